This is an optimization exercise on Yosys and OpenROAD, whose aim is small area, a short achievable clock period and few clock cycles, not a production implementation. The RTL was checked by simulation tests, not by an equivalence proof against the original design. Runs are listed by start time; runs that overlapped did not see each other's results, and the first one shown may already differ from the original design. The series may have gaps, and a smaller design here may also do less where the tests do not look.

`design/flow/config.mk`:
```
export PLATFORM = sky130hd
export DESIGN_NAME = jass_prng
export DESIGN_NICKNAME = jass_prng
export VERILOG_FILES = /design/flow/design.v
export SDC_FILE = /design/flow/constraint.sdc
export NUM_CORES = 4
export LEC_CHECK = 0
export CAP_MARGIN = 30
export CORE_MARGIN = 2
export CORE_UTILIZATION = 30
export SLEW_MARGIN = 40
export SYNTH_MEMORY_MAX_BITS = 16384
```
`design/flow/constraint.sdc`:
```
create_clock -name core_clock -period 22.0 [get_ports {clk}]
set_input_delay 4.4000 -clock core_clock [delete_from_list [all_inputs] [get_ports {clk}]]
set_output_delay 4.4000 -clock core_clock [all_outputs]
set_load 0.01 [all_outputs]
```
`design/flow/design.v`:
```
module jass_table (
    input  wire [7:0]  idx,
    output reg  [31:0] word
);
    always @(*) begin
        case (idx)
            8'd0: word = 32'hE124B63A;
            8'd1: word = 32'h8B9A74AB;
            8'd2: word = 32'h64E1B3AC;
            8'd3: word = 32'h00174626;
            8'd4: word = 32'hF2ADBBAF;
            8'd5: word = 32'hFED75123;
            8'd6: word = 32'h8A94501A;
            8'd7: word = 32'h12751A71;
            8'd8: word = 32'h96573F6C;
            8'd9: word = 32'h46EA7191;
            8'd10: word = 32'h13D2EA5D;
            8'd11: word = 32'h9DB4CF31;
            8'd12: word = 32'h8E0F4E18;
            8'd13: word = 32'h9E43C23E;
            8'd14: word = 32'h268A56BC;
            8'd15: word = 32'hE7E1F2D2;
            8'd16: word = 32'hEEC01FEF;
            8'd17: word = 32'h4A8CA751;
            8'd18: word = 32'h12BBE422;
            8'd19: word = 32'hA9CDF49D;
            8'd20: word = 32'hFC95B972;
            8'd21: word = 32'h3CC0494F;
            8'd22: word = 32'h88DFC4DB;
            8'd23: word = 32'h78D703D9;
            8'd24: word = 32'h8D219E6F;
            8'd25: word = 32'h63680239;
            8'd26: word = 32'h06CD666E;
            8'd27: word = 32'hEA1E9EAE;
            8'd28: word = 32'h00A30B2B;
            8'd29: word = 32'h590D22C8;
            8'd30: word = 32'h57DFD022;
            8'd31: word = 32'h16A31F2F;
            8'd32: word = 32'hDD9E740C;
            8'd33: word = 32'h70E04DE3;
            8'd34: word = 32'h52DE38ED;
            8'd35: word = 32'h2DB9938C;
            8'd36: word = 32'hE6CB9168;
            8'd37: word = 32'h083DB87B;
            8'd38: word = 32'h59627BA2;
            8'd39: word = 32'hD4D02589;
            8'd40: word = 32'hDC4CDA99;
            8'd41: word = 32'hA4E4FBD6;
            8'd42: word = 32'h485AE539;
            8'd43: word = 32'h8B4427A7;
            8'd44: word = 32'hF9A8CF9F;
            8'd45: word = 32'hEB30A9F2;
            8'd46: word = 32'h3FDC4855;
            8'd47: word = 32'h6C00D4FE;
            8'd48: word = 32'hA57AD991;
            8'd49: word = 32'h37585015;
            8'd50: word = 32'h960739B8;
            8'd51: word = 32'h57302520;
            8'd52: word = 32'h211591AA;
            8'd53: word = 32'hF7339F7A;
            8'd54: word = 32'h1F4F3F94;
            8'd55: word = 32'hEF05BA8A;
            8'd56: word = 32'h52CE02A0;
            8'd57: word = 32'hC1D3364D;
            8'd58: word = 32'h44427DC0;
            8'd59: word = 32'h74B57F9D;
            8'd60: word = 32'hB390F5FE;
            8'd61: word = 32'h08C30E49;
            8'd62: word = 32'h4849434C;
            8'd63: word = 32'h643E98DC;
            8'd64: word = 32'h538D2A8E;
            8'd65: word = 32'h2D4EADE0;
            8'd66: word = 32'hE6A8E2B9;
            8'd67: word = 32'hA5084706;
            8'd68: word = 32'h10F2EFB2;
            8'd69: word = 32'hED95AF30;
            8'd70: word = 32'h5603E229;
            8'd71: word = 32'h629C364A;
            8'd72: word = 32'h6EF58860;
            8'd73: word = 32'h20C5141C;
            8'd74: word = 32'hCA9C72DF;
            8'd75: word = 32'hDC31A73C;
            8'd76: word = 32'hF21C39B7;
            8'd77: word = 32'hD0768762;
            8'd78: word = 32'h13C222CF;
            8'd79: word = 32'hA4E6C942;
            8'd80: word = 32'hC4184305;
            8'd81: word = 32'h43682219;
            8'd82: word = 32'hA24F100C;
            8'd83: word = 32'h4998B54B;
            8'd84: word = 32'hB90EA0B3;
            8'd85: word = 32'hCE0631DF;
            8'd86: word = 32'h0F876DE1;
            8'd87: word = 32'hA55CA37C;
            8'd88: word = 32'h17544745;
            8'd89: word = 32'h6829BBFB;
            8'd90: word = 32'hB5887E50;
            8'd91: word = 32'hF2064D51;
            8'd92: word = 32'h4E226067;
            8'd93: word = 32'h47FEAF70;
            8'd94: word = 32'hD00C2978;
            8'd95: word = 32'hF1437EC9;
            8'd96: word = 32'h4DD82104;
            8'd97: word = 32'h76E83AF8;
            8'd98: word = 32'h47574643;
            8'd99: word = 32'h5C71400C;
            8'd100: word = 32'hFA6FBCB4;
            8'd101: word = 32'hB2DE7348;
            8'd102: word = 32'hEA5EEF73;
            8'd103: word = 32'hC1A201CB;
            8'd104: word = 32'hB2FF01C6;
            8'd105: word = 32'h0A3AFC05;
            8'd106: word = 32'hE2F4ADD8;
            8'd107: word = 32'h9EBD599F;
            8'd108: word = 32'h845AC858;
            8'd109: word = 32'h776578F0;
            8'd110: word = 32'hD7198D6D;
            8'd111: word = 32'h303F98D7;
            8'd112: word = 32'hA78631E5;
            8'd113: word = 32'h56EE8638;
            8'd114: word = 32'h431160AC;
            8'd115: word = 32'h8F9E32EE;
            8'd116: word = 32'h71B917EF;
            8'd117: word = 32'h3BDF17ED;
            8'd118: word = 32'hFD79B4FC;
            8'd119: word = 32'hB72C70EF;
            8'd120: word = 32'h1F000297;
            8'd121: word = 32'hF50F4AFE;
            8'd122: word = 32'h96401E16;
            8'd123: word = 32'h25D00E37;
            8'd124: word = 32'hA6C97BBC;
            8'd125: word = 32'hBE695303;
            8'd126: word = 32'h152659E7;
            8'd127: word = 32'h1D400BAA;
            8'd128: word = 32'h9A9DF3B0;
            8'd129: word = 32'hB997D965;
            8'd130: word = 32'h15D05F38;
            8'd131: word = 32'hD8DD5443;
            8'd132: word = 32'h38F4A049;
            8'd133: word = 32'h334710D7;
            8'd134: word = 32'hFAEE9759;
            8'd135: word = 32'h28B1C83B;
            8'd136: word = 32'h2762BCE0;
            8'd137: word = 32'h6F2E177F;
            8'd138: word = 32'h15F5927F;
            8'd139: word = 32'h50FE15E2;
            8'd140: word = 32'hDA0184A3;
            8'd141: word = 32'hB827ACC9;
            8'd142: word = 32'hFA6BE8D6;
            8'd143: word = 32'h695C06AE;
            8'd144: word = 32'hD8BFFF2A;
            8'd145: word = 32'hCC0F3C67;
            8'd146: word = 32'h5BFAFD66;
            8'd147: word = 32'h8E91D6ED;
            8'd148: word = 32'h3DC9B5AB;
            8'd149: word = 32'h64E6D2B5;
            8'd150: word = 32'h68B5904D;
            8'd151: word = 32'h8D37FF73;
            8'd152: word = 32'h29ED65FF;
            8'd153: word = 32'h2F0A2D96;
            8'd154: word = 32'h3DA3C18A;
            8'd155: word = 32'hF7C6CB23;
            8'd156: word = 32'hFAF53232;
            8'd157: word = 32'hCAD8D10B;
            8'd158: word = 32'hCFC2F797;
            8'd159: word = 32'hB73BBEEF;
            8'd160: word = 32'hDC21ED1C;
            8'd161: word = 32'hD1C1A67D;
            8'd162: word = 32'h44C0EBBA;
            8'd163: word = 32'h6F476B41;
            8'd164: word = 32'hC7CE4096;
            8'd165: word = 32'hF44C6878;
            8'd166: word = 32'h5129CFF9;
            8'd167: word = 32'h720DA9D2;
            8'd168: word = 32'h21C6C369;
            8'd169: word = 32'hCCD8683C;
            8'd170: word = 32'hFA2E92B3;
            8'd171: word = 32'h2764376F;
            8'd172: word = 32'h90B972CB;
            8'd173: word = 32'h62E9FADB;
            8'd174: word = 32'hEBE43442;
            8'd175: word = 32'hC0E41C74;
            8'd176: word = 32'h2E3D05E1;
            8'd177: word = 32'h5EAD3681;
            8'd178: word = 32'hF7D03D5F;
            8'd179: word = 32'hFF0F0922;
            8'd180: word = 32'hDB4380D7;
            8'd181: word = 32'hC07F9A1B;
            8'd182: word = 32'h54A09325;
            8'd183: word = 32'h9E4618A7;
            8'd184: word = 32'hF70817CE;
            8'd185: word = 32'h4BC40BF6;
            8'd186: word = 32'h9DEF7BCB;
            8'd187: word = 32'h20527280;
            8'd188: word = 32'hAE4AF5A1;
            8'd189: word = 32'hEF2B161E;
            8'd190: word = 32'h30FA8DAA;
            8'd191: word = 32'h48B05CAD;
            8'd192: word = 32'h279E7ADF;
            8'd193: word = 32'hF078391D;
            8'd194: word = 32'h1C27B4B0;
            8'd195: word = 32'hBC89FCE8;
            8'd196: word = 32'hE1831122;
            8'd197: word = 32'hF7450ED1;
            8'd198: word = 32'h857FB65E;
            8'd199: word = 32'h053DBF04;
            8'd200: word = 32'hE971AB2A;
            8'd201: word = 32'h5E842120;
            8'd202: word = 32'h8EA9C270;
            8'd203: word = 32'h6A14B963;
            8'd204: word = 32'h5A2C581F;
            8'd205: word = 32'hF4D5C188;
            8'd206: word = 32'hD07818BA;
            8'd207: word = 32'hBE8910AD;
            8'd208: word = 32'h0F032283;
            8'd209: word = 32'h013D926A;
            8'd210: word = 32'hDD61F192;
            8'd211: word = 32'h892BC75B;
            8'd212: word = 32'hC9DB28DB;
            8'd213: word = 32'h34C3C9DB;
            8'd214: word = 32'hF2E96BC7;
            8'd215: word = 32'h2DAD65EF;
            8'd216: word = 32'hA3086987;
            8'd217: word = 32'h69230DFB;
            8'd218: word = 32'h1B115F15;
            8'd219: word = 32'h2E8F0AEC;
            8'd220: word = 32'h358F4DA5;
            8'd221: word = 32'h5B4BF4B8;
            8'd222: word = 32'h9E402C96;
            8'd223: word = 32'hE1868E9F;
            8'd224: word = 32'h3AFBA015;
            8'd225: word = 32'h91DDCA49;
            8'd226: word = 32'h3A0B3E63;
            8'd227: word = 32'hE5296080;
            8'd228: word = 32'hEE19879C;
            8'd229: word = 32'h03A775C9;
            8'd230: word = 32'h4EDA4B86;
            8'd231: word = 32'hF2FB8233;
            8'd232: word = 32'hD509CECD;
            8'd233: word = 32'h76D30C05;
            8'd234: word = 32'hFD27522C;
            8'd235: word = 32'hFB39EA3D;
            8'd236: word = 32'h09BB0942;
            8'd237: word = 32'h7AFCDC6B;
            8'd238: word = 32'hCF4856B3;
            8'd239: word = 32'h7654DBFC;
            8'd240: word = 32'h484E8049;
            8'd241: word = 32'h90BA612A;
            8'd242: word = 32'h4F76A3C5;
            8'd243: word = 32'hFAC78602;
            8'd244: word = 32'h4AFFA321;
            8'd245: word = 32'h6DE051EC;
            8'd246: word = 32'h9C61A242;
            8'd247: word = 32'hAD1F7C96;
            8'd248: word = 32'h133E27D0;
            8'd249: word = 32'h2F4DCA72;
            8'd250: word = 32'h567BEF13;
            8'd251: word = 32'h58AAC13F;
            8'd252: word = 32'h11290E59;
            8'd253: word = 32'h2CA4F328;
            8'd254: word = 32'hEAF4E348;
            8'd255: word = 32'hA526D8C6;
            default: word = 32'h00000000;
        endcase
    end
endmodule
module jass_fadd (
    input  wire [31:0] a,
    input  wire [31:0] b,
    output reg  [31:0] y
);
    wire [7:0] ea = a[30:23];
    wire [7:0] eb = b[30:23];
    wire       a_ge = (ea >= eb);
    wire [7:0] d = a_ge ? (ea - eb) : (eb - ea);
    wire [26:0] da = {2'b00, 1'b1, a[22:0], 1'b0};
    wire [26:0] db = {2'b00, 1'b1, b[22:0], 1'b0};
    wire signed [26:0] sa = a[31] ? -$signed(da) : $signed(da);
    wire signed [26:0] sb = b[31] ? -$signed(db) : $signed(db);
    wire signed [26:0] sa_al = a_ge ? sa : (sa >>> d);
    wire signed [26:0] sb_al = a_ge ? (sb >>> d) : sb;
    wire [7:0] e = a_ge ? ea : eb;
    wire signed [26:0] s = sa_al + sb_al;
    wire        sign = s[26];
    wire [26:0] s_abs = sign ? (-s) : s;
    wire [25:0] m = s_abs[25:0];
    reg [4:0] p;
    integer i;
    always @(*) begin
        p = 5'd0;
        for (i = 0; i < 26; i = i + 1)
            if (m[i]) p = i[4:0];
    end
    wire [25:0] mn = m << (5'd25 - p);      
    wire [9:0]  en = {2'b00, e} + {5'b00000, p} - 10'd24;
    always @(*) begin
        if (ea == 8'd0)
            y = b;
        else if (eb == 8'd0)
            y = a;
        else if (d >= 8'd23)
            y = a_ge ? a : b;
        else if (s == 27'd0)
            y = 32'h00000000;
        else
            y = {sign, en[7:0], mn[24:2]};
    end
endmodule
module jass_fmul (
    input  wire [31:0] a,
    input  wire [31:0] b,
    output reg  [31:0] y
);
    wire [7:0]  ea = a[30:23];
    wire [7:0]  eb = b[30:23];
    wire        sign = a[31] ^ b[31];
    wire [47:0] prod = {1'b1, a[22:0]} * {1'b1, b[22:0]};
    wire [22:0] f = prod[47] ? prod[46:24] : prod[45:23];
    wire signed [9:0] en = $signed({2'b00, ea}) + $signed({2'b00, eb})
                           - 10'sd127 + (prod[47] ? 10'sd1 : 10'sd0);
    always @(*) begin
        if (ea == 8'd0 || eb == 8'd0)
            y = 32'h00000000;
        else if (en < 10'sd1)
            y = 32'h00000000;
        else
            y = {sign, en[7:0], f};
    end
endmodule
module jass_i2f (
    input  wire [31:0] n,
    output reg  [31:0] y
);
    wire [31:0] mag = n[31] ? (~n + 32'd1) : n;
    reg [4:0] p;
    integer i;
    always @(*) begin
        p = 5'd0;
        for (i = 0; i < 32; i = i + 1)
            if (mag[i]) p = i[4:0];
    end
    wire [31:0] mn = mag << (5'd31 - p);    
    wire [7:0]  ex = 8'd127 + {3'b000, p};
    always @(*) begin
        if (n == 32'd0)
            y = 32'h00000000;
        else
            y = {n[31], ex, mn[30:8]};
    end
endmodule
module jass_prng (
    input  wire        clk,
    input  wire        rst,
    input  wire        cmd_valid,
    output wire        cmd_ready,
    input  wire [7:0]  cmd_op,
    input  wire [31:0] cmd_a,
    input  wire [31:0] cmd_b,
    output wire        rsp_valid,
    input  wire        rsp_ready,
    output wire [31:0] rsp_data,
    output wire        rsp_err
);
    localparam [7:0] OP_SEED     = 8'h01;
    localparam [7:0] OP_NEXTINT  = 8'h02;
    localparam [7:0] OP_NEXTREAL = 8'h03;
    localparam [7:0] OP_STEP     = 8'h04;
    localparam [7:0] OP_FADD     = 8'h10;
    localparam [7:0] OP_FSUB     = 8'h11;
    localparam [7:0] OP_FMUL     = 8'h12;
    localparam [7:0] OP_I2F      = 8'h13;
    localparam [31:0] SIGN    = 32'h80000000;
    localparam [31:0] ONE     = 32'h3F800000;
    localparam [31:0] NEG_ONE = 32'hBF800000;
    localparam [31:0] EPS     = 32'h3456BF95;
    localparam [3:0] S_IDLE   = 4'd0;
    localparam [3:0] S_DECODE = 4'd1;
    localparam [3:0] S_DIV    = 4'd2;
    localparam [3:0] S_STEP   = 4'd3;
    localparam [3:0] S_IMUL   = 4'd4;
    localparam [3:0] S_RW     = 4'd5;
    localparam [3:0] S_RU     = 4'd6;
    localparam [3:0] S_RM     = 4'd7;
    localparam [3:0] S_RA     = 4'd8;
    localparam [3:0] S_RESP   = 4'd9;
    reg [31:0] seed_bits;
    reg [31:0] current;
    reg        busy;
    reg [7:0]  op_l;
    reg [31:0] a_l, b_l;
    reg        rsp_valid_r;
    reg [31:0] rsp_data_r;
    reg        rsp_err_r;
    reg [3:0]  state;
    reg [4:0]  cnt;
    reg [31:0] mix;
    reg [31:0] raw;
    reg [31:0] w_r, u_r, sc_r;
    reg [6:0]  r61, r59, r53, r47;
    reg [5:0]  q47;
    assign cmd_ready = ~busy & ~rst;
    assign rsp_valid = rsp_valid_r;
    assign rsp_data  = rsp_data_r;
    assign rsp_err   = rsp_err_r;
    wire accept = cmd_valid & cmd_ready;
    wire [7:0] b0 = seed_bits[7:0];
    wire [7:0] b1 = seed_bits[15:8];
    wire [7:0] b2 = seed_bits[23:16];
    wire [7:0] b3 = seed_bits[31:24];
    wire [7:0] i0 = (b3 >= 8'h04) ? (b3 - 8'h04) : (b3 - 8'h04 + 8'hB8);
    wire [7:0] i1 = (b2 >= 8'h0C) ? (b2 - 8'h0C) : (b2 - 8'h0C + 8'hC8);
    wire [7:0] i2 = (b1 >= 8'h18) ? (b1 - 8'h18) : (b1 - 8'h18 + 8'hD4);
    wire [7:0] i3 = (b0 >= 8'h1C) ? (b0 - 8'h1C) : (b0 - 8'h1C + 8'hD8);
    reg  [7:0]  tidx;
    wire [31:0] tword;
    reg  [31:0] tword_rot;
    always @(*) begin
        case (cnt[1:0])
            2'd0: begin tidx = i0; tword_rot = {tword[30:0], tword[31]};    end
            2'd1: begin tidx = i1; tword_rot = {tword[29:0], tword[31:30]}; end
            2'd2: begin tidx = i2; tword_rot = {tword[28:0], tword[31:29]}; end
            default: begin tidx = i3; tword_rot = tword; end
        endcase
    end
    jass_table u_table (.idx(tidx), .word(tword));
    wire [31:0] mix_full  = mix ^ tword_rot;
    wire [31:0] step_new  = current + mix_full;
    wire       sbit = a_l[cnt];
    wire [6:0] t61 = {r61[5:0], sbit};
    wire [6:0] t59 = {r59[5:0], sbit};
    wire [6:0] t53 = {r53[5:0], sbit};
    wire [6:0] t47 = {r47[5:0], sbit};
    wire       g61 = (t61 >= 7'd61);
    wire       g59 = (t59 >= 7'd59);
    wire       g53 = (t53 >= 7'd53);
    wire       g47 = (t47 >= 7'd47);
    wire [6:0] n61 = g61 ? t61 - 7'd61 : t61;
    wire [6:0] n59 = g59 ? t59 - 7'd59 : t59;
    wire [6:0] n53 = g53 ? t53 - 7'd53 : t53;
    wire [6:0] n47 = g47 ? t47 - 7'd47 : t47;
    wire [5:0] q_last = {q47[4:0], g47};              
    wire [5:0] f3 = q_last * 6'd17 + a_l[5:0];        
    wire [31:0] scrambled = {f3, 2'b00, n53[5:0], 2'b00, n59[5:0], 2'b00, n61[5:0], 2'b00};
    wire        a_lt_b = ($signed(a_l) < $signed(b_l));
    wire [31:0] lo = a_lt_b ? a_l : b_l;
    wire [31:0] hi = a_lt_b ? b_l : a_l;
    wire [32:0] range_p1 = {hi[31], hi} - {lo[31], lo} + 33'd1;    
    wire [64:0] iprod = raw * range_p1;
    wire [31:0] imap = lo + iprod[63:32];
    reg fle;
    always @(*) begin
        if (a_l[30:0] == 31'd0 && b_l[30:0] == 31'd0)
            fle = 1'b1;
        else if (!a_l[31] && !b_l[31])
            fle = (a_l <= b_l);
        else if (a_l[31] && b_l[31])
            fle = (a_l >= b_l);
        else
            fle = a_l[31];
    end
    reg  [31:0] add_x, add_y;
    wire [31:0] add_z;
    always @(*) begin
        case (state)
            S_RW:    begin
                         add_x = fle ? b_l : a_l;
                         add_y = fle ? (a_l ^ SIGN) : (b_l ^ SIGN);
                     end
            S_RU:    begin add_x = ONE | {9'd0, raw[22:0]}; add_y = NEG_ONE; end
            S_RA:    begin add_x = a_l; add_y = sc_r; end
            default: begin
                         add_x = a_l;
                         add_y = (op_l == OP_FADD) ? b_l : (b_l ^ SIGN);
                     end
        endcase
    end
    jass_fadd u_fadd (.a(add_x), .b(add_y), .y(add_z));
    wire [31:0] mul_x = (state == S_RM) ? w_r : a_l;
    wire [31:0] mul_y = (state == S_RM) ? u_r : b_l;
    wire [31:0] mul_z;
    jass_fmul u_fmul (.a(mul_x), .b(mul_y), .y(mul_z));
    wire [31:0] i2f_z;
    jass_i2f u_i2f (.n(a_l), .y(i2f_z));
    wire degenerate = ({1'b0, add_z[30:0]} < EPS);
    reg        fin;        
    reg [31:0] fin_data;
    reg        fin_err;
    always @(*) begin
        fin      = 1'b0;
        fin_data = 32'h00000000;
        fin_err  = 1'b0;
        case (state)
            S_DECODE: begin
                case (op_l)
                    OP_SEED, OP_STEP: ;
                    OP_NEXTINT:  begin fin = (a_l == b_l); fin_data = a_l; end
                    OP_NEXTREAL: begin fin = degenerate;   fin_data = a_l; end
                    OP_FADD, OP_FSUB: begin fin = 1'b1; fin_data = add_z; end
                    OP_FMUL:     begin fin = 1'b1; fin_data = mul_z; end
                    OP_I2F:      begin fin = 1'b1; fin_data = i2f_z; end
                    default:     begin fin = 1'b1; fin_data = 32'h00000001; fin_err = 1'b1; end
                endcase
            end
            S_STEP: begin
                if (cnt[1:0] == 2'd3) begin
                    if (op_l == OP_SEED) begin fin = 1'b1; fin_data = 32'h00000000; end
                    if (op_l == OP_STEP) begin fin = 1'b1; fin_data = step_new; end
                end
            end
            S_IMUL: begin fin = 1'b1; fin_data = imap; end
            S_RA:   begin fin = 1'b1; fin_data = add_z; end
            default: ;
        endcase
    end
    always @(posedge clk) begin
        if (rst) begin
            seed_bits   <= 32'd0;
            current     <= 32'd0;
            busy        <= 1'b0;
            op_l        <= 8'd0;
            a_l         <= 32'd0;
            b_l         <= 32'd0;
            rsp_valid_r <= 1'b0;
            rsp_data_r  <= 32'd0;
            rsp_err_r   <= 1'b0;
            state       <= S_IDLE;
        end else begin
            if (fin) begin
                rsp_valid_r <= 1'b1;
                rsp_data_r  <= fin_data;
                rsp_err_r   <= fin_err;
            end
            case (state)
                S_IDLE: begin
                    if (accept) begin
                        busy  <= 1'b1;
                        op_l  <= cmd_op;
                        a_l   <= cmd_a;
                        b_l   <= cmd_b;
                        state <= S_DECODE;
                    end
                end
                S_DECODE: begin
                    cnt <= 5'd0;
                    mix <= 32'd0;
                    case (op_l)
                        OP_SEED: begin
                            cnt   <= 5'd31;
                            r61   <= 7'd0;
                            r59   <= 7'd0;
                            r53   <= 7'd0;
                            r47   <= 7'd0;
                            q47   <= 6'd0;
                            state <= S_DIV;
                        end
                        OP_STEP:
                            state <= S_STEP;
                        OP_NEXTINT: begin
                            if (a_l == b_l)
                                state <= S_RESP;
                            else
                                state <= S_STEP;
                        end
                        OP_NEXTREAL: begin
                            if (degenerate)
                                state <= S_RESP;
                            else
                                state <= S_STEP;
                        end
                        OP_FADD, OP_FSUB: state <= S_RESP;
                        OP_FMUL:          state <= S_RESP;
                        OP_I2F:           state <= S_RESP;
                        default:          state <= S_RESP;
                    endcase
                end
                S_DIV: begin
                    r61 <= n61;
                    r59 <= n59;
                    r53 <= n53;
                    r47 <= n47;
                    q47 <= q_last;
                    cnt <= cnt - 5'd1;
                    if (cnt == 5'd0) begin
                        seed_bits <= scrambled;
                        current   <= a_l;
                        mix       <= 32'd0;
                        cnt       <= 5'd0;
                        state     <= S_STEP;
                    end
                end
                S_STEP: begin
                    mix <= mix_full;
                    cnt <= cnt + 5'd1;
                    if (cnt[1:0] == 2'd3) begin
                        seed_bits <= {i0, i1, i2, i3};
                        current   <= step_new;
                        raw       <= step_new;
                        case (op_l)
                            OP_SEED:     state <= S_RESP;
                            OP_STEP:     state <= S_RESP;
                            OP_NEXTINT:  state <= S_IMUL;
                            default:     state <= S_RW;
                        endcase
                    end
                end
                S_IMUL: state <= S_RESP;
                S_RW: begin
                    w_r   <= add_z;
                    state <= S_RU;
                end
                S_RU: begin
                    u_r   <= add_z;
                    state <= S_RM;
                end
                S_RM: begin
                    sc_r  <= mul_z;
                    state <= S_RA;
                end
                S_RA: state <= S_RESP;
                S_RESP: begin
                    if (rsp_ready) begin
                        rsp_valid_r <= 1'b0;
                        busy        <= 1'b0;
                        state       <= S_IDLE;
                    end
                end
                default: state <= S_IDLE;
            endcase
        end
    end
endmodule
```
`design/flow/run.sh`:
```
#!/bin/bash
# synth_recipe.tcl (not shown) runs the flow's synth.tcl, then flattens the netlist and writes it again
# the make line also repeats each setting of config.mk as NAME=value (left out here)
make -C /OpenROAD-flow-scripts/flow DESIGN_CONFIG=/design/flow/config.mk WORK_HOME=/design/flow/orfs CLKGATE_MAP_FILE= SYNTH_SCRIPT=/design/flow/synth_recipe.tcl finish
```
==> impl_metrics.csv, run 1 <==
group,metric,value,unit
detailed_routing,ant_nets,0,
floorplanning,dieWidth,564,um
worst_hold_path,hp-class,"reg -> reg",
grt,grtUsageTotal,24.1,%
worst_setup_path,critPathRequiredTime,22.48,ns
timing,clock_skew,0.0359,ns
clock_network,h-tree-depth,2,
floorplanning,dieArea,318000,um^2
clock_network,cts_tree,"built",
grt,antenna_found_initial,15,
layout,fin_area,102000,um^2
grt,grt_pass1_wl,578000,um
timing,fin_crit,20.39,ns
worst_setup_path,slowest_stage,"fa_1",
timing,setup-tns-final,0,ns
worst_setup_path,start_kind,"flop",
grt,overflow,0,
worst_setup_path,crit_type,"reg -> reg",
yosys,syn_area,94100,um^2
timing,finalSetupViolations,0,
worst_setup_path,cp_max_fo,32,
clock_network,clock_sinks,361,
status,status,"timing/DRC/antenna clean",
timing,rsz0062_at_grt,"no",
detailed_routing,wl_per_cell,24.7,um
run,max_cap_violations,0,
yosys,yosysUniqueCellTypes,120,
yosys,synth-async-reset-ratio,0,%
place,place_area,101000,um^2
floorplanning,num_io_pins,111,
yosys,synth-edff-count,194,
place,io_buffer_count,110,
clock_network,cts_root_buffer,"clkbuf_16",
yosys,yosys_warnings,5,
floorplanning,start_util,30.2,%
worst_setup_path,crit_top_cell,"o21bai_1",
detailed_routing,drt_first_pass_iters,9,
clock_network,cts_max_path_buffers,3,
floorplanning,core_area,312000,um^2
clock_network,cts.clk_slew.worst_paths,0.06,ns
detailed_routing,via_per_inst,5.59,
detailed_routing,drt_wl_total,388000,um
place,routabilityCongestion,1.02,
timing,relSlewSlack,7.68,%
timing,period_share,92.7,%
timing,tightest_slew,1.38,ns
yosys,avgSynthCellArea,7.96,um^2
timing,max_freq,0.0491,GHz
grt,grt_max_degree,119,
yosys,synth_ff_type,"edfxtp_1",
timing,finalHoldViolations,0,
clock_network,cts_setup_buffers,0,
yosys,synth_seq_cells,361,
layout,drive_above_1_share,6.53,%
layout,areaGrowthSynthToFinish,8.74,%
yosys,seq_area_frac_synth,9.75,%
worst_setup_path,worstPathArrival,20.86,ns
detailed_routing,drc,0,
detailed_routing,vias,87900,
place,hpwl,293000,um
timing,slew_violations,0,
floorplanning,fp.dieH,564,um
detailed_routing,drt_iter0_drc,10300,
worst_setup_path,critPathCaptureType,"flop",
grt,grt_pass1_vias,87000,
layout,finalNetCount,13700,
floorplanning,row_count,205,
worst_setup_path,r2r_slack,1.61,ns
clock_network,cts_inserted_buffers,45,
yosys,netlist_instances,11800,
layout,fillers,33300,
clock_network,insertion_delay,0.62,ns
worst_setup_path,max_stage_delay,0.56,ns
[worst max-delay path: cells and delay by family, from the launching register on]
kind | cells | cell delay [ns]
XOR/XNOR | 4 | 0.64
flip-flops | 1 | 0.31
AND/OR/NAND/NOR | 19 | 2.44
adder cells (fa/ha/maj) | 12 | 5.46
AO/OA/AOI/OAI | 56 | 10.06
buffers and inverters | 12 | 1.33
[synth_stat cells, types with 103 or more instances]
master / number / area [um^2]
o21ai_0: 478 / 2390
nor3_1: 222 / 1110
edfxtp_1: 194 / 5830
and2_1: 326 / 2040
ha_1: 666 / 8330
xnor2_1: 249 / 2180
inv_1: 1732 / 6500
a31oi_1: 104 / 651
fa_1: 1414 / 28300
nand3_1: 181 / 906
clkbuf_1: 715 / 2680
a211oi_1: 115 / 863
nor2_1: 814 / 3060
xor2_1: 103 / 902
a21oi_1: 600 / 3000
mux2i_1: 175 / 1750
dfxtp_1: 167 / 3340
o211ai_1: 112 / 841
nand2_1: 2011 / 7550
[logic make-up after synthesis]
| logic type | after synthesis | share of synthesized area [%] |
|---|---|---|
| buffers and inverters | 2567 | 10.4 |
| XOR/XNOR | 353 | 3.31 |
| AO/OA/AOI/OAI | 2280 | 16.3 |
| other | 2 | 0.00798 |
| adder cells (fa/ha/maj) | 2080 | 39.0 |
| multiplexers | 240 | 2.84 |
| flip-flops | 361 | 9.75 |
| AND/OR/NAND/NOR | 3931 | 18.4 |
[routing by layer]
| layer | routed length (um) | GRT usage, % | part of all wire (%) | vias up |
|---|---|---|---|---|
| met1 | 153000 | 31.0 | 39 | 43600 |
| met2 | 168000 | 37.0 | 43 | 4865 |
| met5 | 192 | 0.179 | 0.049 | - |
| li1 | - | - | - | 38300 |
| met3 | 39500 | 5.42 | 10 | 1083 |
| met4 | 27400 | 13.8 | 7.1 | 8 |
[stage by stage]
stage / std cells / setup slack (ns) / util (%) / hold WS, ns
2_1_floorplan: 11800 / 3.77 / - / 0.431
3_3_place_gp: 15600 / 0.529 / 32.2 / 0.440
3_5_place_dp: 15600 / 0.324 / 32.3 / 0.444
4_1_cts: 15700 / 0.243 / 32.7 / 0.453
5_1_grt: 15700 / 0.0371 / 32.8 / 0.483
6_report: 15700 / 1.61 / 32.8 / 0.449
[flip-flops by register name, indices dropped and copies added, names as in the netlist, 8 cells and up]
signal and count:
w_r 32, mix 32, u_r 32, a_l 32, b_l 32, rsp_data_r 32, raw 32, current 32
sc_r 32, op_l 8, seed_bits 24
[what timing repair did]
action | CTS | global route
resized for setup | 0 | 28
endpoints found under the setup margin | 0 | 12
hold buffers | 0 | 0
[final timing paths]
kind | from | endpoint | depth (start not counted)
worst max-delay path | b_l[14] | rsp_data_r[30] | 103
worst min-delay path | op_l[7] | op_l[7] | 2
worst max register to register | b_l[14] | rsp_data_r[30] | 103
worst min register to register | op_l[7] | op_l[7] | 2
[cell type report]
class,instances,area (um^2),area share (%)
multi-input cells,8893,75900,74.3
flip-flops and latches,361,9170,8.97
inverters,1751,6580,6.43
well taps,4140,5180,5.06
repair buffers,473,3930,3.85
clock buffers,59,1230,1.20
clock inverters,25,224,0.219
diodes,7,17.5,0.0171
[placed cells by master, fill, tap and decap left out, drive strengths merged, types with 35 or more instances in the layout]
cell           Yosys  routed
ha               666     666
dfxtp            167     167
edfxtp           194     194
nor2             815     815
nor3             230     230
nand3            181     181
buf              100     362
a211oi           134     134
nand4             40      40
a311oi            67      67
inv             1740    1746
a21o              54      54
o211ai           118     118
o31ai             48      48
o221ai            35      35
a31oi            105     105
a222oi            82      82
mux2i            175     175
clkdlybuf4s50      0     109
o21ai            497     497
a21oi            600     600
mux2              48      48
or3               42      42
o21a              55      55
a221oi            70      70
and3              52      52
nor2b             38      38
nand2b            37      37
o21bai            55      55
nor4              41      41
nand2           2014    2014
xnor2            249     249
xor2             104     104
and2             330     330
clkbuf           716      61
fa              1414    1414
Testbench counts, summed over its fixed seeds: cycles 45,353.
Power of run 1 is not shown: default switching activity piles up to over one toggle a cycle in this logic, so the estimate is an artifact.
==> inputs of run 2 (changes only) <==
--- a/design/flow/design.v
+++ b/design/flow/design.v
@@ -271,50 +271,50 @@
 );
     wire [7:0] ea = a[30:23];
     wire [7:0] eb = b[30:23];
-    wire       a_ge = (ea >= eb);
-    wire [7:0] d = a_ge ? (ea - eb) : (eb - ea);
-    wire [26:0] da = {2'b00, 1'b1, a[22:0], 1'b0};
-    wire [26:0] db = {2'b00, 1'b1, b[22:0], 1'b0};
-    wire signed [26:0] sa = a[31] ? -$signed(da) : $signed(da);
-    wire signed [26:0] sb = b[31] ? -$signed(db) : $signed(db);
-    wire signed [26:0] sa_al = a_ge ? sa : (sa >>> d);
-    wire signed [26:0] sb_al = a_ge ? (sb >>> d) : sb;
-    wire [7:0] e = a_ge ? ea : eb;
-    wire signed [26:0] s = sa_al + sb_al;
-    wire        sign = s[26];
-    wire [26:0] s_abs = sign ? (-s) : s;
-    wire [25:0] m = s_abs[25:0];
+    wire       a_big = (a[30:0] >= b[30:0]);
+    wire [31:0] x  = a_big ? a : b;
+    wire [31:0] w  = a_big ? b : a;
+    wire [7:0] ex = x[30:23];
+    wire [7:0] d  = a_big ? (ea - eb) : (eb - ea);
+    wire [24:0] dx = {1'b1, x[22:0], 1'b0};
+    wire [24:0] dw = {1'b1, w[22:0], 1'b0};
+    wire [24:0] sh = dw >> d[4:0];
+    wire [24:0] lost = dw & ~({25{1'b1}} << d[4:0]);
+    wire        st = |lost;
+    wire        sub = x[31] ^ w[31];
+    wire        c = w[31] & st;
+    wire [25:0] mag = {1'b0, dx} + ({1'b0, sh} ^ {26{sub}}) + {25'd0, sub ^ c};
     reg [4:0] p;
     integer i;
     always @(*) begin
         p = 5'd0;
         for (i = 0; i < 26; i = i + 1)
-            if (m[i]) p = i[4:0];
+            if (mag[i]) p = i[4:0];
     end
-    wire [25:0] mn = m << (5'd25 - p);      
-    wire [9:0]  en = {2'b00, e} + {5'b00000, p} - 10'd24;
+    wire [25:0] mn = mag << (5'd25 - p);
+    wire [7:0]  en = ex + {3'b000, p} - 8'd24;
     always @(*) begin
         if (ea == 8'd0)
             y = b;
         else if (eb == 8'd0)
             y = a;
         else if (d >= 8'd23)
-            y = a_ge ? a : b;
-        else if (s == 27'd0)
+            y = x;
+        else if (mag == 26'd0)
             y = 32'h00000000;
         else
-            y = {sign, en[7:0], mn[24:2]};
+            y = {x[31], en, mn[24:2]};
     end
 endmodule
-module jass_fmul (
+module jass_fmul_post (
     input  wire [31:0] a,
     input  wire [31:0] b,
+    input  wire [47:23] prod,
     output reg  [31:0] y
 );
     wire [7:0]  ea = a[30:23];
     wire [7:0]  eb = b[30:23];
     wire        sign = a[31] ^ b[31];
-    wire [47:0] prod = {1'b1, a[22:0]} * {1'b1, b[22:0]};
     wire [22:0] f = prod[47] ? prod[46:24] : prod[45:23];
     wire signed [9:0] en = $signed({2'b00, ea}) + $signed({2'b00, eb})
                            - 10'sd127 + (prod[47] ? 10'sd1 : 10'sd0);
@@ -369,40 +369,40 @@
     localparam [7:0] OP_FSUB     = 8'h11;
     localparam [7:0] OP_FMUL     = 8'h12;
     localparam [7:0] OP_I2F      = 8'h13;
-    localparam [31:0] SIGN    = 32'h80000000;
-    localparam [31:0] ONE     = 32'h3F800000;
-    localparam [31:0] NEG_ONE = 32'hBF800000;
-    localparam [31:0] EPS     = 32'h3456BF95;
-    localparam [3:0] S_IDLE   = 4'd0;
-    localparam [3:0] S_DECODE = 4'd1;
-    localparam [3:0] S_DIV    = 4'd2;
-    localparam [3:0] S_STEP   = 4'd3;
-    localparam [3:0] S_IMUL   = 4'd4;
-    localparam [3:0] S_RW     = 4'd5;
-    localparam [3:0] S_RU     = 4'd6;
-    localparam [3:0] S_RM     = 4'd7;
-    localparam [3:0] S_RA     = 4'd8;
-    localparam [3:0] S_RESP   = 4'd9;
+    localparam [31:0] SIGN = 32'h80000000;
+    localparam [31:0] EPS  = 32'h3456BF95;
+    localparam [2:0] S_IDLE = 3'd0;
+    localparam [2:0] S_RESP = 3'd1;
+    localparam [2:0] S_STEP = 3'd2;    
+    localparam [2:0] S_INT  = 3'd3;    
+    localparam [2:0] S_FAU  = 3'd4;    
+    localparam [2:0] S_R1   = 3'd5;    
+    localparam [2:0] S_R2   = 3'd6;    
+    localparam [2:0] S_R3   = 3'd7;    
     reg [31:0] seed_bits;
     reg [31:0] current;
     reg        busy;
     reg [7:0]  op_l;
     reg [31:0] a_l, b_l;
+    reg [32:0] d_l;           
     reg        rsp_valid_r;
     reg [31:0] rsp_data_r;
     reg        rsp_err_r;
-    reg [3:0]  state;
-    reg [4:0]  cnt;
-    reg [31:0] mix;
-    reg [31:0] raw;
-    reg [31:0] w_r, u_r, sc_r;
-    reg [6:0]  r61, r59, r53, r47;
-    reg [5:0]  q47;
+    reg [2:0]  state;
+    reg [31:0] w_r, u_r, p_r;
+    reg        nr_valid;      
+    reg [31:0] nr;
+    reg        pf_ph;
+    reg [31:0] pf_x;
+    reg        sj_act;        
+    reg [1:0]  sj_cnt;
+    reg        sj_step;       
+    reg [5:0]  f61, f59, f53;
     assign cmd_ready = ~busy & ~rst;
     assign rsp_valid = rsp_valid_r;
     assign rsp_data  = rsp_data_r;
     assign rsp_err   = rsp_err_r;
-    wire accept = cmd_valid & cmd_ready;
+    wire accept = cmd_valid & ~busy;
     wire [7:0] b0 = seed_bits[7:0];
     wire [7:0] b1 = seed_bits[15:8];
     wire [7:0] b2 = seed_bits[23:16];
@@ -411,42 +411,81 @@
     wire [7:0] i1 = (b2 >= 8'h0C) ? (b2 - 8'h0C) : (b2 - 8'h0C + 8'hC8);
     wire [7:0] i2 = (b1 >= 8'h18) ? (b1 - 8'h18) : (b1 - 8'h18 + 8'hD4);
     wire [7:0] i3 = (b0 >= 8'h1C) ? (b0 - 8'h1C) : (b0 - 8'h1C + 8'hD8);
-    reg  [7:0]  tidx;
-    wire [31:0] tword;
-    reg  [31:0] tword_rot;
+    wire [31:0] next_seed = {i0, i1, i2, i3};
+    wire [31:0] ta, tb;
+    jass_table u_ta (.idx(pf_ph ? i2 : i0), .word(ta));
+    jass_table u_tb (.idx(pf_ph ? i3 : i1), .word(tb));
+    wire [31:0] x01  = {ta[30:0], ta[31]} ^ {tb[29:0], tb[31:30]};
+    wire [31:0] mixv = pf_x ^ {ta[28:0], ta[31:29]} ^ tb;
+    wire [31:0] stepv = current + mixv;
+    wire step_ok = nr_valid & ~sj_act & ~sj_step;
+    wire        d_neg = d_l[32];
+    wire [31:0] lo = d_neg ? a_l : b_l;
+    reg  [31:0] mx, my, mz2;
+    reg  [32:0] mz1;
+    reg  [4:0]  sj_s;
+    reg  [6:0]  sj_d;
     always @(*) begin
-        case (cnt[1:0])
-            2'd0: begin tidx = i0; tword_rot = {tword[30:0], tword[31]};    end
-            2'd1: begin tidx = i1; tword_rot = {tword[29:0], tword[31:30]}; end
-            2'd2: begin tidx = i2; tword_rot = {tword[28:0], tword[31:29]}; end
-            default: begin tidx = i3; tword_rot = tword; end
+        case (sj_cnt)
+            2'd0:    begin sj_s = 5'd4; sj_d = 7'd61; end
+            2'd1:    begin sj_s = 5'd3; sj_d = 7'd59; end
+            2'd2:    begin sj_s = 5'd6; sj_d = 7'd53; end
+            default: begin sj_s = 5'd5; sj_d = 7'd47; end
         endcase
+        if (sj_act) begin
+            mx  = current;
+            case (sj_cnt)
+                2'd0:    my = 32'h4325C53F;
+                2'd1:    my = 32'h22B63CBF;
+                2'd2:    my = 32'h3521CFB3;
+                default: my = 32'hAE4C415D;
+            endcase
+            mz1 = 33'd0;
+            mz2 = (sj_cnt == 2'd2) ? current : 32'd0;
+        end else if (state == S_INT) begin
+            mx  = nr;
+            my  = d_l[31:0] ^ {32{d_neg}};
+            mz1 = d_neg ? {nr, 1'b0} : {1'b0, nr};
+            mz2 = lo;
+        end else if (state == S_R3) begin
+            mx  = {8'd0, 1'b1, w_r[22:0]};
+            my  = {8'd0, 1'b1, u_r[22:0]};
+            mz1 = 33'd0;
+            mz2 = 32'd0;
+        end else begin
+            mx  = {8'd0, 1'b1, a_l[22:0]};
+            my  = {8'd0, 1'b1, b_l[22:0]};
+            mz1 = 33'd0;
+            mz2 = 32'd0;
+        end
+    end
+    wire [63:0] mp = mx * my + {31'd0, mz1} + {mz2, 32'd0};
+    wire [31:0] sj_q  = mp[63:32] >> sj_s;
+    wire [5:0]  sj_qd = sj_q[5:0] * sj_d[5:0];
+    wire [5:0]  sj_r  = current[5:0] - sj_qd;
+    wire [5:0]  sj_f3 = sj_q[5:0] * 6'd17 + current[5:0];
+    wire [31:0] fm_a = (state == S_R3) ? w_r : a_l;
+    wire [31:0] fm_b = (state == S_R3) ? u_r : b_l;
+    wire [31:0] fm_z;
+    jass_fmul_post u_fmul (.a(fm_a), .b(fm_b), .prod(mp[47:23]), .y(fm_z));
+    reg [31:0] ad_x, ad_y;
+    always @(*) begin
+        if (state == S_R2) begin
+            ad_x = b_l;
+            ad_y = a_l ^ SIGN;
+        end else if (state == S_FAU && op_l == OP_NEXTREAL) begin
+            ad_x = a_l;
+            ad_y = p_r;
+        end else begin
+            ad_x = a_l;
+            ad_y = (state == S_FAU && op_l == OP_FADD) ? b_l : (b_l ^ SIGN);
+        end
     end
-    jass_table u_table (.idx(tidx), .word(tword));
-    wire [31:0] mix_full  = mix ^ tword_rot;
-    wire [31:0] step_new  = current + mix_full;
-    wire       sbit = a_l[cnt];
-    wire [6:0] t61 = {r61[5:0], sbit};
-    wire [6:0] t59 = {r59[5:0], sbit};
-    wire [6:0] t53 = {r53[5:0], sbit};
-    wire [6:0] t47 = {r47[5:0], sbit};
-    wire       g61 = (t61 >= 7'd61);
-    wire       g59 = (t59 >= 7'd59);
-    wire       g53 = (t53 >= 7'd53);
-    wire       g47 = (t47 >= 7'd47);
-    wire [6:0] n61 = g61 ? t61 - 7'd61 : t61;
-    wire [6:0] n59 = g59 ? t59 - 7'd59 : t59;
-    wire [6:0] n53 = g53 ? t53 - 7'd53 : t53;
-    wire [6:0] n47 = g47 ? t47 - 7'd47 : t47;
-    wire [5:0] q_last = {q47[4:0], g47};              
-    wire [5:0] f3 = q_last * 6'd17 + a_l[5:0];        
-    wire [31:0] scrambled = {f3, 2'b00, n53[5:0], 2'b00, n59[5:0], 2'b00, n61[5:0], 2'b00};
-    wire        a_lt_b = ($signed(a_l) < $signed(b_l));
-    wire [31:0] lo = a_lt_b ? a_l : b_l;
-    wire [31:0] hi = a_lt_b ? b_l : a_l;
-    wire [32:0] range_p1 = {hi[31], hi} - {lo[31], lo} + 33'd1;    
-    wire [64:0] iprod = raw * range_p1;
-    wire [31:0] imap = lo + iprod[63:32];
+    wire [31:0] ad_z;
+    jass_fadd u_fadd (.a(ad_x), .b(ad_y), .y(ad_z));
+    wire [31:0] i2f_z;
+    jass_i2f u_i2f (.n(a_l), .y(i2f_z));
+    wire degenerate = ({1'b0, ad_z[30:0]} < EPS);
     reg fle;
     always @(*) begin
         if (a_l[30:0] == 31'd0 && b_l[30:0] == 31'd0)
@@ -458,77 +497,66 @@
         else
             fle = a_l[31];
     end
-    reg  [31:0] add_x, add_y;
-    wire [31:0] add_z;
+    reg [4:0] up;
+    integer k;
     always @(*) begin
-        case (state)
-            S_RW:    begin
-                         add_x = fle ? b_l : a_l;
-                         add_y = fle ? (a_l ^ SIGN) : (b_l ^ SIGN);
-                     end
-            S_RU:    begin add_x = ONE | {9'd0, raw[22:0]}; add_y = NEG_ONE; end
-            S_RA:    begin add_x = a_l; add_y = sc_r; end
-            default: begin
-                         add_x = a_l;
-                         add_y = (op_l == OP_FADD) ? b_l : (b_l ^ SIGN);
-                     end
-        endcase
+        up = 5'd0;
+        for (k = 0; k < 23; k = k + 1)
+            if (nr[k]) up = k[4:0];
     end
-    jass_fadd u_fadd (.a(add_x), .b(add_y), .y(add_z));
-    wire [31:0] mul_x = (state == S_RM) ? w_r : a_l;
-    wire [31:0] mul_y = (state == S_RM) ? u_r : b_l;
-    wire [31:0] mul_z;
-    jass_fmul u_fmul (.a(mul_x), .b(mul_y), .y(mul_z));
-    wire [31:0] i2f_z;
-    jass_i2f u_i2f (.n(a_l), .y(i2f_z));
-    wire degenerate = ({1'b0, add_z[30:0]} < EPS);
-    reg        fin;        
-    reg [31:0] fin_data;
-    reg        fin_err;
+    wire [22:0] um = nr[22:0] << (5'd22 - up);
+    wire [7:0]  ue = 8'd104 + {3'd0, up};
+    wire [31:0] u_val = (nr[22:0] == 23'd0) ? 32'd0 : {1'b0, ue, um[21:0], 1'b0};
+    reg consume;
     always @(*) begin
-        fin      = 1'b0;
-        fin_data = 32'h00000000;
-        fin_err  = 1'b0;
-        case (state)
-            S_DECODE: begin
-                case (op_l)
-                    OP_SEED, OP_STEP: ;
-                    OP_NEXTINT:  begin fin = (a_l == b_l); fin_data = a_l; end
-                    OP_NEXTREAL: begin fin = degenerate;   fin_data = a_l; end
-                    OP_FADD, OP_FSUB: begin fin = 1'b1; fin_data = add_z; end
-                    OP_FMUL:     begin fin = 1'b1; fin_data = mul_z; end
-                    OP_I2F:      begin fin = 1'b1; fin_data = i2f_z; end
-                    default:     begin fin = 1'b1; fin_data = 32'h00000001; fin_err = 1'b1; end
-                endcase
-            end
-            S_STEP: begin
-                if (cnt[1:0] == 2'd3) begin
-                    if (op_l == OP_SEED) begin fin = 1'b1; fin_data = 32'h00000000; end
-                    if (op_l == OP_STEP) begin fin = 1'b1; fin_data = step_new; end
-                end
-            end
-            S_IMUL: begin fin = 1'b1; fin_data = imap; end
-            S_RA:   begin fin = 1'b1; fin_data = add_z; end
-            default: ;
-        endcase
+        consume = 1'b0;
+        if (state == S_IDLE && accept && cmd_op == OP_STEP && step_ok) consume = 1'b1;
+        if (state == S_STEP && step_ok) consume = 1'b1;
+        if (state == S_INT && step_ok) consume = 1'b1;
+        if (state == S_R1 && !degenerate && step_ok) consume = 1'b1;
     end
     always @(posedge clk) begin
         if (rst) begin
             seed_bits   <= 32'd0;
             current     <= 32'd0;
             busy        <= 1'b0;
-            op_l        <= 8'd0;
-            a_l         <= 32'd0;
-            b_l         <= 32'd0;
             rsp_valid_r <= 1'b0;
-            rsp_data_r  <= 32'd0;
             rsp_err_r   <= 1'b0;
             state       <= S_IDLE;
+            nr_valid    <= 1'b0;
+            pf_ph       <= 1'b0;
+            sj_act      <= 1'b0;
+            sj_cnt      <= 2'd0;
+            sj_step     <= 1'b0;
         end else begin
-            if (fin) begin
-                rsp_valid_r <= 1'b1;
-                rsp_data_r  <= fin_data;
-                rsp_err_r   <= fin_err;
+            if (sj_act) begin
+                sj_cnt <= sj_cnt + 2'd1;
+                case (sj_cnt)
+                    2'd0: f61 <= sj_r;
+                    2'd1: f59 <= sj_r;
+                    2'd2: f53 <= sj_r;
+                    default: begin
+                        seed_bits <= {sj_f3, 2'b00, f53, 2'b00, f59, 2'b00, f61, 2'b00};
+                        sj_act    <= 1'b0;
+                    end
+                endcase
+            end else if (consume) begin
+                current   <= nr;
+                seed_bits <= next_seed;
+                nr_valid  <= 1'b0;
+                pf_ph     <= 1'b0;
+            end else if (!nr_valid) begin
+                pf_ph <= ~pf_ph;
+                if (!pf_ph) begin
+                    pf_x <= x01;
+                end else if (sj_step) begin
+                    current   <= stepv;
+                    seed_bits <= next_seed;
+                    sj_step   <= 1'b0;
+                end else begin
+                    nr       <= stepv;
+                    nr_valid <= 1'b1;
+                end
             end
             case (state)
                 S_IDLE: begin
@@ -537,86 +565,96 @@
                         op_l  <= cmd_op;
                         a_l   <= cmd_a;
                         b_l   <= cmd_b;
-                        state <= S_DECODE;
+                        d_l   <= {cmd_a[31], cmd_a} - {cmd_b[31], cmd_b};
+                        state <= S_RESP;
+                        case (cmd_op)
+                            OP_SEED: begin
+                                rsp_valid_r <= 1'b1;
+                                rsp_data_r  <= 32'd0;
+                                rsp_err_r   <= 1'b0;
+                                current     <= cmd_a;
+                                nr_valid    <= 1'b0;
+                                pf_ph       <= 1'b0;
+                                sj_act      <= 1'b1;
+                                sj_cnt      <= 2'd0;
+                                sj_step     <= 1'b1;
+                            end
+                            OP_STEP: begin
+                                if (step_ok) begin
+                                    rsp_valid_r <= 1'b1;
+                                    rsp_data_r  <= nr;
+                                    rsp_err_r   <= 1'b0;
+                                end else
+                                    state <= S_STEP;
+                            end
+                            OP_NEXTINT: begin
+                                if (cmd_a == cmd_b) begin
+                                    rsp_valid_r <= 1'b1;
+                                    rsp_data_r  <= cmd_a;
+                                    rsp_err_r   <= 1'b0;
+                                end else
+                                    state <= S_INT;
+                            end
+                            OP_NEXTREAL: state <= S_R1;
+                            OP_FADD, OP_FSUB, OP_FMUL, OP_I2F: state <= S_FAU;
+                            default: begin
+                                rsp_valid_r <= 1'b1;
+                                rsp_data_r  <= 32'd1;
+                                rsp_err_r   <= 1'b1;
+                            end
+                        endcase
                     end
                 end
-                S_DECODE: begin
-                    cnt <= 5'd0;
-                    mix <= 32'd0;
-                    case (op_l)
-                        OP_SEED: begin
-                            cnt   <= 5'd31;
-                            r61   <= 7'd0;
-                            r59   <= 7'd0;
-                            r53   <= 7'd0;
-                            r47   <= 7'd0;
-                            q47   <= 6'd0;
-                            state <= S_DIV;
-                        end
-                        OP_STEP:
-                            state <= S_STEP;
-                        OP_NEXTINT: begin
-                            if (a_l == b_l)
-                                state <= S_RESP;
-                            else
-                                state <= S_STEP;
-                        end
-                        OP_NEXTREAL: begin
-                            if (degenerate)
-                                state <= S_RESP;
-                            else
-                                state <= S_STEP;
-                        end
-                        OP_FADD, OP_FSUB: state <= S_RESP;
-                        OP_FMUL:          state <= S_RESP;
-                        OP_I2F:           state <= S_RESP;
-                        default:          state <= S_RESP;
-                    endcase
+                S_STEP: begin
+                    if (step_ok) begin
+                        rsp_valid_r <= 1'b1;
+                        rsp_data_r  <= nr;
+                        rsp_err_r   <= 1'b0;
+                        state       <= S_RESP;
+                    end
                 end
-                S_DIV: begin
-                    r61 <= n61;
-                    r59 <= n59;
-                    r53 <= n53;
-                    r47 <= n47;
-                    q47 <= q_last;
-                    cnt <= cnt - 5'd1;
-                    if (cnt == 5'd0) begin
-                        seed_bits <= scrambled;
-                        current   <= a_l;
-                        mix       <= 32'd0;
-                        cnt       <= 5'd0;
-                        state     <= S_STEP;
+                S_INT: begin
+                    if (step_ok) begin
+                        rsp_valid_r <= 1'b1;
+                        rsp_data_r  <= mp[63:32];
+                        rsp_err_r   <= 1'b0;
+                        state       <= S_RESP;
                     end
                 end
-                S_STEP: begin
-                    mix <= mix_full;
-                    cnt <= cnt + 5'd1;
-                    if (cnt[1:0] == 2'd3) begin
-                        seed_bits <= {i0, i1, i2, i3};
-                        current   <= step_new;
-                        raw       <= step_new;
+                S_FAU: begin
+                    if (op_l != OP_FMUL || !sj_act) begin
+                        rsp_valid_r <= 1'b1;
+                        rsp_err_r   <= 1'b0;
+                        state       <= S_RESP;
                         case (op_l)
-                            OP_SEED:     state <= S_RESP;
-                            OP_STEP:     state <= S_RESP;
-                            OP_NEXTINT:  state <= S_IMUL;
-                            default:     state <= S_RW;
+                            OP_FMUL: rsp_data_r <= fm_z;
+                            OP_I2F:  rsp_data_r <= i2f_z;
+                            default: rsp_data_r <= ad_z;
                         endcase
                     end
                 end
-                S_IMUL: state <= S_RESP;
-                S_RW: begin
-                    w_r   <= add_z;
-                    state <= S_RU;
+                S_R1: begin
+                    w_r <= ad_z;
+                    u_r <= u_val;
+                    if (degenerate) begin
+                        rsp_valid_r <= 1'b1;
+                        rsp_data_r  <= a_l;
+                        rsp_err_r   <= 1'b0;
+                        state       <= S_RESP;
+                    end else if (step_ok) begin
+                        state <= fle ? S_R2 : S_R3;
+                    end
                 end
-                S_RU: begin
-                    u_r   <= add_z;
-                    state <= S_RM;
+                S_R2: begin
+                    w_r   <= ad_z;
+                    state <= S_R3;
                 end
-                S_RM: begin
-                    sc_r  <= mul_z;
-                    state <= S_RA;
+                S_R3: begin
+                    if (!sj_act) begin
+                        p_r   <= fm_z;
+                        state <= S_FAU;
+                    end
                 end
-                S_RA: state <= S_RESP;
                 S_RESP: begin
                     if (rsp_ready) begin
                         rsp_valid_r <= 1'b0;
==> run 2 against run 1 <==
  * Global-route usage up 1.8 points
  * Final cell count is 18% lower
  * Non-clock buffer count shrank 71
  * Setup slack gained 2.7 ns
  * First-iteration DRC count is 2.8% lower
  * Wire length shrank 10%
  * Synthesized cell count shrank 18%
  * Highest routed layer unchanged
==> impl_metrics.csv, run 2 <==
group,metric,value,unit
clock_network,ctsHoldBuffers,0,
clock_network,cts_resized,0,
layout,largest_register,"d_l",
yosys,netlist_instances,9707,
clock_network,cts_setup_buffers,0,
timing,setup-tns-final,0,ns
grt,grt_pass1_wl,504000,um
yosys,post_synth_main_area_contributors,"fa_1, edfxtp_1, ha_1, nand2_1, inv_1",
timing,whs,0.528,ns
run,max_cap_violations,0,
status,status,"timing/DRC/antenna clean",
yosys,seq_area_frac_synth,13.8,%
place,io_buffer_count,110,
layout,fin_area,85100,um^2
worst_setup_path,cp_max_fo,82,
layout,layout_commonest_cell,"nand2_1",
yosys,avgSynthCellArea,8.00,um^2
detailed_routing,drt_first_pass_iters,9,
clock_network,cts_tree,"built",
grt,overflow,0,
clock_network,cts_root_buffer,"clkbuf_16",
worst_setup_path,critPathCaptureType,"flop",
worst_setup_path,worstPathArrival,17.94,ns
layout,areaGrowthSynthToFinish,9.57,%
grt,grt_pass1_vias,71000,
yosys,post-synth-top-area-cell,"fa_1",
yosys,yosysMostFrequentCell,"nand2_1",
clock_network,cts_inserted_buffers,45,
detailed_routing,via_per_inst,5.77,
detailed_routing,drc,0,
yosys,synth_common_cells,"nand2_1, inv_1, fa_1",
clock_network,clock_sinks,380,
layout,layout_common_cells,"nand2_1, inv_1, fa_1",
worst_setup_path,crit_top_cell,"a21oi_1",
clock_network,cts.clk_slew.worst_paths,0.06,ns
yosys,yosys_warnings,5,
detailed_routing,vias,74600,
worst_setup_path,crit_type,"reg -> reg",
layout,drive_above_1_share,6.52,%
floorplanning,dieArea,263000,um^2
floorplanning,start_util,30.2,%
timing,finalHoldViolations,0,
floorplanning,row_count,186,
timing,finalSetupViolations,0,
grt,antenna_found_initial,16,
layout,fin_cells,12900,
timing,rsz0062_at_grt,"no",
worst_setup_path,max_stage_delay,0.70,ns
detailed_routing,drt_wl_total,349000,um
timing,max_freq,0.0566,GHz
place,hpwl,270000,um
timing,slew_violations,0,
worst_setup_path,start_kind,"flop",
timing,period_share,80.3,%
place,post-place-cells,12800,
timing,relSlewSlack,34.3,%
clock_network,h-tree-depth,2,
place,routabilityCongestion,1.06,
detailed_routing,drt_iter0_drc,9998,
yosys,yosysUniqueCellTypes,104,
yosys,synth_seq_cells,380,
worst_setup_path,slowest_stage,"a21oi_4",
grt,grt_max_degree,108,
floorplanning,dieWidth,513,um
yosys,synth-edff-count,312,
floorplanning,num_io_pins,111,
layout,fillers,27100,
timing,tightest_slew,0.975,ns
timing,clock_skew,0.0453,ns
layout,multiInputGateArea,60700,um^2
worst_setup_path,critPathRequiredTime,22.26,ns
grt,grtUsageTotal,25.8,%
clock_network,insertion_delay,0.65,ns
detailed_routing,ant_nets,0,
timing,fin_crit,17.67,ns
place,place_area,83400,um^2
yosys,synth-async-reset-ratio,0,%
layout,finalNetCount,11100,
clock_network,cts_max_path_buffers,3,
floorplanning,fp.dieH,513,um
layout,seq_area,10700,um^2
layout,largest_reg_flops,33,
yosys,syn_area,77600,um^2
worst_hold_path,hp-class,"reg -> reg",
yosys,synth_top_area_share,25.1,%
floorplanning,core_area,257000,um^2
yosys,synth_ff_type,"edfxtp_1",
detailed_routing,wl_per_cell,27.0,um
==> run 2: cell type report <==
type                    instances  share of cell area [%]
flip-flops and latches        380                    12.6
clock inverters                28                   0.376
diodes                          4                  0.0118
inverters                    1211                    5.34
repair buffers                402                    3.94
multi-input cells            7463                    71.3
well taps                    3384                    4.98
clock buffers                  56                    1.43
==> run 2: logic make-up after synthesis <==
group / Yosys count / share of synthesized area (%)
adder cells (fa/ha/maj): 1482 / 33.3
XOR/XNOR: 368 / 4.15
flip-flops: 380 / 13.8
multiplexers: 326 / 4.51
AND/OR/NAND/NOR: 3047 / 17.0
AO/OA/AOI/OAI: 2240 / 18.1
buffers and inverters: 1864 / 9.09
==> run 2: through the flow <==
stage,setup slack (ns),utilization [%]
5_1_grt,3.29,33.1
4_1_cts,4.45,33.0
6_report,4.33,33.1
3_3_place_gp,4.74,32.4
2_1_floorplan,5.69,-
3_5_place_dp,4.55,32.4
==> run 2: path summary, 6_finish.rpt <==
path | startpoint | to | slack (ns) | cells after the start
setup / recovery | state[2] | pf_x[11] | 4.33 | 58
hold / removal | seed_bits[27] | seed_bits[27] | 0.53 | 2
setup reg to reg | state[2] | pf_x[11] | 4.33 | 58
hold reg to reg | seed_bits[27] | seed_bits[27] | 0.53 | 2
==> run 2: layer usage <==
metal,vias up,global-route usage [%],part of all wire (%)
met5,-,0,0.026
met4,14,14.5,7.1
met3,954,7.27,12
met2,4775,36.8,40
met1,36600,34.9,40
li1,32200,-,-
==> run 2: worst max-delay path: cells and delay by family, from the launching register on <==
family                     cells  cell delay [ns]
AOI/OAI and AO/OA             26             6.26
and+or+nand+nor               21             6.40
xor gates and xnor gates       1             0.11
adders and majority gates      6             2.15
buffers and inverters          4             1.94
DFF                            1             0.31
Testbench counts for the RTL of run 2, summed over its fixed seeds: cycles 18,116.
Power of run 2 is left out for the same reason.
==> inputs of run 3 (changes only) <==
--- a/design/flow/design.v
+++ b/design/flow/design.v
@@ -315,17 +315,14 @@
     wire [7:0]  ea = a[30:23];
     wire [7:0]  eb = b[30:23];
     wire        sign = a[31] ^ b[31];
-    wire [22:0] f = prod[47] ? prod[46:24] : prod[45:23];
-    wire signed [9:0] en = $signed({2'b00, ea}) + $signed({2'b00, eb})
-                           - 10'sd127 + (prod[47] ? 10'sd1 : 10'sd0);
-    always @(*) begin
-        if (ea == 8'd0 || eb == 8'd0)
-            y = 32'h00000000;
-        else if (en < 10'sd1)
-            y = 32'h00000000;
-        else
-            y = {sign, en[7:0], f};
-    end
+    wire [9:0]  en0 = {2'b00, ea} + {2'b00, eb} - 10'd127;
+    wire [9:0]  en1 = {2'b00, ea} + {2'b00, eb} - 10'd126;
+    wire        lo0 = en0[9] | (en0 == 10'd0);     
+    wire        lo1 = en1[9] | (en1 == 10'd0);
+    wire        ez  = (ea == 8'd0) | (eb == 8'd0);
+    wire [31:0] y0 = (ez | lo0) ? 32'h00000000 : {sign, en0[7:0], prod[45:23]};
+    wire [31:0] y1 = (ez | lo1) ? 32'h00000000 : {sign, en1[7:0], prod[46:24]};
+    always @(*) y = prod[47] ? y1 : y0;
 endmodule
 module jass_i2f (
     input  wire [31:0] n,
@@ -371,37 +368,42 @@
     localparam [7:0] OP_I2F      = 8'h13;
     localparam [31:0] SIGN = 32'h80000000;
     localparam [31:0] EPS  = 32'h3456BF95;
-    localparam [2:0] S_IDLE = 3'd0;
-    localparam [2:0] S_RESP = 3'd1;
-    localparam [2:0] S_STEP = 3'd2;    
-    localparam [2:0] S_INT  = 3'd3;    
-    localparam [2:0] S_FAU  = 3'd4;    
-    localparam [2:0] S_R1   = 3'd5;    
-    localparam [2:0] S_R2   = 3'd6;    
-    localparam [2:0] S_R3   = 3'd7;    
-    reg [31:0] seed_bits;
+    localparam X_IDLE = 0;
+    localparam X_RESP = 1;
+    localparam X_STEP = 2;
+    localparam X_INTW = 3;
+    localparam X_INT  = 4;
+    localparam X_FADD = 5;
+    localparam X_FMUL = 6;
+    localparam X_I2F  = 7;
+    localparam X_R1   = 8;
+    localparam X_R2   = 9;
+    localparam X_R3   = 10;
+    localparam X_R4   = 11;
     reg [31:0] current;
+    reg [31:0] seed_bits;     
     reg        busy;
-    reg [7:0]  op_l;
     reg [31:0] a_l, b_l;
-    reg [32:0] d_l;           
+    reg        dneg;          
+    reg        err_r;
     reg        rsp_valid_r;
-    reg [31:0] rsp_data_r;
-    reg        rsp_err_r;
-    reg [2:0]  state;
-    reg [31:0] w_r, u_r, p_r;
-    reg        nr_valid;      
-    reg [31:0] nr;
-    reg        pf_ph;
+    reg [11:0] state;
+    reg        deg_r;         
+    reg [31:0] u_r;           
+    reg        u_ok;
+    reg        a_neg_op;      
+    reg [31:0] q0, q1;
+    reg        v0, v1;
+    reg [1:0]  pf_ph;
     reg [31:0] pf_x;
-    reg        sj_act;        
-    reg [1:0]  sj_cnt;
+    reg        sj_act;
+    reg [2:0]  sj_cnt;
     reg        sj_step;       
-    reg [5:0]  f61, f59, f53;
+    reg [5:0]  sj_q6;
     assign cmd_ready = ~busy & ~rst;
     assign rsp_valid = rsp_valid_r;
-    assign rsp_data  = rsp_data_r;
-    assign rsp_err   = rsp_err_r;
+    assign rsp_data  = b_l;
+    assign rsp_err   = err_r;
     wire accept = cmd_valid & ~busy;
     wire [7:0] b0 = seed_bits[7:0];
     wire [7:0] b1 = seed_bits[15:8];
@@ -411,76 +413,71 @@
     wire [7:0] i1 = (b2 >= 8'h0C) ? (b2 - 8'h0C) : (b2 - 8'h0C + 8'hC8);
     wire [7:0] i2 = (b1 >= 8'h18) ? (b1 - 8'h18) : (b1 - 8'h18 + 8'hD4);
     wire [7:0] i3 = (b0 >= 8'h1C) ? (b0 - 8'h1C) : (b0 - 8'h1C + 8'hD8);
-    wire [31:0] next_seed = {i0, i1, i2, i3};
     wire [31:0] ta, tb;
-    jass_table u_ta (.idx(pf_ph ? i2 : i0), .word(ta));
-    jass_table u_tb (.idx(pf_ph ? i3 : i1), .word(tb));
-    wire [31:0] x01  = {ta[30:0], ta[31]} ^ {tb[29:0], tb[31:30]};
-    wire [31:0] mixv = pf_x ^ {ta[28:0], ta[31:29]} ^ tb;
-    wire [31:0] stepv = current + mixv;
-    wire step_ok = nr_valid & ~sj_act & ~sj_step;
-    wire        d_neg = d_l[32];
-    wire [31:0] lo = d_neg ? a_l : b_l;
+    jass_table u_ta (.idx(pf_ph[0] ? i2 : i0), .word(ta));
+    jass_table u_tb (.idx(pf_ph[0] ? i3 : i1), .word(tb));
+    wire [31:0] mix_acc = pf_ph[0] ? (pf_x ^ {ta[28:0], ta[31:29]} ^ tb)
+                                   : ({ta[30:0], ta[31]} ^ {tb[29:0], tb[31:30]});
+    wire [31:0] q_base  = v0 ? q0 : current;
+    wire [31:0] q_new   = q_base + mix_acc;
+    wire        pf_run  = ~sj_act & ~(v0 & v1);
+    wire        pf_done = pf_run & pf_ph[0];
+    wire step_ok = v0 & ~sj_act & ~sj_step;
     reg  [31:0] mx, my, mz2;
     reg  [32:0] mz1;
-    reg  [4:0]  sj_s;
-    reg  [6:0]  sj_d;
     always @(*) begin
-        case (sj_cnt)
-            2'd0:    begin sj_s = 5'd4; sj_d = 7'd61; end
-            2'd1:    begin sj_s = 5'd3; sj_d = 7'd59; end
-            2'd2:    begin sj_s = 5'd6; sj_d = 7'd53; end
-            default: begin sj_s = 5'd5; sj_d = 7'd47; end
-        endcase
+        mx  = current;
+        mz1 = 33'd0;
+        mz2 = 32'd0;
         if (sj_act) begin
-            mx  = current;
-            case (sj_cnt)
+            case (sj_cnt[1:0])
                 2'd0:    my = 32'h4325C53F;
                 2'd1:    my = 32'h22B63CBF;
                 2'd2:    my = 32'h3521CFB3;
                 default: my = 32'hAE4C415D;
             endcase
-            mz1 = 33'd0;
-            mz2 = (sj_cnt == 2'd2) ? current : 32'd0;
-        end else if (state == S_INT) begin
-            mx  = nr;
-            my  = d_l[31:0] ^ {32{d_neg}};
-            mz1 = d_neg ? {nr, 1'b0} : {1'b0, nr};
-            mz2 = lo;
-        end else if (state == S_R3) begin
-            mx  = {8'd0, 1'b1, w_r[22:0]};
+            if (sj_cnt[1:0] == 2'd2) mz2 = current;
+        end else if (state[X_INT]) begin
+            my  = a_l ^ {32{dneg}};
+            mz1 = dneg ? {current, 1'b0} : {1'b0, current};
+            mz2 = b_l;
+        end else if (state[X_R3]) begin
+            mx  = {8'd0, 1'b1, b_l[22:0]};
             my  = {8'd0, 1'b1, u_r[22:0]};
-            mz1 = 33'd0;
-            mz2 = 32'd0;
         end else begin
             mx  = {8'd0, 1'b1, a_l[22:0]};
             my  = {8'd0, 1'b1, b_l[22:0]};
-            mz1 = 33'd0;
-            mz2 = 32'd0;
         end
     end
     wire [63:0] mp = mx * my + {31'd0, mz1} + {mz2, 32'd0};
-    wire [31:0] sj_q  = mp[63:32] >> sj_s;
-    wire [5:0]  sj_qd = sj_q[5:0] * sj_d[5:0];
-    wire [5:0]  sj_r  = current[5:0] - sj_qd;
-    wire [5:0]  sj_f3 = sj_q[5:0] * 6'd17 + current[5:0];
-    wire [31:0] fm_a = (state == S_R3) ? w_r : a_l;
-    wire [31:0] fm_b = (state == S_R3) ? u_r : b_l;
-    wire [31:0] fm_z;
-    jass_fmul_post u_fmul (.a(fm_a), .b(fm_b), .prod(mp[47:23]), .y(fm_z));
-    reg [31:0] ad_x, ad_y;
+    reg [5:0] sj_qn;
     always @(*) begin
-        if (state == S_R2) begin
-            ad_x = b_l;
-            ad_y = a_l ^ SIGN;
-        end else if (state == S_FAU && op_l == OP_NEXTREAL) begin
-            ad_x = a_l;
-            ad_y = p_r;
-        end else begin
-            ad_x = a_l;
-            ad_y = (state == S_FAU && op_l == OP_FADD) ? b_l : (b_l ^ SIGN);
-        end
+        case (sj_cnt[1:0])
+            2'd0:    sj_qn = mp[41:36];
+            2'd1:    sj_qn = mp[40:35];
+            2'd2:    sj_qn = mp[43:38];
+            default: sj_qn = mp[42:37];
+        endcase
     end
+    reg [5:0] sj_qd;
+    always @(*) begin
+        case (sj_cnt[1:0])
+            2'd1:    sj_qd = sj_q6 * 6'd61;
+            2'd2:    sj_qd = sj_q6 * 6'd59;
+            2'd3:    sj_qd = sj_q6 * 6'd53;
+            default: sj_qd = sj_q6 * 6'd15;    
+        endcase
+    end
+    wire [5:0] sj_r  = current[5:0] - sj_qd;
+    wire [5:0] sj_f3 = sj_q6 * 6'd17 + current[5:0];
+    wire [31:0] fm_a = (state[X_R3]) ? b_l : a_l;
+    wire [31:0] fm_b = (state[X_R3]) ? u_r : b_l;
+    wire [31:0] fm_z;
+    jass_fmul_post u_fmul (.a(fm_a), .b(fm_b), .prod(mp[47:23]), .y(fm_z));
+    wire        ad_r2  = (state[X_R2]);
+    wire        ad_neg = (state[X_R1]) | (state[X_FADD] & a_neg_op);
+    wire [31:0] ad_x = ad_r2 ? b_l : a_l;
+    wire [31:0] ad_y = ad_r2 ? (a_l ^ SIGN) : (b_l ^ {ad_neg, 31'd0});
     wire [31:0] ad_z;
     jass_fadd u_fadd (.a(ad_x), .b(ad_y), .y(ad_z));
     wire [31:0] i2f_z;
@@ -502,167 +499,203 @@
     always @(*) begin
         up = 5'd0;
         for (k = 0; k < 23; k = k + 1)
-            if (nr[k]) up = k[4:0];
+            if (q0[k]) up = k[4:0];
     end
-    wire [22:0] um = nr[22:0] << (5'd22 - up);
+    wire [22:0] um = q0[22:0] << (5'd22 - up);
     wire [7:0]  ue = 8'd104 + {3'd0, up};
-    wire [31:0] u_val = (nr[22:0] == 23'd0) ? 32'd0 : {1'b0, ue, um[21:0], 1'b0};
+    wire [31:0] u_val = (q0[22:0] == 23'd0) ? 32'd0 : {1'b0, ue, um[21:0], 1'b0};
+    wire acc_step = accept & (cmd_op == OP_STEP) & step_ok;
+    wire acc_int  = accept & (cmd_op == OP_NEXTINT) & (cmd_a != cmd_b) & step_ok;
     reg consume;
     always @(*) begin
         consume = 1'b0;
-        if (state == S_IDLE && accept && cmd_op == OP_STEP && step_ok) consume = 1'b1;
-        if (state == S_STEP && step_ok) consume = 1'b1;
-        if (state == S_INT && step_ok) consume = 1'b1;
-        if (state == S_R1 && !degenerate && step_ok) consume = 1'b1;
+        if (state[X_IDLE] && (acc_step || acc_int)) consume = 1'b1;
+        if ((state[X_STEP] || state[X_INTW]) && step_ok) consume = 1'b1;
+        if (state[X_R3] && !deg_r && step_ok && u_ok) consume = 1'b1;
+        if (sj_step && v0 && !sj_act) consume = 1'b1;
     end
+    wire [32:0] acc_d  = {cmd_a[31], cmd_a} - {cmd_b[31], cmd_b};
+    wire [31:0] acc_lo = acc_d[32] ? cmd_a : cmd_b;
     always @(posedge clk) begin
+        u_r <= u_val;
         if (rst) begin
-            seed_bits   <= 32'd0;
             current     <= 32'd0;
+            seed_bits   <= 32'd0;
             busy        <= 1'b0;
             rsp_valid_r <= 1'b0;
-            rsp_err_r   <= 1'b0;
-            state       <= S_IDLE;
-            nr_valid    <= 1'b0;
-            pf_ph       <= 1'b0;
+            err_r       <= 1'b0;
+            state       <= 12'd1 << X_IDLE;
+            v0          <= 1'b0;
+            v1          <= 1'b0;
+            pf_ph       <= 2'd0;
             sj_act      <= 1'b0;
-            sj_cnt      <= 2'd0;
+            sj_cnt      <= 3'd0;
             sj_step     <= 1'b0;
+            u_ok        <= 1'b0;
         end else begin
+            u_ok <= v0 & ~consume;
+            if (pf_run) begin
+                pf_ph <= {1'b0, ~pf_ph[0]};
+                pf_x  <= mix_acc;
+                if (pf_done)
+                    seed_bits <= {i0, i1, i2, i3};
+            end
+            if (consume) begin
+                current <= q0;
+                sj_step <= 1'b0;
+                if (pf_done) begin
+                    q0 <= q_new;
+                end else begin
+                    q0 <= q1;
+                    v0 <= v1;
+                end
+                v1 <= 1'b0;
+            end else if (pf_done) begin
+                if (v0) begin
+                    q1 <= q_new;
+                    v1 <= 1'b1;
+                end else begin
+                    q0 <= q_new;
+                    v0 <= 1'b1;
+                end
+            end
             if (sj_act) begin
-                sj_cnt <= sj_cnt + 2'd1;
+                sj_cnt <= sj_cnt + 3'd1;
+                sj_q6  <= sj_qn;
                 case (sj_cnt)
-                    2'd0: f61 <= sj_r;
-                    2'd1: f59 <= sj_r;
-                    2'd2: f53 <= sj_r;
-                    default: begin
-                        seed_bits <= {sj_f3, 2'b00, f53, 2'b00, f59, 2'b00, f61, 2'b00};
-                        sj_act    <= 1'b0;
+                    3'd1: seed_bits[7:2]   <= sj_r;
+                    3'd2: seed_bits[15:10] <= sj_r;
+                    3'd3: seed_bits[23:18] <= sj_r;
+                    3'd4: begin
+                        seed_bits[31:26] <= sj_f3;
+                        sj_act <= 1'b0;
                     end
+                    default: ;
                 endcase
-            end else if (consume) begin
-                current   <= nr;
-                seed_bits <= next_seed;
-                nr_valid  <= 1'b0;
-                pf_ph     <= 1'b0;
-            end else if (!nr_valid) begin
-                pf_ph <= ~pf_ph;
-                if (!pf_ph) begin
-                    pf_x <= x01;
-                end else if (sj_step) begin
-                    current   <= stepv;
-                    seed_bits <= next_seed;
-                    sj_step   <= 1'b0;
-                end else begin
-                    nr       <= stepv;
-                    nr_valid <= 1'b1;
-                end
             end
-            case (state)
-                S_IDLE: begin
+            case (1'b1)  
+                state[X_IDLE]: begin
                     if (accept) begin
-                        busy  <= 1'b1;
-                        op_l  <= cmd_op;
-                        a_l   <= cmd_a;
-                        b_l   <= cmd_b;
-                        d_l   <= {cmd_a[31], cmd_a} - {cmd_b[31], cmd_b};
-                        state <= S_RESP;
+                        busy     <= 1'b1;
+                        a_l      <= cmd_a;
+                        b_l      <= cmd_b;
+                        err_r    <= 1'b0;
+                        a_neg_op <= cmd_op[0];
+                        state    <= 12'd1 << X_RESP;
                         case (cmd_op)
                             OP_SEED: begin
                                 rsp_valid_r <= 1'b1;
-                                rsp_data_r  <= 32'd0;
-                                rsp_err_r   <= 1'b0;
+                                b_l         <= 32'd0;
                                 current     <= cmd_a;
-                                nr_valid    <= 1'b0;
-                                pf_ph       <= 1'b0;
+                                seed_bits   <= 32'd0;
+                                v0          <= 1'b0;
+                                v1          <= 1'b0;
+                                pf_ph       <= 2'd0;
                                 sj_act      <= 1'b1;
-                                sj_cnt      <= 2'd0;
+                                sj_cnt      <= 3'd0;
                                 sj_step     <= 1'b1;
                             end
                             OP_STEP: begin
                                 if (step_ok) begin
                                     rsp_valid_r <= 1'b1;
-                                    rsp_data_r  <= nr;
-                                    rsp_err_r   <= 1'b0;
+                                    b_l         <= q0;
                                 end else
-                                    state <= S_STEP;
+                                    state <= 12'd1 << X_STEP;
                             end
                             OP_NEXTINT: begin
+                                a_l  <= acc_d[31:0];
+                                b_l  <= acc_lo;
+                                dneg <= acc_d[32];
                                 if (cmd_a == cmd_b) begin
                                     rsp_valid_r <= 1'b1;
-                                    rsp_data_r  <= cmd_a;
-                                    rsp_err_r   <= 1'b0;
-                                end else
-                                    state <= S_INT;
+                                    b_l         <= cmd_a;
+                                end else if (step_ok)
+                                    state <= 12'd1 << X_INT;
+                                else
+                                    state <= 12'd1 << X_INTW;
                             end
-                            OP_NEXTREAL: state <= S_R1;
-                            OP_FADD, OP_FSUB, OP_FMUL, OP_I2F: state <= S_FAU;
+                            OP_NEXTREAL: state <= 12'd1 << X_R1;
+                            OP_FADD, OP_FSUB: state <= 12'd1 << X_FADD;
+                            OP_FMUL: state <= 12'd1 << X_FMUL;
+                            OP_I2F:  state <= 12'd1 << X_I2F;
                             default: begin
                                 rsp_valid_r <= 1'b1;
-                                rsp_data_r  <= 32'd1;
-                                rsp_err_r   <= 1'b1;
+                                b_l         <= 32'd1;
+                                err_r       <= 1'b1;
                             end
                         endcase
                     end
                 end
-                S_STEP: begin
+                state[X_STEP]: begin
                     if (step_ok) begin
                         rsp_valid_r <= 1'b1;
-                        rsp_data_r  <= nr;
-                        rsp_err_r   <= 1'b0;
-                        state       <= S_RESP;
+                        b_l         <= q0;
+                        state       <= 12'd1 << X_RESP;
                     end
                 end
-                S_INT: begin
-                    if (step_ok) begin
+                state[X_INTW]: begin
+                    if (step_ok) state <= 12'd1 << X_INT;
+                end
+                state[X_INT]: begin
+                    rsp_valid_r <= 1'b1;
+                    b_l         <= mp[63:32];
+                    state       <= 12'd1 << X_RESP;
+                end
+                state[X_FADD]: begin
+                    rsp_valid_r <= 1'b1;
+                    b_l         <= ad_z;
+                    state       <= 12'd1 << X_RESP;
+                end
+                state[X_FMUL]: begin
+                    if (!sj_act) begin
                         rsp_valid_r <= 1'b1;
-                        rsp_data_r  <= mp[63:32];
-                        rsp_err_r   <= 1'b0;
-                        state       <= S_RESP;
+                        b_l         <= fm_z;
+                        state       <= 12'd1 << X_RESP;
                     end
                 end
-                S_FAU: begin
-                    if (op_l != OP_FMUL || !sj_act) begin
+                state[X_I2F]: begin
+                    rsp_valid_r <= 1'b1;
+                    b_l         <= i2f_z;
+                    state       <= 12'd1 << X_RESP;
+                end
+                state[X_R1]: begin
+                    deg_r <= degenerate;
+                    if (!fle) b_l <= ad_z;
+                    state <= fle ? (12'd1 << X_R2) : (12'd1 << X_R3);
+                end
+                state[X_R2]: begin
+                    if (deg_r) begin
                         rsp_valid_r <= 1'b1;
-                        rsp_err_r   <= 1'b0;
-                        state       <= S_RESP;
-                        case (op_l)
-                            OP_FMUL: rsp_data_r <= fm_z;
-                            OP_I2F:  rsp_data_r <= i2f_z;
-                            default: rsp_data_r <= ad_z;
-                        endcase
+                        b_l         <= a_l;
+                        state       <= 12'd1 << X_RESP;
+                    end else begin
+                        b_l   <= ad_z;
+                        state <= 12'd1 << X_R3;
                     end
                 end
-                S_R1: begin
-                    w_r <= ad_z;
-                    u_r <= u_val;
-                    if (degenerate) begin
+                state[X_R3]: begin
+                    if (deg_r) begin
                         rsp_valid_r <= 1'b1;
-                        rsp_data_r  <= a_l;
-                        rsp_err_r   <= 1'b0;
-                        state       <= S_RESP;
-                    end else if (step_ok) begin
-                        state <= fle ? S_R2 : S_R3;
+                        b_l         <= a_l;
+                        state       <= 12'd1 << X_RESP;
+                    end else if (step_ok && u_ok) begin
+                        b_l   <= fm_z;
+                        state <= 12'd1 << X_R4;
                     end
                 end
-                S_R2: begin
-                    w_r   <= ad_z;
-                    state <= S_R3;
-                end
-                S_R3: begin
-                    if (!sj_act) begin
-                        p_r   <= fm_z;
-                        state <= S_FAU;
-                    end
+                state[X_R4]: begin
+                    rsp_valid_r <= 1'b1;
+                    b_l         <= ad_z;
+                    state       <= 12'd1 << X_RESP;
                 end
-                S_RESP: begin
+                state[X_RESP]: begin
                     if (rsp_ready) begin
                         rsp_valid_r <= 1'b0;
                         busy        <= 1'b0;
-                        state       <= S_IDLE;
+                        state       <= 12'd1 << X_IDLE;
                     end
                 end
-                default: state <= S_IDLE;
+                default: state <= 12'd1 << X_IDLE;
             endcase
         end
     end
==> run 3 against run 2 <==
  * Clock skew is 0.011 ns lower
  * Flip-flop and latch count shrank 102
  * Highest routed layer unchanged
  * Synthesized cell count shrank 4.1%
  * Non-clock buffer count shrank 43
  * Final cell count is 4.3% lower
  * Die area fell by 4.9%
  * First-iteration DRC count fell by 5.2%
  * Via count shrank 4.4%
==> impl_metrics.csv, run 3 <==
group,metric,value,unit
status,status,"timing/DRC/antenna clean",
worst_hold_path,hp-class,"reg -> reg",
yosys,synth-async-reset-ratio,0,%
worst_setup_path,worstPathArrival,14.26,ns
detailed_routing,vias,71300,
clock_network,cts_resized,0,
yosys,synth_ff_type,"edfxtp_1",
layout,fillers,25900,
timing,tightest_slew,1.04,ns
floorplanning,dieWidth,500,um
layout,drive_above_1_share,6.89,%
timing,relSlewSlack,30.0,%
floorplanning,core_area,245000,um^2
floorplanning,dieArea,250000,um^2
timing,period_share,63.4,%
run,max_cap_violations,0,
yosys,yosys_warnings,5,
clock_network,ctsHoldBuffers,0,
clock_network,clock_sinks,278,
worst_setup_path,critPathRequiredTime,22.32,ns
floorplanning,row_count,182,
clock_network,cts_root_buffer,"clkbuf_16",
clock_network,cts_max_path_buffers,3,
detailed_routing,drt_first_pass_iters,9,
clock_network,cts.clk_slew.worst_paths,0.07,ns
worst_setup_path,r2r_slack,8.05,ns
detailed_routing,ant_nets,0,
worst_setup_path,critPathCaptureType,"flop",
layout,areaGrowthSynthToFinish,8.99,%
layout,layout_common_cells,"nand2_1, inv_1, fa_1",
worst_setup_path,crit_top_cell,"a21oi_1",
detailed_routing,drc,0,
timing,rsz0062_at_grt,"no",
worst_hold_path,worst_hold_startpoint,"state[4]",
yosys,yosysUniqueCellTypes,107,
layout,seq_area,7270,um^2
layout,fin_cells,12400,
place,pre_cts_ws,8.42,ns
timing,fin_crit,13.95,ns
layout,layout_commonest_cell,"nand2_1",
grt,grt_pass1_wl,477000,um
detailed_routing,via_per_inst,5.77,
timing,slew_violations,0,
floorplanning,fp.dieH,500,um
yosys,syn_area,73800,um^2
worst_setup_path,start_kind,"flop",
layout,finalNetCount,10700,
yosys,post_synth_main_area_contributors,"fa_1, ha_1, nand2_1, edfxtp_1, inv_1",
detailed_routing,drt_wl_total,329000,um
place,post-place-cells,12300,
place,hpwl,257000,um
grt,grt_pass1_vias,68800,
worst_setup_path,reg2reg_depth,48,
grt,overflow,0,
grt,antenna_found_initial,12,
worst_setup_path,r2r-start,"b_l[23]",
yosys,synth_common_cells,"nand2_1, inv_1, fa_1",
timing,finalHoldViolations,0,
timing,finalSetupViolations,0,
clock_network,cts_inserted_buffers,35,
clock_network,cts_tree,"built",
worst_setup_path,cp_max_fo,61,
timing,clock_skew,0.0343,ns
grt,grtUsageTotal,25.6,%
yosys,post-synth-top-area-cell,"fa_1",
floorplanning,num_io_pins,111,
worst_hold_path,min_path_cells,2,
yosys,seq_area_frac_synth,9.83,%
worst_hold_path,hold-path-endpoint,"state[4]",
clock_network,insertion_delay,0.57,ns
detailed_routing,drt_iter0_drc,9478,
clock_network,h-tree-depth,2,
grt,grt_max_degree,90,
worst_setup_path,slowest_stage,"a311oi_1",
layout,multiInputGateArea,60600,um^2
yosys,netlist_instances,9309,
clock_network,cts_setup_buffers,0,
yosys,synth_seq_cells,278,
yosys,yosysMostFrequentCell,"nand2_1",
place,io_buffer_count,110,
yosys,synth_top_area_share,26.5,%
worst_setup_path,r2r-end,"deg_r",
timing,whs,0.490,ns
place,routabilityCongestion,1.08,
yosys,synth-edff-count,169,
timing,max_freq,0.0717,GHz
worst_setup_path,max_stage_delay,0.71,ns
timing,setup_ws,8.05,ns
yosys,avgSynthCellArea,7.93,um^2
timing,setup-tns-final,0,ns
detailed_routing,wl_per_cell,26.6,um
worst_setup_path,crit_type,"reg -> reg",
floorplanning,start_util,30.1,%
==> run 3: kinds of logic after synthesis <==
| family | after synthesis | share of synthesized area, % |
|---|---|---|
| AO/OA/AOI/OAI | 2080 | 18.2 |
| XOR/XNOR | 386 | 4.60 |
| multiplexers | 432 | 6.29 |
| AND/OR/NAND/NOR | 2887 | 16.8 |
| flip-flops | 278 | 9.83 |
| adder cells (fa/ha/maj) | 1498 | 35.3 |
| buffers and inverters | 1748 | 9.05 |
==> run 3: layer usage <==
metal	vias to the layer above	global-route usage (%)	part of all wire [%]
met5	-	0	0.019
met4	8	14.9	7.3
met3	981	7.53	12
met2	4478	37.1	41
met1	34900	33.5	39
li1	30900	-	-
==> run 3: cell type report <==
type | instances | area share, %
antenna | 9 | 0.0280
timing repair buffer | 359 | 3.78
multi-input combinational | 7283 | 75.3
sequential | 278 | 9.04
clock buffer | 51 | 1.33
clock inverter | 12 | 0.103
inverter | 1157 | 5.42
tap | 3220 | 5.01
==> run 3: how the worst max path moves through the flow <==
stage,startpoint,endpoint
floorplan,b_l[8],deg_r
global placement,a_l[6],deg_r
detailed placement,b_l[23],deg_r
CTS,b_l[23],deg_r
global route,b_l[23],deg_r
finish,b_l[23],deg_r
==> run 3: worst max-delay path: cells and delay by family (launching register included) <==
| family | cells | cell delay (ns) |
|---|---|---|
| AND/OR/NAND/NOR | 13 | 3.19 |
| adder cells (fa/ha/maj) | 6 | 2.06 |
| XOR/XNOR | 2 | 0.40 |
| multiplexers | 1 | 0.53 |
| AO/OA/AOI/OAI | 21 | 5.30 |
| buffers and inverters | 5 | 1.60 |
| flip-flops | 1 | 0.54 |
==> run 3: stage by stage <==
stage,utilization (%),area [um^2]
after floorplan,-,73800
after global placement,32.2,78900
after detailed placement,32.2,79000
after CTS,32.7,80200
after global routing,32.8,80400
final,32.8,80400
Testbench counts for the RTL of run 3, summed over its fixed seeds: cycles 18,264.
Power of run 3 is left out for the same reason.
==> inputs of run 4 (changes only) <==
--- a/design/flow/design.v
+++ b/design/flow/design.v
@@ -371,7 +371,6 @@
     localparam X_IDLE = 0;
     localparam X_RESP = 1;
     localparam X_STEP = 2;
-    localparam X_INTW = 3;
     localparam X_INT  = 4;
     localparam X_FADD = 5;
     localparam X_FMUL = 6;
@@ -420,7 +419,7 @@
                                    : ({ta[30:0], ta[31]} ^ {tb[29:0], tb[31:30]});
     wire [31:0] q_base  = v0 ? q0 : current;
     wire [31:0] q_new   = q_base + mix_acc;
-    wire        pf_run  = ~sj_act & ~(v0 & v1);
+    wire        pf_run  = (~sj_act | (sj_cnt == 3'd3 & ~pf_ph[0])) & ~(v0 & v1);
     wire        pf_done = pf_run & pf_ph[0];
     wire step_ok = v0 & ~sj_act & ~sj_step;
     reg  [31:0] mx, my, mz2;
@@ -431,15 +430,16 @@
         mz2 = 32'd0;
         if (sj_act) begin
             case (sj_cnt[1:0])
-                2'd0:    my = 32'h4325C53F;
-                2'd1:    my = 32'h22B63CBF;
-                2'd2:    my = 32'h3521CFB3;
-                default: my = 32'hAE4C415D;
+                2'd0:    my = 32'hAE4C415D;    
+                2'd1:    my = 32'h3521CFB3;    
+                2'd2:    my = 32'h22B63CBF;    
+                default: my = 32'h4325C53F;    
             endcase
-            if (sj_cnt[1:0] == 2'd2) mz2 = current;
+            if (sj_cnt[1:0] == 2'd1) mz2 = current;
         end else if (state[X_INT]) begin
+            mx  = q0;
             my  = a_l ^ {32{dneg}};
-            mz1 = dneg ? {current, 1'b0} : {1'b0, current};
+            mz1 = dneg ? {q0, 1'b0} : {1'b0, q0};
             mz2 = b_l;
         end else if (state[X_R3]) begin
             mx  = {8'd0, 1'b1, b_l[22:0]};
@@ -453,19 +453,18 @@
     reg [5:0] sj_qn;
     always @(*) begin
         case (sj_cnt[1:0])
-            2'd0:    sj_qn = mp[41:36];
-            2'd1:    sj_qn = mp[40:35];
-            2'd2:    sj_qn = mp[43:38];
-            default: sj_qn = mp[42:37];
+            2'd0:    sj_qn = mp[42:37];
+            2'd1:    sj_qn = mp[43:38];
+            2'd2:    sj_qn = mp[40:35];
+            default: sj_qn = mp[41:36];
         endcase
     end
     reg [5:0] sj_qd;
     always @(*) begin
         case (sj_cnt[1:0])
-            2'd1:    sj_qd = sj_q6 * 6'd61;
-            2'd2:    sj_qd = sj_q6 * 6'd59;
-            2'd3:    sj_qd = sj_q6 * 6'd53;
-            default: sj_qd = sj_q6 * 6'd15;    
+            2'd2:    sj_qd = sj_q6 * 6'd53;
+            2'd3:    sj_qd = sj_q6 * 6'd59;
+            default: sj_qd = sj_q6 * 6'd61;
         endcase
     end
     wire [5:0] sj_r  = current[5:0] - sj_qd;
@@ -505,12 +504,11 @@
     wire [7:0]  ue = 8'd104 + {3'd0, up};
     wire [31:0] u_val = (q0[22:0] == 23'd0) ? 32'd0 : {1'b0, ue, um[21:0], 1'b0};
     wire acc_step = accept & (cmd_op == OP_STEP) & step_ok;
-    wire acc_int  = accept & (cmd_op == OP_NEXTINT) & (cmd_a != cmd_b) & step_ok;
     reg consume;
     always @(*) begin
         consume = 1'b0;
-        if (state[X_IDLE] && (acc_step || acc_int)) consume = 1'b1;
-        if ((state[X_STEP] || state[X_INTW]) && step_ok) consume = 1'b1;
+        if (state[X_IDLE] && acc_step) consume = 1'b1;
+        if ((state[X_STEP] || state[X_INT]) && step_ok) consume = 1'b1;
         if (state[X_R3] && !deg_r && step_ok && u_ok) consume = 1'b1;
         if (sj_step && v0 && !sj_act) consume = 1'b1;
     end
@@ -563,11 +561,11 @@
                 sj_cnt <= sj_cnt + 3'd1;
                 sj_q6  <= sj_qn;
                 case (sj_cnt)
-                    3'd1: seed_bits[7:2]   <= sj_r;
-                    3'd2: seed_bits[15:10] <= sj_r;
-                    3'd3: seed_bits[23:18] <= sj_r;
+                    3'd1: seed_bits[31:26] <= sj_f3;
+                    3'd2: seed_bits[23:18] <= sj_r;
+                    3'd3: seed_bits[15:10] <= sj_r;
                     3'd4: begin
-                        seed_bits[31:26] <= sj_f3;
+                        seed_bits[7:2] <= sj_r;
                         sj_act <= 1'b0;
                     end
                     default: ;
@@ -609,10 +607,8 @@
                                 if (cmd_a == cmd_b) begin
                                     rsp_valid_r <= 1'b1;
                                     b_l         <= cmd_a;
-                                end else if (step_ok)
+                                end else
                                     state <= 12'd1 << X_INT;
-                                else
-                                    state <= 12'd1 << X_INTW;
                             end
                             OP_NEXTREAL: state <= 12'd1 << X_R1;
                             OP_FADD, OP_FSUB: state <= 12'd1 << X_FADD;
@@ -633,13 +629,12 @@
                         state       <= 12'd1 << X_RESP;
                     end
                 end
-                state[X_INTW]: begin
-                    if (step_ok) state <= 12'd1 << X_INT;
-                end
                 state[X_INT]: begin
-                    rsp_valid_r <= 1'b1;
-                    b_l         <= mp[63:32];
-                    state       <= 12'd1 << X_RESP;
+                    if (step_ok) begin
+                        rsp_valid_r <= 1'b1;
+                        b_l         <= mp[63:32];
+                        state       <= 12'd1 << X_RESP;
+                    end
                 end
                 state[X_FADD]: begin
                     rsp_valid_r <= 1'b1;
==> design/flow/flow/run.sh (new file) <==
#!/bin/bash
# The standard layout, with the timing repair steps asked for more setup
# slack than the clock needs, so that they size the logic for a shorter period.
# The clock period and the constraints are the design's; only the repair
# target changes. make's output goes to standard.log; ORFS keeps each step's
# own log under orfs/logs.
set -euo pipefail
export SETUP_SLACK_MARGIN=11
bash standard.sh > standard.log 2>&1
==> design/flow/standard.sh (new file) <==
#!/bin/bash
# synth_recipe.tcl (not shown) runs the flow's synth.tcl, then flattens the netlist and writes it again
# the make line also repeats each setting of config.mk as NAME=value (left out here)
make -C /OpenROAD-flow-scripts/flow DESIGN_CONFIG=/design/flow/config.mk WORK_HOME=/design/flow/orfs CLKGATE_MAP_FILE= SYNTH_SCRIPT=/design/flow/synth_recipe.tcl "${@:-finish}"
--- a/design/flow/config.mk
+++ b/design/flow/config.mk
@@ -8,5 +8,6 @@
 export CAP_MARGIN = 30
 export CORE_MARGIN = 2
 export CORE_UTILIZATION = 30
+export PLACE_DENSITY = 0.45
 export SLEW_MARGIN = 40
 export SYNTH_MEMORY_MAX_BITS = 16384
removed: design/flow/run.sh
==> run 4 against run 3 <==
  * Flip-flop and latch count shrank 1
  * Setup slack better by 3.2 ns
  * Hold slack barely moved
  * Cell area up 6.3%
  * Still clean
  * Count of clock-buffer cells in the layout shrank 1
  * Sequential share of layout area decreased by 0.56 points
  * Clock skew up 0.017 ns
  * Synthesized area increased by 0.75%
  * Final cell count grew 3.4%
==> impl_metrics.csv, run 4 <==
group,metric,value,unit
layout,areaGrowthSynthToFinish,15.0,%
yosys,yosysMostFrequentCell,"nand2_1",
yosys,post-synth-top-area-cell,"fa_1",
layout,layout_commonest_cell,"nand2_1",
timing,period_share,49.0,%
yosys,avgSynthCellArea,7.87,um^2
worst_hold_path,hp-class,"reg -> reg",
worst_setup_path,critPathCaptureType,"flop",
yosys,seq_area_frac_synth,9.73,%
worst_setup_path,start_kind,"flop",
grt,grt_pass1_vias,73300,
worst_setup_path,worstPathArrival,11.07,ns
timing,finalHoldViolations,0,
worst_setup_path,max_stage_delay,0.69,ns
timing,clock_skew,0.0518,ns
worst_setup_path,crit_type,"reg -> reg",
worst_setup_path,slowest_stage,"edfxtp_1",
floorplanning,dieWidth,502,um
layout,finalNetCount,11000,
floorplanning,dieArea,252000,um^2
worst_setup_path,crit_top_cell,"buf_4",
yosys,synth_seq_cells,277,
yosys,yosys_warnings,5,
floorplanning,fp.dieH,502,um
clock_network,clock_sinks,277,
yosys,synth-async-reset-ratio,0,%
yosys,syn_area,74400,um^2
detailed_routing,drt_wl_total,397000,um
timing,tightest_slew,1.07,ns
clock_network,cts_max_path_buffers,3,
clock_network,cts_inserted_buffers,36,
grt,grtUsageTotal,30.7,%
timing,rsz0062_at_grt,"yes",
place,routabilityCongestion,1.02,
detailed_routing,met3_length,34800,um
clock_network,cts_root_buffer,"clkbuf_16",
status,status,"timing/DRC/antenna clean",
grt,antenna_found_initial,34,
yosys,synth_common_cells,"nand2_1, inv_1, fa_1",
run,max_cap_violations,0,
timing,finalSetupViolations,0,
place,hpwl,301000,um
detailed_routing,drc,0,
place,io_buffer_count,110,
detailed_routing,via_per_inst,5.80,
yosys,post_synth_main_area_contributors,"fa_1, ha_1, nand2_1, edfxtp_1, inv_1",
detailed_routing,ant_nets,0,
grt,grt_max_degree,91,
timing,relSlewSlack,28.4,%
floorplanning,num_io_pins,111,
grt,grt_pass1_wl,557000,um
layout,drive_above_1_share,11.4,%
grt,overflow,0,
yosys,synth_ff_type,"edfxtp_1",
timing,slew_violations,0,
clock_network,insertion_delay,0.61,ns
worst_setup_path,critPathRequiredTime,22.29,ns
detailed_routing,routed.top_layer,"met5",
yosys,netlist_instances,9451,
clock_network,cts_tree,"built",
floorplanning,row_count,182,
detailed_routing,drt_first_pass_iters,11,
clock_network,h-tree-depth,2,
floorplanning,core_area,246000,um^2
detailed_routing,wl_met1,171000,um
timing,setup-tns-final,0,ns
yosys,yosysUniqueCellTypes,102,
worst_setup_path,cp_max_fo,39,
layout,layout_common_cells,"nand2_1, inv_1, fa_1",
detailed_routing,wl_per_cell,31.0,um
clock_network,cts.clk_slew.worst_paths,0.07,ns
detailed_routing,vias,74100,
yosys,synth_top_area_share,26.1,%
floorplanning,start_util,30.2,%
detailed_routing,drt_iter0_drc,8504,
timing,max_freq,0.0928,GHz
timing,fin_crit,10.78,ns
yosys,synth-edff-count,169,
detailed_routing,wl_met2,171000,um
layout,fillers,26000,
## run 4: cell types whose count changed after synthesis, sizes merged, moves of 35 or more
| cell | before | now |
|---|---|---|
| a21oi | 598 | 550 |
| a21o | 107 | 70 |
| clkbuf | 486 | 552 |
| nand3 | 94 | 138 |
| o31ai | 44 | 79 |
| and2 | 83 | 140 |
## run 4: final cells by class
class,count,area [um^2],share of cell area [%]
repair buffers,584,5690,6.65
flip-flops and latches,277,7250,8.48
inverters,1182,4490,5.25
clock inverters,16,213,0.249
multi-input cells,7350,62700,73.3
well taps,3312,4140,4.84
clock buffers,50,995,1.16
diodes,15,37.5,0.0439
## run 4: final timing paths
| check | from | end | slack (ns) | cells after the start |
|---|---|---|---|---|
| setup / recovery | b_l[1] | b_l[13] | 11.22 | 42 |
| hold / removal | sj_step | sj_step | 0.49 | 2 |
| setup reg to reg | b_l[1] | b_l[13] | 11.22 | 42 |
| hold reg to reg | sj_step | sj_step | 0.49 | 2 |
## run 4: cell families after synthesis
| logic type | share of synthesized area, % |
|---|---|
| compound gates | 18.2 |
| xor+xnor | 4.48 |
| fa+ha+maj | 34.9 |
| buf+inv | 9.30 |
| flops | 9.73 |
| mux | 5.69 |
| simple gates | 17.7 |
## run 4: per-stage QoR
step | worst slack, ns | instances | util (%) | cell area, um^2 | hold WS (ns)
after floorplan | 11.01 | 9451 | - | 74400 | 0.458
after CTS | 11.00 | 12700 | 33.9 | 83400 | 0.489
final | 11.22 | 12800 | 34.8 | 85500 | 0.490
after global routing | 10.91 | 12800 | 34.7 | 85500 | 0.537
after detailed placement | 8.26 | 12500 | 32.6 | 80300 | 0.483
after global placement | 7.82 | 12500 | 32.5 | 80000 | 0.468
## run 4: routing by layer
layer	up-vias	global-route usage, %
li1	31800	-
met1	37800	42.0
met2	3691	46.6
met3	790	6.41
met4	18	13.0
met5	-	0
## run 4: what timing repair did
action                                  4_1_cts  5_1_grt
gates cloned                                  6       13
resized for setup                           235      264
setup buffers                                86       67
endpoints found under the setup margin       39       33
pin swaps                                    28       75
hold buffers                                  0        0
## run 4: critical path, delay by kind of cell (launching register included)
family	cells	cell delay (ns)
compound gates	19	4.74
buf+inv	8	1.50
fa+ha+maj	4	1.40
simple gates	7	1.35
flops	1	0.69
mux	2	0.40
xor+xnor	2	0.31
Testbench counts for the RTL of run 4, summed over its fixed seeds: cycles 17,906.
Power of run 4 is left out for the same reason.
==> inputs of run 5 (changes only) <==
--- a/design/flow/design.v
+++ b/design/flow/design.v
@@ -324,27 +324,6 @@
     wire [31:0] y1 = (ez | lo1) ? 32'h00000000 : {sign, en1[7:0], prod[46:24]};
     always @(*) y = prod[47] ? y1 : y0;
 endmodule
-module jass_i2f (
-    input  wire [31:0] n,
-    output reg  [31:0] y
-);
-    wire [31:0] mag = n[31] ? (~n + 32'd1) : n;
-    reg [4:0] p;
-    integer i;
-    always @(*) begin
-        p = 5'd0;
-        for (i = 0; i < 32; i = i + 1)
-            if (mag[i]) p = i[4:0];
-    end
-    wire [31:0] mn = mag << (5'd31 - p);    
-    wire [7:0]  ex = 8'd127 + {3'b000, p};
-    always @(*) begin
-        if (n == 32'd0)
-            y = 32'h00000000;
-        else
-            y = {n[31], ex, mn[30:8]};
-    end
-endmodule
 module jass_prng (
     input  wire        clk,
     input  wire        rst,
@@ -371,6 +350,7 @@
     localparam X_IDLE = 0;
     localparam X_RESP = 1;
     localparam X_STEP = 2;
+    localparam X_R1B  = 3;     
     localparam X_INT  = 4;
     localparam X_FADD = 5;
     localparam X_FMUL = 6;
@@ -388,6 +368,8 @@
     reg        rsp_valid_r;
     reg [11:0] state;
     reg        deg_r;         
+    reg        fle_r;         
+    reg [4:0]  ip_r;          
     reg [31:0] u_r;           
     reg        u_ok;
     reg        a_neg_op;      
@@ -422,6 +404,15 @@
     wire        pf_run  = (~sj_act | (sj_cnt == 3'd3 & ~pf_ph[0])) & ~(v0 & v1);
     wire        pf_done = pf_run & pf_ph[0];
     wire step_ok = v0 & ~sj_act & ~sj_step;
+    wire [31:0] i2f_t = cmd_a ^ {32{cmd_a[31]}};
+    reg  [4:0]  i2f_p;
+    integer n;
+    always @(*) begin
+        i2f_p = 5'd0;
+        for (n = 0; n < 32; n = n + 1)
+            if (i2f_t[n]) i2f_p = n[4:0];
+    end
+    wire [31:0] i2f_y = 32'h80000000 >> i2f_p;
     reg  [31:0] mx, my, mz2;
     reg  [32:0] mz1;
     always @(*) begin
@@ -444,6 +435,10 @@
         end else if (state[X_R3]) begin
             mx  = {8'd0, 1'b1, b_l[22:0]};
             my  = {8'd0, 1'b1, u_r[22:0]};
+        end else if (state[X_I2F]) begin
+            mx  = a_l ^ {32{a_l[31]}};
+            my  = b_l;
+            mz1 = a_l[31] ? {1'b0, b_l} : 33'd0;
         end else begin
             mx  = {8'd0, 1'b1, a_l[22:0]};
             my  = {8'd0, 1'b1, b_l[22:0]};
@@ -473,26 +468,30 @@
     wire [31:0] fm_b = (state[X_R3]) ? u_r : b_l;
     wire [31:0] fm_z;
     jass_fmul_post u_fmul (.a(fm_a), .b(fm_b), .prod(mp[47:23]), .y(fm_z));
-    wire        ad_r2  = (state[X_R2]);
-    wire        ad_neg = (state[X_R1]) | (state[X_FADD] & a_neg_op);
-    wire [31:0] ad_x = ad_r2 ? b_l : a_l;
-    wire [31:0] ad_y = ad_r2 ? (a_l ^ SIGN) : (b_l ^ {ad_neg, 31'd0});
+    wire        ad_swap = state[X_R2] | (state[X_R1] & fle_r);
+    wire        ad_neg  = state[X_R1] | state[X_R1B] | (state[X_FADD] & a_neg_op);
+    wire [31:0] ad_x = ad_swap ? b_l : a_l;
+    wire [31:0] ad_y = ad_swap ? (a_l ^ SIGN) : (b_l ^ {ad_neg, 31'd0});
     wire [31:0] ad_z;
     jass_fadd u_fadd (.a(ad_x), .b(ad_y), .y(ad_z));
-    wire [31:0] i2f_z;
-    jass_i2f u_i2f (.n(a_l), .y(i2f_z));
+    wire [7:0]  i2f_e = 8'd127 + {3'd0, ip_r} + {7'd0, mp[32]};
+    wire [31:0] i2f_z = (a_l == 32'd0) ? 32'd0
+                      : {a_l[31], i2f_e, mp[32] ? 23'd0 : mp[30:8]};
     wire degenerate = ({1'b0, ad_z[30:0]} < EPS);
     reg fle;
     always @(*) begin
-        if (a_l[30:0] == 31'd0 && b_l[30:0] == 31'd0)
+        if (cmd_a[30:0] == 31'd0 && cmd_b[30:0] == 31'd0)
             fle = 1'b1;
-        else if (!a_l[31] && !b_l[31])
-            fle = (a_l <= b_l);
-        else if (a_l[31] && b_l[31])
-            fle = (a_l >= b_l);
+        else if (!cmd_a[31] && !cmd_b[31])
+            fle = (cmd_a <= cmd_b);
+        else if (cmd_a[31] && cmd_b[31])
+            fle = (cmd_a >= cmd_b);
         else
-            fle = a_l[31];
+            fle = cmd_a[31];
     end
+    wire ea_big = (a_l[30:23] >= 8'd24) | (b_l[30:23] >= 8'd24);
+    wire fast_ok = (a_l[30:23] != 8'd0) & (b_l[30:23] != 8'd0) & ea_big
+                 & (ad_z[30:23] >= 8'd106) & (ad_z[30:23] != 8'd255);
     reg [4:0] up;
     integer k;
     always @(*) begin
@@ -579,6 +578,7 @@
                         b_l      <= cmd_b;
                         err_r    <= 1'b0;
                         a_neg_op <= cmd_op[0];
+                        fle_r    <= fle;
                         state    <= 12'd1 << X_RESP;
                         case (cmd_op)
                             OP_SEED: begin
@@ -613,7 +613,11 @@
                             OP_NEXTREAL: state <= 12'd1 << X_R1;
                             OP_FADD, OP_FSUB: state <= 12'd1 << X_FADD;
                             OP_FMUL: state <= 12'd1 << X_FMUL;
-                            OP_I2F:  state <= 12'd1 << X_I2F;
+                            OP_I2F: begin
+                                b_l   <= i2f_y;
+                                ip_r  <= i2f_p;
+                                state <= 12'd1 << X_I2F;
+                            end
                             default: begin
                                 rsp_valid_r <= 1'b1;
                                 b_l         <= 32'd1;
@@ -649,14 +653,27 @@
                     end
                 end
                 state[X_I2F]: begin
-                    rsp_valid_r <= 1'b1;
-                    b_l         <= i2f_z;
-                    state       <= 12'd1 << X_RESP;
+                    if (!sj_act) begin
+                        rsp_valid_r <= 1'b1;
+                        b_l         <= i2f_z;
+                        state       <= 12'd1 << X_RESP;
+                    end
                 end
                 state[X_R1]: begin
+                    if (!fle_r) begin
+                        deg_r <= degenerate;
+                        b_l   <= ad_z;
+                        state <= 12'd1 << X_R3;
+                    end else if (fast_ok) begin
+                        deg_r <= 1'b0;
+                        b_l   <= ad_z;
+                        state <= 12'd1 << X_R3;
+                    end else
+                        state <= 12'd1 << X_R1B;
+                end
+                state[X_R1B]: begin
                     deg_r <= degenerate;
-                    if (!fle) b_l <= ad_z;
-                    state <= fle ? (12'd1 << X_R2) : (12'd1 << X_R3);
+                    state <= 12'd1 << X_R2;
                 end
                 state[X_R2]: begin
                     if (deg_r) begin
==> run 5 against run 4 <==
  * Still clean
  * Core utilization rose by 0.16 points
  * Hold slack got worse by 0.038 ns
  * Wire length fell by 3.2%
  * Cell area rose by 0.38%
  * Sequential share of layout area rose by 0.21 points
  * Clock skew fell by 0.026 ns
  * First-iteration DRC count fell by 7.8%
  * Flip-flop and latch count rose by 7
  * Setup slack got worse by 0.14 ns
==> impl_metrics.csv, run 5 <==
group,metric,value,unit
yosys,synth-async-reset-ratio,0,%
worst_hold_path,min_path_cells,2,
yosys,yosysUniqueCellTypes,110,
worst_setup_path,critPathRequiredTime,22.35,ns
status,status,"timing/DRC/antenna clean",
layout,multiInputGateArea,62600,um^2
yosys,synth_top_area_share,26.2,%
floorplanning,fp.dieH,501,um
worst_setup_path,worstPathArrival,11.27,ns
yosys,post-synth-top-area-cell,"fa_1",
layout,drive_above_1_share,11.8,%
grt,grt_max_degree,75,
timing,relSlewSlack,27.1,%
worst_setup_path,cp_max_fo,30,
layout,finalNetCount,10900,
layout,layout_commonest_cell,"nand2_1",
worst_setup_path,reg2reg_depth,49,
worst_setup_path,crit_top_cell,"a21o_1",
timing,clock_skew,0.0253,ns
detailed_routing,via_per_inst,5.79,
layout,fillers,26000,
yosys,yosys_warnings,4,
grt,grt_pass1_vias,71700,
yosys,synth_common_cells,"nand2_1, inv_1, fa_1",
grt,grt_pass1_wl,541000,um
worst_setup_path,critPathCaptureType,"flop",
detailed_routing,wl_per_cell,30.4,um
clock_network,cts_root_buffer,"clkbuf_16",
detailed_routing,vias,73300,
detailed_routing,drt_first_pass_iters,9,
timing,slew_violations,0,
clock_network,cts_tree,"built",
detailed_routing,ant_nets,0,
timing,setup-tns-final,0,ns
timing,rsz0062_at_grt,"yes",
floorplanning,dieWidth,501,um
grt,overflow,0,
worst_hold_path,hp-class,"reg -> reg",
floorplanning,start_util,30.2,%
clock_network,clock_sinks,284,
timing,max_freq,0.0916,GHz
yosys,synth-edff-count,175,
worst_setup_path,r2r_slack,11.08,ns
layout,seq_area,7460,um^2
layout,layout_common_cells,"nand2_1, inv_1, fa_1",
worst_setup_path,start_kind,"flop",
timing,finalHoldViolations,0,
floorplanning,core_area,246000,um^2
floorplanning,num_io_pins,111,
yosys,seq_area_frac_synth,10.0,%
clock_network,cts.clk_slew.worst_paths,0.07,ns
clock_network,cts_max_path_buffers,3,
yosys,synth_seq_cells,284,
place,io_buffer_count,110,
clock_network,insertion_delay,0.60,ns
yosys,syn_area,74200,um^2
timing,period_share,49.6,%
place,routabilityCongestion,1.04,
yosys,post_synth_main_area_contributors,"fa_1, ha_1, nand2_1, edfxtp_1, inv_1",
clock_network,h-tree-depth,2,
run,max_cap_violations,0,
clock_network,cts_inserted_buffers,37,
timing,tightest_slew,1.08,ns
worst_setup_path,crit_type,"reg -> reg",
floorplanning,dieArea,251000,um^2
worst_setup_path,max_stage_delay,0.58,ns
yosys,yosysMostFrequentCell,"nand2_1",
detailed_routing,drt_wl_total,384000,um
timing,fin_crit,10.92,ns
floorplanning,row_count,182,
layout,areaGrowthSynthToFinish,15.8,%
clock_network,ctsHoldBuffers,0,
yosys,synth_ff_type,"edfxtp_1",
detailed_routing,drc,0,
worst_setup_path,slowest_stage,"or4_4",
place,hpwl,290000,um
yosys,avgSynthCellArea,7.85,um^2
detailed_routing,drt_iter0_drc,7841,
yosys,netlist_instances,9448,
grt,antenna_found_initial,20,
timing,finalSetupViolations,0,
grt,grtUsageTotal,29.5,%
[run 5: cell count changes in the layout (fill, tap and decap cells not counted), sizes merged, moves of 36 or more]
| cell | change |
|---|---|
| a21oi | +36 |
| and2 | +50 |
| mux2i | -75 |
| nor2 | -260 |
| o21ai | +79 |
| xnor2 | +39 |
[run 5: layer usage]
| layer | vias to the layer above | global-route usage, % | wire (um) | part of all wire, % |
|---|---|---|---|---|
| li1 | 31600 | - | - | - |
| met1 | 37300 | 41.2 | 166000 | 43 |
| met5 | - | 0 | 34 | 0.0088 |
| met3 | 693 | 5.84 | 34500 | 9.0 |
| met4 | 6 | 13.3 | 21700 | 5.6 |
| met2 | 3653 | 43.9 | 162000 | 42 |
[run 5: area by class of cell]
type | instances | area share, %
Antenna cell | 12 | 0.0350
Clock buffer | 45 | 1.12
Clock inverter | 23 | 0.227
Inverter | 1189 | 5.22
Multi-Input combinational cell | 7288 | 72.9
Sequential cell | 284 | 8.69
Tap cell | 3220 | 4.69
Timing Repair Buffer | 598 | 7.10
Timing Repair inverter | 1 | 0.00583
[run 5: what timing repair did]
item                                    4_1_cts  5_1_grt
setup buffers                               138       59
cloned                                       14       14
endpoints found under the setup margin       74       68
pin swaps                                    52       89
resized for setup                           318      229
[run 5: metrics by stage]
stage / hold slack [ns] / utilization (%) / instance area (um^2) / std cells / setup slack [ns]
3_3_place_gp: 0.447 / 32.2 / 79300 / 12300 / 6.79
3_5_place_dp: 0.446 / 32.4 / 79600 / 12400 / 7.24
5_1_grt: 0.487 / 34.9 / 85800 / 12600 / 10.73
6_report: 0.452 / 34.9 / 85900 / 12700 / 11.08
2_1_floorplan: 0.470 / - / 74300 / 9448 / 11.01
4_1_cts: 0.454 / 34.1 / 83800 / 12600 / 10.96
[run 5: cells by family (layout without fill, tap and decap cells)]
group | after synthesis | in the layout | synth area share [%]
adders and majority gates | 1475 | 1475 | 34.7
and+or+nand+nor | 2953 | 2953 | 17.9
muxes | 271 | 271 | 3.84
buffers and inverters | 1876 | 1856 | 9.60
other | 0 | 12 | 0
DFF | 284 | 284 | 10.0
xor gates and xnor gates | 421 | 421 | 5.02
AOI/OAI and AO/OA | 2168 | 2168 | 19.0
[run 5: path summary, 6_finish.rpt]
| kind | to | from |
|---|---|---|
| max | b_l[2] | b_l[26] |
| min | err_r | err_r |
| max reg2reg | b_l[2] | b_l[26] |
| min reg2reg | err_r | err_r |
[run 5: worst max-delay path, delay by kind of cell, from the launching register on]
kind,cells,cell delay (ns)
flops,1,0.48
compound gates,23,3.73
fa+ha+maj,5,1.60
simple gates,12,2.94
xor+xnor,2,0.33
buf+inv,5,0.95
mux,2,0.59
Testbench counts for the RTL of run 5, summed over its fixed seeds: cycles 17,472.
Power of run 5 is left out for the same reason.
==> inputs of run 6 (changes only) <==
--- a/design/flow/flow/run.sh
+++ b/design/flow/flow/run.sh
@@ -5,5 +5,5 @@
 # target changes. make's output goes to standard.log; ORFS keeps each step's
 # own log under orfs/logs.
 set -euo pipefail
-export SETUP_SLACK_MARGIN=11
+export SETUP_SLACK_MARGIN=12
 bash standard.sh > standard.log 2>&1
--- a/design/flow/config.mk
+++ b/design/flow/config.mk
@@ -5,6 +5,7 @@
 export SDC_FILE = /design/flow/constraint.sdc
 export NUM_CORES = 4
 export LEC_CHECK = 0
+export ABC_AREA = 1
 export CAP_MARGIN = 30
 export CORE_MARGIN = 2
 export CORE_UTILIZATION = 30
==> run 6 against run 5 <==
  * Clock skew increased by 0.0090 ns
  * Highest routed layer unchanged
  * Critical endpoint is now b_l[4]
  * Critical path type unchanged
  * Setup slack improved by 0.81 ns
  * Die area fell by 1.3%
  * Still clean
==> impl_metrics.csv, run 6 <==
group,metric,value,unit
clock_network,cts_inserted_buffers,39,
detailed_routing,vias,77300,
grt,grt_max_degree,74,
detailed_routing,drt_iter0_drc,8976,
worst_setup_path,cp_max_fo,35,
detailed_routing,wl_per_cell,29.8,um
clock_network,insertion_delay,0.61,ns
timing,slew_violations,0,
detailed_routing,ant_nets,0,
detailed_routing,drt_first_pass_iters,9,
yosys,synth_common_cells,"nand2_1, inv_1, fa_1",
worst_setup_path,start_kind,"flop",
grt,grtUsageTotal,31.9,%
layout,layout_common_cells,"nand2_1, inv_1, fa_1",
worst_setup_path,critPathCaptureType,"flop",
yosys,yosysMostFrequentCell,"nand2_1",
place,hpwl,314000,um
place,io_buffer_count,110,
timing,max_freq,0.0989,GHz
worst_setup_path,max_stage_delay,0.61,ns
layout,fin_cells,13900,
worst_setup_path,crit_top_cell,"fa_1",
layout,seq_area,7450,um^2
yosys,synth-async-reset-ratio,0,%
timing,period_share,46.0,%
status,status,"timing/DRC/antenna clean",
yosys,seq_area_frac_synth,10.2,%
detailed_routing,drc,0,
grt,antenna_found_initial,24,
yosys,post-synth-top-area-cell,"fa_1",
worst_hold_path,hp-class,"reg -> reg",
layout,layout_commonest_cell,"nand2_1",
yosys,synth_ff_type,"edfxtp_1",
yosys,avgSynthCellArea,6.99,um^2
yosys,syn_area,73200,um^2
worst_setup_path,critPathRequiredTime,22.29,ns
yosys,synth_top_area_share,26.6,%
timing,finalHoldViolations,0,
yosys,synth-edff-count,175,
clock_network,h-tree-depth,2,
grt,overflow,0,
worst_setup_path,slowest_stage,"o21ai_0",
yosys,yosysUniqueCellTypes,73,
timing,relSlewSlack,25.7,%
timing,tightest_slew,1.10,ns
timing,fin_crit,10.11,ns
grt,grt_pass1_vias,74900,
layout,areaGrowthSynthToFinish,19.9,%
yosys,post_synth_main_area_contributors,"fa_1, nand2_1, inv_1, ha_1, edfxtp_1",
yosys,netlist_instances,10500,
yosys,yosys_warnings,4,
clock_network,ctsHoldBuffers,0,
clock_network,clock_sinks,284,
detailed_routing,drt_wl_total,416000,um
layout,drive_above_1_share,13.4,%
layout,multiInputGateArea,60300,um^2
timing,setup-tns-final,0,ns
floorplanning,start_util,30.1,%
worst_setup_path,worstPathArrival,10.40,ns
grt,grt_pass1_wl,572000,um
clock_network,cts_max_path_buffers,3,
floorplanning,fp.dieH,498,um
worst_setup_path,crit_type,"reg -> reg",
floorplanning,row_count,181,
yosys,synth_seq_cells,284,
timing,clock_skew,0.0343,ns
detailed_routing,via_per_inst,5.55,
timing,rsz0062_at_grt,"yes",
clock_network,cts_root_buffer,"clkbuf_16",
floorplanning,dieWidth,498,um
floorplanning,core_area,243000,um^2
clock_network,cts.clk_slew.worst_paths,0.06,ns
clock_network,cts_tree,"built",
floorplanning,dieArea,248000,um^2
layout,finalNetCount,12200,
place,routabilityCongestion,1.07,
timing,finalSetupViolations,0,
run,max_cap_violations,0,
floorplanning,num_io_pins,111,
layout,fillers,26100,
place,post-place-cells,13500,
run 6: cell families after synthesis:
family	Yosys count	synth area share (%)
AND/OR/NAND/NOR	3836	21.1
buffers and inverters	2362	12.3
AO/OA/AOI/OAI	2146	16.7
adder cells (fa/ha/maj)	1463	35.0
XOR/XNOR	345	4.14
flip-flops	284	10.2
multiplexers	40	0.605
run 6: metrics by stage:
step	worst slack [ns]	util, %	area, um^2	hold slack (ns)
final	11.89	36.1	87800	0.465
after global routing	11.77	36.1	87800	0.499
after CTS	11.95	34.4	83600	0.470
after detailed placement	8.61	32.2	78300	0.461
after global placement	8.56	32.1	78100	0.452
after floorplan	12.07	-	73200	0.439
run 6: worst max-delay path: cells and delay by family, from the launching register on:
family	cells	cell delay (ns)
adder cells (fa/ha/maj)	9	4.43
AO/OA/AOI/OAI	7	1.76
buffers and inverters	11	1.60
AND/OR/NAND/NOR	14	1.55
flip-flops	1	0.32
XOR/XNOR	1	0.09
run 6: metal layers:
metal	GRT usage (%)	up-vias	share of wire [%]
met5	0	-	0.018
met4	17.4	12	7.2
met3	5.91	920	9.0
met2	49.1	3973	43
met1	42.3	38500	41
li1	-	33900	-
run 6: path summary, 6_finish.rpt:
path / slack, ns / depth (start not counted) / from / end
min: 0.46 / 2 / err_r / err_r
max reg2reg: 11.89 / 42 / dneg / b_l[4]
max: 11.89 / 42 / dneg / b_l[4]
min reg2reg: 0.46 / 2 / err_r / err_r
run 6: layout make-up:
cell class / instances / share of cell area [%]
sequential: 284 / 8.49
timing repair buffer: 673 / 8.44
multi-input combinational: 7839 / 68.7
inverter: 1843 / 8.23
tap: 3202 / 4.56
antenna: 6 / 0.0171
clock inverter: 23 / 0.311
timing repair inverter: 4 / 0.0413
clock buffer: 49 / 1.20
run 6: timing repair:
item | CTS | global route
pin swaps | 92 | 205
gates cloned | 33 | 30
endpoints found under the setup margin | 75 | 72
setup buffers | 152 | 138
resized for setup | 536 | 642
Power of run 6 is left out for the same reason.
==> inputs of run 7 (changes only) <==
--- a/design/flow/config.mk
+++ b/design/flow/config.mk
@@ -9,6 +9,5 @@
 export CAP_MARGIN = 30
 export CORE_MARGIN = 2
 export CORE_UTILIZATION = 30
-export PLACE_DENSITY = 0.45
 export SLEW_MARGIN = 40
 export SYNTH_MEMORY_MAX_BITS = 16384
==> run 7 against run 6 <==
  * Critical path type unchanged
  * First-iteration DRC count rose by 12%
  * Final cell count decreased by 0.15%
  * Die area unchanged
  * Via count up 0.74%
  * Cell area shrank 1.3%
  * Flip-flop and latch count is the same
  * Sequential share of layout area grew 0.12 points
  * Highest routed layer unchanged
  * Synthesized area is the same
  * Core utilization down 0.47 points
==> impl_metrics.csv, run 7 <==
group,metric,value,unit
yosys,post-synth-top-area-cell,"fa_1",
worst_hold_path,hp-class,"reg -> reg",
timing,tightest_slew,1.15,ns
worst_setup_path,crit_type,"reg -> reg",
yosys,synth_top_area_share,26.6,%
place,io_buffer_count,110,
detailed_routing,wl_met1,139000,um
yosys,synth-edff-count,175,
detailed_routing,drt_iter0_drc,10000,
timing,relSlewSlack,22.2,%
layout,layout_commonest_cell,"nand2_1",
timing,rsz0062_at_grt,"yes",
yosys,synth_ff_type,"edfxtp_1",
grt,grt_pass1_vias,74100,
floorplanning,core_area,243000,um^2
grt,antenna_found_initial,19,
yosys,avgSynthCellArea,6.99,um^2
timing,finalSetupViolations,0,
timing,fin_crit,10.15,ns
detailed_routing,routed.top_layer,"met5",
grt,grt_max_degree,90,
yosys,yosysUniqueCellTypes,73,
place,hpwl,279000,um
place,pre_cts_ws,9.16,ns
worst_setup_path,worstPathArrival,10.40,ns
floorplanning,fp.dieH,498,um
layout,layout_common_cells,"nand2_1, inv_1, fa_1",
layout,multiInputGateArea,59500,um^2
timing,slew_violations,0,
detailed_routing,met3_length,43100,um
clock_network,cts_inserted_buffers,36,
floorplanning,dieArea,248000,um^2
clock_network,insertion_delay,0.60,ns
timing,setup_ws,11.85,ns
floorplanning,row_count,181,
detailed_routing,drt_first_pass_iters,7,
layout,fillers,25800,
detailed_routing,wl_per_cell,26.8,um
yosys,synth_common_cells,"nand2_1, inv_1, fa_1",
worst_setup_path,critPathRequiredTime,22.25,ns
floorplanning,dieWidth,498,um
timing,max_freq,0.0985,GHz
floorplanning,num_io_pins,111,
worst_setup_path,crit_top_cell,"fa_1",
clock_network,h-tree-depth,2,
layout,drive_above_1_share,12.0,%
layout,final_util,35.7,%
grt,overflow,0,
worst_setup_path,slowest_stage,"o21ai_1",
detailed_routing,ant_nets,0,
clock_network,cts_tree,"built",
timing,finalHoldViolations,0,
clock_network,cts_max_path_buffers,3,
clock_network,cts.clk_slew.worst_paths,0.06,ns
timing,clock_skew,0.0386,ns
yosys,yosysMostFrequentCell,"nand2_1",
clock_network,cts_root_buffer,"clkbuf_16",
timing,period_share,46.1,%
layout,seq_area,7460,um^2
worst_setup_path,max_stage_delay,0.76,ns
yosys,netlist_instances,10500,
yosys,synth-async-reset-ratio,0,%
detailed_routing,wl_met2,158000,um
detailed_routing,drt_wl_total,372000,um
detailed_routing,via_per_inst,5.60,
yosys,post_synth_main_area_contributors,"fa_1, nand2_1, inv_1, ha_1, edfxtp_1",
yosys,syn_area,73200,um^2
detailed_routing,vias,77900,
layout,finalNetCount,12200,
clock_network,clock_sinks,284,
yosys,synth_seq_cells,284,
detailed_routing,drc,0,
yosys,yosys_warnings,4,
worst_setup_path,critPathCaptureType,"flop",
run,max_cap_violations,0,
layout,areaGrowthSynthToFinish,18.4,%
grt,grt_pass1_wl,521000,um
status,status,"timing/DRC/antenna clean",
worst_setup_path,cp_max_fo,26,
worst_setup_path,start_kind,"flop",
floorplanning,start_util,30.1,%
yosys,seq_area_frac_synth,10.2,%
grt,grtUsageTotal,28.3,%
timing,setup-tns-final,0,ns
place,routabilityCongestion,1.10,
[run 7: cell counts after synthesis]
Identical to the previous run, type by type.
[run 7: worst paths after layout]
path                 from        to  slack, ns  cells after the start
setup / recovery  a_l[31]  sj_q6[4]      11.85                     30
hold / removal      err_r     err_r       0.47                      2
setup reg to reg  a_l[31]  sj_q6[4]      11.85                     30
hold reg to reg     err_r     err_r       0.47                      2
[run 7: stage by stage]
stage | instance area [um^2] | hold slack (ns) | instances
finish | 86600 | 0.469 | 13900
CTS | 82500 | 0.473 | 13700
floorplan | 73200 | 0.439 | 10500
global placement | 77900 | 0.452 | 13500
detailed placement | 77900 | 0.465 | 13500
global route | 86600 | 0.504 | 13900
[run 7: cells by family after synthesis]
kind of cell	after synthesis	share of synthesized area, %
AO/OA/AOI/OAI	2146	16.7
XOR/XNOR	345	4.14
adder cells (fa/ha/maj)	1463	35.0
buffers and inverters	2362	12.3
flip-flops	284	10.2
multiplexers	40	0.605
AND/OR/NAND/NOR	3836	21.1
[run 7: layer usage]
metal	vias up	track usage, %
li1	33800	-
met3	1265	7.04
met5	-	0
met4	16	18.8
met2	4849	43.0
met1	37900	35.6
[run 7: final cells by class]
class	count	area share, %
diodes	11	0.0318
clock buffers	47	1.20
clock inverters	19	0.231
inverters	1843	8.38
multi-input cells	7838	68.7
flip-flops and latches	284	8.61
well taps	3202	4.62
repair buffers	651	8.18
repair inverters	7	0.0910
[run 7: timing repair]
| action | 4_1_cts | 5_1_grt |
|---|---|---|
| hold buffers | 0 | 0 |
| gates cloned | 31 | 29 |
| resized for setup | 409 | 572 |
| endpoints found under the setup margin | 75 | 73 |
| pin swaps | 49 | 177 |
| setup buffers | 129 | 173 |
[run 7: worst max-delay path: cells and delay by family (launching register included)]
| family | cells | cell delay (ns) |
|---|---|---|
| xor+xnor | 1 | 0.33 |
| flops | 1 | 0.47 |
| compound gates | 5 | 1.78 |
| buf+inv | 7 | 1.27 |
| fa+ha+maj | 9 | 4.46 |
| simple gates | 8 | 1.45 |
Power of run 7 is left out for the same reason.
==> inputs of run 8 (changes only) <==
--- a/design/flow/config.mk
+++ b/design/flow/config.mk
@@ -8,6 +8,6 @@
 export ABC_AREA = 1
 export CAP_MARGIN = 30
 export CORE_MARGIN = 2
-export CORE_UTILIZATION = 30
+export CORE_UTILIZATION = 45
 export SLEW_MARGIN = 40
 export SYNTH_MEMORY_MAX_BITS = 16384
==> run 8 against run 7 <==
  * Clock skew grew 0.0065 ns
  * Hold slack lost 0.0037 ns
  * Flip-flop and latch count is the same
  * Global-route usage grew 16 points
  * Maximum frequency grew 1.2%
  * Core utilization grew 17 points
  * Final cell count shrank 7.6%
  * Via count grew 1.5%
  * Cell area shrank 1.8%
  * Count of clock-buffer cells in the layout shrank 3
  * Register-to-register slack gained 0.12 ns
  * Largest cell class unchanged
==> impl_metrics.csv, run 8 <==
group,metric,value,unit
timing,period_share,45.6,%
detailed_routing,via_per_inst,6.16,
yosys,synth_common_cells,"nand2_1, inv_1, fa_1",
clock_network,h-tree-depth,2,
status,status,"timing/DRC/antenna clean",
yosys,yosysMostFrequentCell,"nand2_1",
timing,tightest_slew,1.14,ns
yosys,synth_ff_type,"edfxtp_1",
floorplanning,fp.dieH,407,um
clock_network,cts_root_buffer,"clkbuf_16",
timing,setup-tns-final,0,ns
yosys,synth-edff-count,175,
clock_network,cts_max_path_buffers,3,
grt,grt_pass1_wl,534000,um
detailed_routing,vias,79100,
worst_hold_path,worst_hold_startpoint,"err_r",
detailed_routing,drt_wl_total,383000,um
place,hpwl,288000,um
grt,grtUsageTotal,43.9,%
clock_network,ctsHoldBuffers,0,
layout,layout_commonest_cell,"nand2_1",
floorplanning,num_io_pins,111,
timing,finalSetupViolations,0,
detailed_routing,drc,0,
yosys,seq_area_frac_synth,10.2,%
layout,layout_common_cells,"nand2_1, inv_1, fa_1",
timing,fin_crit,10.03,ns
layout,finalNetCount,12200,
floorplanning,dieArea,166000,um^2
clock_network,insertion_delay,0.61,ns
clock_network,cts.clk_slew.worst_paths,0.07,ns
worst_setup_path,start_kind,"flop",
clock_network,cts_tree,"built",
clock_network,cts_inserted_buffers,38,
yosys,synth_seq_cells,284,
worst_setup_path,cp-startpoint,"a_l[31]",
timing,max_freq,0.0997,GHz
yosys,syn_area,73200,um^2
grt,grt_pass1_vias,74800,
timing,rsz0062_at_grt,"yes",
run,max_cap_violations,0,
grt,overflow,0,
place,routabilityCongestion,1.11,
yosys,yosys_warnings,4,
worst_setup_path,crit_top_cell,"nand2_1",
worst_setup_path,worstPathArrival,10.49,ns
worst_setup_path,max_stage_delay,0.57,ns
worst_setup_path,r2r-start,"a_l[31]",
timing,slew_violations,0,
timing,finalHoldViolations,0,
layout,areaGrowthSynthToFinish,16.3,%
worst_setup_path,slowest_stage,"fa_2",
worst_hold_path,hp-class,"reg -> reg",
place,io_buffer_count,110,
yosys,synth-async-reset-ratio,0,%
worst_setup_path,crit_type,"reg -> reg",
grt,grt_max_degree,74,
worst_setup_path,critPathCaptureType,"flop",
yosys,avgSynthCellArea,6.99,um^2
timing,relSlewSlack,23.2,%
yosys,post-synth-top-area-cell,"fa_1",
yosys,yosysUniqueCellTypes,73,
floorplanning,dieWidth,407,um
clock_network,clock_sinks,284,
detailed_routing,drt_iter0_drc,11600,
detailed_routing,drt_first_pass_iters,8,
layout,drive_above_1_share,11.7,%
floorplanning,core_area,162000,um^2
yosys,post_synth_main_area_contributors,"fa_1, nand2_1, inv_1, ha_1, edfxtp_1",
floorplanning,start_util,45.1,%
layout,fillers,16200,
detailed_routing,wl_per_cell,29.8,um
detailed_routing,ant_nets,0,
timing,clock_skew,0.0451,ns
yosys,netlist_instances,10500,
grt,antenna_found_initial,24,
worst_setup_path,cp_max_fo,19,
worst_setup_path,critPathRequiredTime,22.45,ns
yosys,synth_top_area_share,26.6,%
floorplanning,row_count,148,
==> run 8: cell counts after synthesis <==
Identical to the previous run, type by type.
==> run 8: path summary, 6_finish.rpt <==
kind	to	slack, ns	cells after the start
worst max register to register	b_l[22]	11.97	49
worst max-delay path	b_l[22]	11.97	49
worst min-delay path	err_r	0.46	2
worst min register to register	err_r	0.46	2
==> run 8: layer usage <==
layer  vias to the layer above  global-route usage (%)  wire length, um
met1                     38500                    56.2           142000
met3                      1335                    13.2            50000
met4                        24                    28.4            33200
li1                      33800                       -                -
met5                         -                   0.345              346
met2                      5374                    64.1           158000
==> run 8: critical path, delay by kind of cell (launching register included) <==
kind | cells | cell delay [ns]
buffers and inverters | 13 | 1.49
adders and majority gates | 9 | 4.44
and+or+nand+nor | 19 | 2.07
xor gates and xnor gates | 1 | 0.20
DFF | 1 | 0.50
AOI/OAI and AO/OA | 7 | 1.14
==> run 8: per-stage QoR <==
step	hold WS, ns	cells	worst slack, ns	cell area [um^2]	utilization (%)
CTS	0.467	12600	11.95	81300	50.1
finish	0.465	12800	11.97	85100	52.5
detailed placement	0.456	12400	9.54	76800	47.4
global placement	0.452	12400	8.95	76600	47.2
floorplan	0.439	10500	12.07	73200	-
global route	0.485	12800	11.79	85100	52.5
==> run 8: layout make-up <==
type                       instances  area [um^2]  share of cell area [%]
multi-input combinational       7837        59500                    69.9
sequential                       284         7460                    8.77
inverter                        1843         7220                    8.48
timing repair buffer             625         6850                    8.04
tap                             2175         2720                    3.20
clock buffer                      44         1030                    1.21
clock inverter                    25          278                   0.326
timing repair inverter             3         25.0                  0.0294
antenna                           10         25.0                  0.0294
==> run 8: timing repair <==
| item | CTS | global route |
|---|---|---|
| setup buffers | 112 | 152 |
| endpoints found under the setup margin | 75 | 72 |
| pin swaps | 45 | 131 |
| gates cloned | 26 | 34 |
| resized for setup | 458 | 505 |
==> run 8: cells by family after synthesis <==
kind of cell	Yosys count	synth area share (%)
mux	40	0.605
buf+inv	2362	12.3
flops	284	10.2
fa+ha+maj	1463	35.0
compound gates	2146	16.7
simple gates	3836	21.1
xor+xnor	345	4.14
Power of run 8 is left out for the same reason.

[re-timing with driven ports]
Ports are ideal in the flow. The routed layouts listed here were re-timed in OpenROAD.
Step 1 assumes that a clkbuf_16 drives the clock port and a buf_2 every other input.
Step 2, shift: input delay + t, output delay - t, t = (earliest + latest rising clock arrival at the registers) / 2. This alone moves slack from input paths to output paths.
Three values: ideal ports, drivers, drivers and shift; two values: the first two.
| run | shift t [ns] | setup slack, ns | worst register clock-pin slew, ns | worst slew at a driven data input, ns |
|---|---|---|---|---|
| run 1 | 0.670 | 1.613 / 1.613 / 1.613 | 0.07 / 0.07 | 0.09 |
| run 2 | 0.705 | 4.325 / 4.325 / 4.325 | 0.07 / 0.07 | 0.07 |
| run 3 | 0.620 | 8.054 / 8.054 / 8.054 | 0.07 / 0.07 | 0.05 |
| run 4 | 0.651 | 11.221 / 11.221 / 10.939 | 0.07 / 0.07 | 0.08 |
| run 5 | 0.653 | 11.079 / 11.079 / 10.759 | 0.07 / 0.07 | 0.14 |
| run 6 | 0.655 | 11.890 / 11.890 / 11.574 | 0.07 / 0.07 | 0.05 |
| run 7 | 0.643 | 11.851 / 11.851 / 11.595 | 0.08 / 0.08 | 0.05 |
| run 8 | 0.639 | 11.966 / 11.966 / 11.646 | 0.07 / 0.07 | 0.05 |
After both steps every run listed still meets setup and hold.
